Source: an optimization exercise on an open RTL-to-GDS flow (aim: small area). Production flows keep margins and buffers that such runs may drop.
Where RTL was checked, it was by simulation tests only, not by an equivalence proof against the original.
Runs are listed by start time; runs that overlapped did not see each other's results, and the first one shown may already differ from the original design.
Not every run is shown, and edits may drop behaviour that the tests do not exercise.
No functional check of the RTL was part of runs 1, 7 and 8.
Power and IR drop assume default switching activity.

===== flow/config.mk =====
export PLATFORM = sky130hd
export DESIGN_NAME = ltc_rel
export DESIGN_NICKNAME = ltc_rel
export VERILOG_FILES = /design/flow/design.v
export SDC_FILE = /design/flow/constraint.sdc
export NUM_CORES = 4
export LEC_CHECK = 0
export CAP_MARGIN = 20
export CORE_MARGIN = 2
export CORE_UTILIZATION = 40
export SLEW_MARGIN = 20

===== flow/run.sh =====
#!/bin/bash
# synth_recipe.tcl (not shown) runs the flow's synth.tcl, then flattens the netlist and writes it again
# the make line also repeats each setting of config.mk as NAME=value (left out here)
make -C /OpenROAD-flow-scripts/flow DESIGN_CONFIG=/design/flow/config.mk WORK_HOME=/design/flow/orfs CLKGATE_MAP_FILE= SYNTH_SCRIPT=/design/flow/synth_recipe.tcl finish

===== flow/design.v =====
module ltc_sat_counter #(
    parameter W = 16
) (
    input  wire         clk,
    input  wire         rst,
    input  wire         inc,
    output reg  [W-1:0] count
);
    always @(posedge clk) begin
        if (rst)
            count <= {W{1'b0}};
        else if (inc && count != {W{1'b1}})
            count <= count + 1'b1;
    end
endmodule
module ltc_rel #(
    parameter integer ACK_TIMEOUT_TICKS = 50,
    parameter integer MAX_RETRIES       = 3
) (
    input  wire        clk,
    input  wire        rst,             
    input  wire        op_valid,
    output wire        op_ready,
    input  wire [2:0]  op_code,
    input  wire [3:0]  op_ch,
    input  wire [7:0]  op_seq,
    input  wire [1:0]  op_pri,
    input  wire        op_qfull,        
    output reg         res_valid,       
    output reg         res_accepted,
    output reg  [7:0]  res_seq,
    output reg         ev_valid,
    output reg         ev_fail,         
    output reg  [3:0]  ev_ch,
    output reg  [7:0]  ev_seq,
    output reg  [1:0]  ev_pri,
    output wire [11:0] st_timeouts,
    output wire [11:0] st_retries,
    output reg  [4:0]  st_pending
);
    localparam integer DEPTH = 16;
    localparam [2:0] OP_SUBMIT = 3'd0;
    localparam [2:0] OP_ACK    = 3'd1;
    localparam [2:0] OP_NACK   = 3'd2;
    localparam [2:0] OP_TICK   = 3'd3;
    localparam [2:0] OP_SWEEP  = 3'd4;
    localparam [2:0] OP_FLUSH  = 3'd5;
    localparam [1:0] S_IDLE  = 2'd0;
    localparam [1:0] S_SWEEP = 2'd1;
    localparam [1:0] S_FLUSH = 2'd2;
    reg [1:0]  state;
    reg [4:0]  idx;                  
    reg [31:0] now;
    reg [7:0]  tx_seq [0:15];
    reg [3:0]  e_ch    [0:DEPTH-1];
    reg [7:0]  e_seq   [0:DEPTH-1];
    reg [1:0]  e_pri   [0:DEPTH-1];
    reg [31:0] e_ts    [0:DEPTH-1];
    reg [1:0]  e_retry [0:DEPTH-1];
    assign op_ready = (state == S_IDLE);
    wire accept = op_valid && op_ready;
    wire [7:0] sub_seq = tx_seq[op_ch];
    reg        hit;
    reg [3:0]  hit_idx;
    reg        sub_dup;
    integer i;
    always @(*) begin
        hit = 1'b0;
        hit_idx = 4'd0;
        sub_dup = 1'b0;
        for (i = 0; i < DEPTH; i = i + 1) begin
            if (i < st_pending && e_ch[i] == op_ch && e_seq[i] == op_seq && !hit) begin
                hit = 1'b1;
                hit_idx = i[3:0];
            end
            if (i < st_pending && e_ch[i] == op_ch && e_seq[i] == sub_seq)
                sub_dup = 1'b1;
        end
    end
    wire sub_ok = !op_qfull && (st_pending != DEPTH) && !sub_dup;
    wire [3:0]  cur    = idx[3:0];
    wire [31:0] age    = now - e_ts[cur];
    wire        expired = (age > ACK_TIMEOUT_TICKS);
    wire        sweep_at_end = (idx == st_pending);
    reg        do_remove;         
    reg [3:0]  rm_idx;
    reg        do_retx;           
    reg [3:0]  rt_idx;
    reg        do_append;
    reg        inc_timeouts;
    always @(*) begin
        do_remove = 1'b0;
        rm_idx = 4'd0;
        do_retx = 1'b0;
        rt_idx = 4'd0;
        do_append = 1'b0;
        inc_timeouts = 1'b0;
        case (state)
            S_IDLE: if (op_valid) begin
                case (op_code)
                    OP_SUBMIT: do_append = sub_ok;
                    OP_ACK: begin
                        do_remove = hit;
                        rm_idx = hit_idx;
                    end
                    OP_NACK: if (hit) begin
                        if (e_retry[hit_idx] < MAX_RETRIES) begin
                            do_retx = 1'b1;
                            rt_idx = hit_idx;
                        end else begin
                            do_remove = 1'b1;
                            rm_idx = hit_idx;
                        end
                    end
                    default: ;
                endcase
            end
            S_SWEEP: if (!sweep_at_end && expired) begin
                inc_timeouts = 1'b1;
                if (e_retry[cur] < MAX_RETRIES) begin
                    do_retx = 1'b1;
                    rt_idx = cur;
                end else begin
                    do_remove = 1'b1;
                    rm_idx = cur;
                end
            end
            S_FLUSH: if (st_pending != 0) begin
                do_remove = 1'b1;
                rm_idx = 4'd0;
            end
            default: ;
        endcase
    end
    always @(posedge clk) begin
        if (rst) begin
            state <= S_IDLE;
            idx <= 5'd0;
            now <= 32'd0;
        end else begin
            case (state)
                S_IDLE: if (op_valid) begin
                    case (op_code)
                        OP_TICK: begin
                            now <= now + 32'd1;
                            idx <= 5'd0;
                            state <= S_SWEEP;
                        end
                        OP_SWEEP: begin
                            idx <= 5'd0;
                            state <= S_SWEEP;
                        end
                        OP_FLUSH: state <= S_FLUSH;
                        default: ;
                    endcase
                end
                S_SWEEP: begin
                    if (sweep_at_end)
                        state <= S_IDLE;
                    else if (!do_remove)
                        idx <= idx + 5'd1;    
                end
                S_FLUSH: if (st_pending == 0) state <= S_IDLE;
                default: state <= S_IDLE;
            endcase
        end
    end
    integer j;
    always @(posedge clk) begin
        if (rst) begin
            st_pending <= 5'd0;
            for (j = 0; j < 16; j = j + 1)
                tx_seq[j] <= 8'd0;
        end else begin
            if (do_append) begin
                e_ch[st_pending[3:0]]    <= op_ch;
                e_seq[st_pending[3:0]]   <= sub_seq;
                e_pri[st_pending[3:0]]   <= op_pri;
                e_ts[st_pending[3:0]]    <= now;
                e_retry[st_pending[3:0]] <= 2'd0;
                st_pending <= st_pending + 5'd1;
                tx_seq[op_ch] <= sub_seq + 8'd1;
            end
            if (do_retx) begin
                e_retry[rt_idx] <= e_retry[rt_idx] + 2'd1;
                e_ts[rt_idx]    <= now;
            end
            if (do_remove) begin
                for (j = 0; j < DEPTH - 1; j = j + 1) begin
                    if (j >= rm_idx) begin
                        e_ch[j]    <= e_ch[j+1];
                        e_seq[j]   <= e_seq[j+1];
                        e_pri[j]   <= e_pri[j+1];
                        e_ts[j]    <= e_ts[j+1];
                        e_retry[j] <= e_retry[j+1];
                    end
                end
                st_pending <= st_pending - 5'd1;
            end
        end
    end
    wire [3:0] ev_idx = do_retx ? rt_idx : rm_idx;
    always @(posedge clk) begin
        if (rst) begin
            res_valid <= 1'b0;
            ev_valid  <= 1'b0;
        end else begin
            res_valid <= accept && op_code == OP_SUBMIT;
            if (accept && op_code == OP_SUBMIT) begin
                res_accepted <= sub_ok;
                res_seq      <= sub_seq;
            end
            ev_valid <= do_retx || do_remove && !(state == S_IDLE && op_code == OP_ACK);
            if (do_retx || do_remove) begin
                ev_fail <= !do_retx;
                ev_ch   <= e_ch[ev_idx];
                ev_seq  <= e_seq[ev_idx];
                ev_pri  <= e_pri[ev_idx];
            end
        end
    end
    ltc_sat_counter #(.W(12)) u_timeouts (
        .clk(clk), .rst(rst), .inc(inc_timeouts), .count(st_timeouts));
    ltc_sat_counter #(.W(12)) u_retries (
        .clk(clk), .rst(rst), .inc(do_retx), .count(st_retries));
endmodule

===== flow/constraint.sdc =====
create_clock -name core_clock -period 9.0 [get_ports {clk}]
set_input_delay 1.8000 -clock core_clock [delete_from_list [all_inputs] [get_ports {clk}]]
set_output_delay 1.8000 -clock core_clock [all_outputs]
set_load 0.01 [all_outputs]

==> summary.log, run 1 <==
qor: placed_design.numPortBuffers 76
qor: worst_setup_path.cp_cell_sequence buf_12 -> mux4_2 -> mux4_2 -> inv_1 -> ha_1 -> a21o_1 -> a31oi_1 -> o32a_1 -> a21oi_1 -> o21a_1 -> or4_1 -> o2111ai_1 -> nor4_2 -> buf_4 -> nor3_1 -> and2_1 -> a31oi_1 -> buf_4 -> nor2_1 -> or2_1 -> and2_4 -> buf_12 -> mux2_4
qor: global_routing.overflow_after_grt 0
qor: min_path.holdCritPathClass reg -> reg
qor: detailed_routing.post-route-drc-count 0
qor: final_layout.layout.filler_cells 12300
qor: logic_synthesis.yosys.area.top_type_share 0.498
qor: global_routing.grt_max_degree 57
qor: logic_synthesis.fraction_of_the_yosys_area_taken_by_sequential_cells 0.525
qor: logic_synthesis.syn_area_per_cell 13.7 sq um
qor: clock_tree.clk_root_buffer_cell sky130_fd_sc_hd__clkbuf_16
qor: final_layout.layout.nets 4163
qor: logic_synthesis.post-synth-top-area-cell sky130_fd_sc_hd__edfxtp_1
qor: logic_synthesis.postSynth.topFlopCell sky130_fd_sc_hd__edfxtp_1
qor: timing.finalSetupTns 0 ns
qor: timing.worst_pin_slew 1.07 ns
qor: clock_tree.tritoncts_clock_tree built
qor: power_and_ir_drop.ratio_of_total_power_to_cell_area 162 nW/um^2
qor: detailed_routing.final_antenna_net_count 0
qor: global_routing.grt_util_all_layers 0.240
qor: logic_synthesis.net_count_after_synthesis 4110
qor: logic_synthesis.synth_edf_count 920
qor: placed_design.dp_worst_setup_slack 0.642 ns
qor: worst_setup_path.timing.critical_path.slowest_stage_cell sky130_fd_sc_hd__nor3_1
qor: worst_setup_path.crit_path_max_incr_delay 0.72 ns
qor: logic_synthesis.synthesized_instance_count 4047
qor: logic_synthesis.yosysWarnings 2
qor: placed_design.dpl.cell_count 5783
qor: timing.fmax 0.123 GHz
qor: logic_synthesis.most_frequent_cell_after_synthesis sky130_fd_sc_hd__edfxtp_1
qor: run.maxCapViolCount 0
qor: logic_synthesis.yosys.cell_types.count 93
qor: logic_synthesis.ys_ff_latch 994
qor: timing.min_period 8.14 ns
qor: worst_setup_path.worst_setup_path_start_kind register
qor: final_layout.multi_input_comb_area 24900 sq um
qor: clock_tree.clock_sinks 994
qor: global_routing.global_route_wire_length_before_repair 250 mm
qor: timing.finalHoldViolations 0
qor: timing.unrepaired_setup_endpoints_after_global_routing no
qor: worst_setup_path.critPathMaxFanout 39
qor: clock_tree.cts_resized 0
qor: detailed_routing.drt-wirelength-per-cell 28.7 um
qor: timing.whs 0.507 ns
qor: timing.slew_headroom 0.284
qor: final_layout.ff_latch_area 29100 sq um
qor: final_layout.post-route-cell-area 62600 sq um
qor: detailed_routing.route.detailed.vias_per_inst 6.00
qor: global_routing.number_of_antenna_violations_at_the_first_check_in_global_routing 4
qor: placed_design.detailed_place.area 59000 sq um
qor: run_status.run_status no timing/DRC/antenna violations
qor: clock_tree.clk-insertion-delay-late 0.75 ns
qor: final_layout.fin_cells 5984
qor: die.fp.dieH 376 um
qor: power_and_ir_drop.p_leak 22.9 nW
qor: worst_setup_path.critPathRequiredTime 9.46 ns
qor: detailed_routing.wl 172 mm
qor: die.placeableCoreArea 137000 sq um
qor: worst_setup_path.critical_path_class reg -> reg
qor: logic_synthesis.yosys-top-cells-area sky130_fd_sc_hd__edfxtp_1 50%, sky130_fd_sc_hd__mux4_2 9.9%, sky130_fd_sc_hd__mux2_2 8.4%
qor: clock_tree.cts.htree.levels 3
qor: clock_tree.ctsLongestPathBuffers 3
qor: die.floorplan.initialDensity 0.403
qor: clock_tree.postCtsSetupRepairBufs 0
qor: detailed_routing.pre_antenna_drt_iters 6
qor: logic_synthesis.ys_async_sr_fraction 0
qor: detailed_routing.num_vias 35900
qor: clock_tree.hold_buf_cts 0
qor: final_layout.areaGrowthSynthToFinish 12.9%
qor: die.std_cell_rows 136
qor: logic_synthesis.synth_cell_count_leaders 920 x sky130_fd_sc_hd__edfxtp_1, 416 x sky130_fd_sc_hd__mux2_2, 280 x sky130_fd_sc_hd__nand2_1
qor: timing.setup_ws 0.860 ns
qor: logic_synthesis.syn-cell-area 55500 sq um
qor: die.io_pins 77
qor: die.dieArea 142000 sq um
qor: timing.drv_slew 0
qor: die.die-width 376 um
qor: worst_setup_path.cp_data_arrival_time 8.60 ns
qor: timing.min_period_over_period 0.904
qor: timing.fin_worst_skew 0.0438 ns
qor: final_layout.layout-drive-gt1-share 0.271
qor: clock_tree.path_clk_slew 0.06 ns
qor: placed_design.gp_congestion 0.932
qor: global_routing.vias_in_the_first_global_route 35700
qor: timing.finalSetupViolCount 0
qor: placed_design.hpwl_detailed 113 mm
qor: power_and_ir_drop.vdd_ir_drop_max 133 uV
qor: detailed_routing.drt-initial-drc-count 3985
qor: clock_tree.cts_buffers 109
qor: worst_setup_path.worst_setup_path_end_kind register
-- placed cells by master (no fill, tap or decap), types with 74 or more instances in the layout --
cell type / n
sky130_fd_sc_hd__buf_4: 164
sky130_fd_sc_hd__clkbuf_16: 110
sky130_fd_sc_hd__edfxtp_1: 920
sky130_fd_sc_hd__inv_1: 77
sky130_fd_sc_hd__mux2_1: 169
sky130_fd_sc_hd__mux2_2: 416
sky130_fd_sc_hd__mux2i_1: 108
sky130_fd_sc_hd__mux4_2: 243
sky130_fd_sc_hd__nand2_1: 277
sky130_fd_sc_hd__nand4_1: 92
sky130_fd_sc_hd__nor2_1: 233
sky130_fd_sc_hd__o21ai_0: 74
sky130_fd_sc_hd__xnor2_1: 274
sky130_fd_sc_hd__xor2_1: 118
-- through the flow --
| step | total power, mW | utilization |
|---|---|---|
| 3_3_place_gp | 5.66 | 0.429 |
| 3_5_place_dp | 5.67 | 0.429 |
| 5_1_grt | 10.4 | 0.455 |
| 2_1_floorplan | 5.50 | - |
| 6_report | 10.1 | 0.455 |
| 4_1_cts | 10.2 | 0.455 |
-- state kept, by name, summed over array words and instances, names as in the netlist, named ones only --
signal,flops
res_valid,1
e_ts,512
e_pri,32
e_seq,128
tx_seq,128
res_accepted,1
u_timeouts.count,12
idx,5
e_retry,32
e_ch,64
ev_valid,1
state,2
u_retries.count,12
res_seq,8
ev_ch,4
ev_seq,8
st_pending,5
ev_pri,2
now,32
ev_fail,1
-- worst max-delay path: cells and delay by family (launching register included) --
kind                     cells  cell delay (ns)
flip-flops                   1             0.67
AND/OR/NAND/NOR              7             2.69
buffers and inverters        5             1.19
adder cells (fa/ha/maj)      1             0.35
multiplexers                 3             1.49
AO/OA/AOI/OAI                7             1.35
-- kinds of logic (layout without fill, tap and decap cells) --
| kind of cell | after synthesis | count (layout) | share of synthesized area |
|---|---|---|---|
| other cells | 0 | 1 | 0 |
| flops | 994 | 994 | 0.525 |
| xor+xnor | 392 | 392 | 0.0619 |
| compound gates | 351 | 351 | 0.0440 |
| simple gates | 886 | 886 | 0.0776 |
| buf+inv | 400 | 542 | 0.0328 |
| fa+ha+maj | 42 | 42 | 0.00961 |
| mux | 982 | 982 | 0.249 |
-- power breakdown --
group / internal (mW) / switching [mW]
clock network: 2.60 / 1.95
logic: 0.213 / 0.313
registers: 5.04 / 0.0112
total: 7.85 / 2.28
-- routing by layer --
layer  GRT usage  vias to the layer above  routed length (um)
met5           0                        -                   0
met4      0.0643                        0                4140
met3      0.0398                      266               13800
met2       0.378                     1513               79100
met1       0.342                    18600               74800
li1            -                    15600                   -
-- cell type report --
type	instances	share of cell area
multi-input cells	2653	0.397
clock buffers	133	0.0455
flip-flops and latches	994	0.465
well taps	1794	0.0359
clock inverters	67	0.0114
repair buffers	265	0.0401
diodes	1	0.0000400
inverters	77	0.00462
-- final timing paths --
check	start	end	slack, ns	cells after the start
max	register	e_ts[12][31]$_DFFE_PP_	0.86	23
max reg2reg	register	e_ts[12][31]$_DFFE_PP_	0.86	23
min	u_timeouts.count[4]$_SDFFE_PP0P_	u_timeouts.count[4]$_SDFFE_PP0P_	0.51	2
min reg2reg	u_timeouts.count[4]$_SDFFE_PP0P_	u_timeouts.count[4]$_SDFFE_PP0P_	0.51	2
==> inputs of run 2 (changes only) <==
==> flow/design.v (replaced) <==
module ltc_sat_counter #(
    parameter W = 16
) (
    input  wire         clk,
    input  wire         rst,
    input  wire         inc,
    output reg  [W-1:0] count
);
    always @(posedge clk) begin
        if (rst)
            count <= {W{1'b0}};
        else if (inc && count != {W{1'b1}})
            count <= count + 1'b1;
    end
endmodule
module ltc_rel #(
    parameter integer ACK_TIMEOUT_TICKS = 50,
    parameter integer MAX_RETRIES       = 3
) (
    input  wire        clk,
    input  wire        rst,             
    input  wire        op_valid,
    output wire        op_ready,
    input  wire [2:0]  op_code,
    input  wire [3:0]  op_ch,
    input  wire [7:0]  op_seq,
    input  wire [1:0]  op_pri,
    input  wire        op_qfull,        
    output wire        res_valid,       
    output wire        res_accepted,
    output wire [7:0]  res_seq,
    output wire        ev_valid,
    output wire        ev_fail,         
    output wire [3:0]  ev_ch,
    output wire [7:0]  ev_seq,
    output wire [1:0]  ev_pri,
    output wire [11:0] st_timeouts,
    output wire [11:0] st_retries,
    output wire [4:0]  st_pending
);
    localparam integer DEPTH = 16;
    localparam [2:0] OP_SUBMIT = 3'd0;
    localparam [2:0] OP_ACK    = 3'd1;
    localparam [2:0] OP_NACK   = 3'd2;
    localparam [2:0] OP_TICK   = 3'd3;
    localparam [2:0] OP_SWEEP  = 3'd4;
    localparam [2:0] OP_FLUSH  = 3'd5;
    reg [3:0]  ph;                   
    reg        clr;                  
    reg        busy;
    reg [2:0]  opc;                  
    reg [1:0]  rnd;                  
    reg        d;                    
    reg [5:0]  now;                  
    reg [4:0]  lc;                   
    reg [4:0]  n;                    
    reg [3:0]  ch;                   
    reg [7:0]  sq;                   
    reg [1:0]  pri;
    reg        okr;                  
    reg        apd;                  
    reg [3:0]  r_ch [0:DEPTH-1];
    reg [7:0]  r_sq [0:DEPTH-1];
    reg [1:0]  r_pr [0:DEPTH-1];
    reg [5:0]  r_ts [0:DEPTH-1];
    reg [1:0]  r_rt [0:DEPTH-1];
    reg        r_v  [0:DEPTH-1];
    reg [7:0]  q [0:15];
    wire is_sub  = (opc == OP_SUBMIT);
    wire is_ack  = (opc == OP_ACK);
    wire is_nack = (opc == OP_NACK);
    wire is_swp  = (opc == OP_TICK) || (opc == OP_SWEEP);
    wire is_flu  = (opc == OP_FLUSH);
    wire ph15 = (ph == 4'd15);
    wire last = is_sub ? (rnd == 2'd2) : (rnd == 2'd1);
    assign op_ready = ph15 && (!busy || last);
    wire accept = op_valid && op_ready;
    wire pass = busy && (is_sub ? (rnd == 2'd1) : (rnd == 2'd0));
    wire [4:0] t = {1'b0, ph};
    wire r0_in = (t < lc);
    wire skip  = pass && !d && r0_in && !r_v[0];
    wire [4:0] lce = lc - {4'd0, skip};
    wire s_in  = (t < lce);
    wire sel1  = d || skip;
    wire [3:0] s_ch = sel1 ? r_ch[1] : r_ch[0];
    wire [7:0] s_sq = sel1 ? r_sq[1] : r_sq[0];
    wire [1:0] s_pr = sel1 ? r_pr[1] : r_pr[0];
    wire [5:0] s_ts = sel1 ? r_ts[1] : r_ts[0];
    wire [1:0] s_rt = sel1 ? r_rt[1] : r_rt[0];
    wire       s_v  = s_in && (sel1 ? r_v[1] : r_v[0]);
    wire [5:0] age  = now - s_ts;
    wire expd   = (age > ACK_TIMEOUT_TICKS);
    wire rt_max = (s_rt == MAX_RETRIES);
    wire key    = (s_ch == ch) && (s_sq == sq);
    wire hitk    = pass && s_v && key;
    wire act_swp = pass && is_swp && s_v && expd;
    wire retx    = ((is_nack && hitk) || act_swp) && !rt_max;
    wire del_ev  = ((is_nack && hitk) || act_swp) && rt_max || (pass && is_flu && s_v);
    wire del     = del_ev || (is_ack && hitk);
    wire dup     = is_sub && hitk;
    wire app     = pass && is_sub && okr && !apd && !s_in && (t == lce);
    wire [3:0] f_ch = app ? ch  : s_ch;
    wire [7:0] f_sq = app ? sq  : s_sq;
    wire [1:0] f_pr = app ? pri : s_pr;
    wire [5:0] f_ts = (app || retx) ? now : s_ts;
    wire [1:0] f_rt = app ? 2'd0 : (retx ? s_rt + 2'd1 : s_rt);
    wire       f_v  = app || (s_v && !del);
    integer i;
    always @(posedge clk) begin
        for (i = 0; i < DEPTH - 1; i = i + 1) begin
            r_ch[i] <= r_ch[i+1];
            r_sq[i] <= r_sq[i+1];
            r_pr[i] <= r_pr[i+1];
            r_ts[i] <= r_ts[i+1];
            r_rt[i] <= r_rt[i+1];
            r_v[i]  <= r_v[i+1];
        end
        r_ch[DEPTH-1] <= f_ch;
        r_sq[DEPTH-1] <= f_sq;
        r_pr[DEPTH-1] <= f_pr;
        r_ts[DEPTH-1] <= f_ts;
        r_rt[DEPTH-1] <= f_rt;
        r_v[DEPTH-1]  <= f_v;
    end
    wire at_ch   = (ph == ch);
    wire capture = busy && is_sub && (rnd == 2'd0) && at_ch;
    wire seq_inc = busy && is_sub && (rnd == 2'd2) && okr && at_ch;
    wire [7:0] g = clr ? 8'd0 : (seq_inc ? sq + 8'd1 : q[0]);
    always @(posedge clk) begin
        for (i = 0; i < 15; i = i + 1)
            q[i] <= q[i+1];
        q[15] <= g;
    end
    always @(posedge clk) begin
        if (rst) begin
            ph   <= 4'd0;
            clr  <= 1'b1;
            busy <= 1'b0;
            d    <= 1'b0;
            now  <= 6'd0;
            lc   <= 5'd0;
            n    <= 5'd0;
        end else begin
            ph <= ph + 4'd1;
            if (ph15) begin
                clr <= 1'b0;
                d   <= 1'b0;
                if (accept) begin
                    busy <= (op_code <= OP_FLUSH);
                    opc  <= op_code;
                    rnd  <= 2'd0;
                    if (op_code == OP_TICK)
                        now <= now + 6'd1;
                end else if (busy) begin
                    if (last)
                        busy <= 1'b0;
                    else
                        rnd <= rnd + 2'd1;
                end
            end else if (skip) begin
                d <= 1'b1;
            end
            if (pass)
                lc <= lce + {4'd0, app};
            n <= n + {4'd0, app} - {4'd0, del};
        end
    end
    always @(posedge clk) begin
        if (accept) begin
            ch  <= op_ch;
            sq  <= op_seq;
            pri <= op_pri;
            okr <= !op_qfull && (n != DEPTH);
            apd <= 1'b0;
        end else begin
            if (capture)
                sq <= q[0];
            if (dup)
                okr <= 1'b0;
            if (app)
                apd <= 1'b1;
        end
    end
    assign res_valid    = busy && is_sub && (rnd == 2'd2) && ph15;
    assign res_accepted = okr;
    assign res_seq      = sq;
    assign ev_valid = retx || del_ev;
    assign ev_fail  = !retx;
    assign ev_ch    = s_ch;
    assign ev_seq   = s_sq;
    assign ev_pri   = s_pr;
    assign st_pending = n;
    ltc_sat_counter #(.W(12)) u_timeouts (
        .clk(clk), .rst(rst), .inc(act_swp), .count(st_timeouts));
    ltc_sat_counter #(.W(12)) u_retries (
        .clk(clk), .rst(rst), .inc(retx), .count(st_retries));
endmodule
==> summary.log, run 2 <==
qor: run.maxCapViolCount 0
qor: detailed_routing.post-route-drc-count 0
qor: clock_tree.hold_buf_cts 0
qor: global_routing.number_of_antenna_violations_at_the_first_check_in_global_routing 0
qor: detailed_routing.drt-wirelength-per-cell 14.4 um
qor: global_routing.global_route_wire_length_before_repair 40.0 mm
qor: worst_setup_path.path_delay_family compound AO/OA/AOI/OAI gates
qor: min_path.holdCritPathClass reg -> reg
qor: global_routing.grt_util_all_layers 0.130
qor: final_layout.areaGrowthSynthToFinish 19.7%
qor: logic_synthesis.synth_cell_count_leaders 544 x sky130_fd_sc_hd__dfxtp_1, 88 x sky130_fd_sc_hd__nor2_1, 56 x sky130_fd_sc_hd__nand2_1
qor: timing.unrepaired_setup_endpoints_after_global_routing no
qor: clock_tree.cts.htree.levels 2
qor: worst_setup_path.timing.critical_path.slowest_stage_cell sky130_fd_sc_hd__o31ai_1
qor: clock_tree.postCtsSetupRepairBufs 0
qor: timing.slew_headroom 0.408
qor: logic_synthesis.net_count_after_synthesis 1156
qor: detailed_routing.route.detailed.vias_per_inst 4.52
qor: global_routing.vias_in_the_first_global_route 7712
qor: final_layout.most_frequent_standard_cell_in_the_layout_excluding_fill_and_tap_cells sky130_fd_sc_hd__dfxtp_1
qor: clock_tree.clk-insertion-delay-late 0.56 ns
qor: detailed_routing.wl_met2 10.6 mm
qor: logic_synthesis.yosys.cell_types.count 67
qor: timing.fin_worst_skew 0.0227 ns
qor: final_layout.layout-drive-gt1-share 0.104
qor: min_path.worst_hold_startpoint r_v[2]$_DFF_P_
qor: worst_setup_path.reg2reg_depth 27
qor: placed_design.hpwl_detailed 16.0 mm
qor: final_layout.largest_registers q (128), r_sq (128), r_ts (96)
qor: logic_synthesis.syn_area_per_cell 13.6 sq um
qor: detailed_routing.final_antenna_net_count 0
qor: clock_tree.clock_sinks 564
qor: detailed_routing.pre_antenna_drt_iters 4
qor: final_layout.most_frequent_cells_in_the_layout 544 x sky130_fd_sc_hd__dfxtp_1, 88 x sky130_fd_sc_hd__nor2_1, 75 x sky130_fd_sc_hd__clkdlybuf4s50_1
qor: worst_setup_path.worst_setup_path_start_kind register
qor: timing.drv_slew 0
qor: logic_synthesis.yosysWarnings 9
qor: logic_synthesis.syn-cell-area 15000 sq um
qor: placed_design.gp_congestion 0.816
qor: clock_tree.cts_buffers 51
qor: timing.min_period 8.23 ns
qor: logic_synthesis.yosys-top-cells-area sky130_fd_sc_hd__dfxtp_1 72%, sky130_fd_sc_hd__edfxtp_1 4.0%, sky130_fd_sc_hd__ha_1 2.4%
qor: worst_setup_path.regToRegSetupSlack 2.13 ns
qor: timing.finalSetupViolCount 0
qor: detailed_routing.route.met3.wl 1.23 mm
qor: detailed_routing.routed_metal_1_wire_length 12.4 mm
qor: clock_tree.ctsLongestPathBuffers 3
qor: worst_setup_path.crit_path_max_incr_delay 0.58 ns
qor: timing.worst_pin_slew 0.881 ns
qor: logic_synthesis.most_frequent_cell_after_synthesis sky130_fd_sc_hd__dfxtp_1
qor: worst_setup_path.worst_setup_path_end_kind output pin
qor: placed_design.numPortBuffers 76
qor: clock_tree.clk_root_buffer_cell sky130_fd_sc_hd__clkbuf_16
qor: global_routing.grt_max_degree 71
qor: detailed_routing.num_vias 7776
qor: timing.fmax 0.122 GHz
qor: detailed_routing.wl 24.8 mm
qor: detailed_routing.maxUsedRoutingLayer met4
qor: min_path.min_delay_worst_endpoint r_v[1]$_DFF_P_
qor: die.die-width 198 um
qor: timing.finalHoldViolations 0
qor: die.fp.dieH 198 um
qor: die.io_pins 77
qor: clock_tree.cts_resized 0
qor: logic_synthesis.ys_ff_latch 564
qor: logic_synthesis.post-synth-top-area-cell sky130_fd_sc_hd__dfxtp_1
qor: worst_setup_path.cp_data_arrival_time 6.43 ns
qor: die.placeableCoreArea 36800 sq um
qor: final_layout.antenna_cells 0
qor: final_layout.layout.nets 1265
qor: worst_setup_path.crit_start opc[2]$_DFFE_PP_
qor: logic_synthesis.postSynth.topFlopCell sky130_fd_sc_hd__dfxtp_1
qor: die.dieArea 39100 sq um
qor: run_status.run_status no timing/DRC/antenna violations
qor: worst_setup_path.critical_path.n_buffers_inverters 1
qor: logic_synthesis.ys_async_sr_fraction 0
qor: worst_setup_path.cp_cell_sequence nor3_4 -> mux2_2 -> nand2_1 -> nor4_1 -> ha_1 -> ha_1 -> xnor2_1 -> ha_1 -> a21oi_1 -> o22ai_1 -> o21ai_0 -> o2111ai_1 -> a211oi_1 -> o311ai_0 -> or4_4 -> o31ai_1 -> nand2b_1 -> clkdlybuf4s50_1
qor: worst_setup_path.critical_path_class reg -> out
qor: timing.finalSetupTns 0 ns
qor: worst_setup_path.critPathMaxFanout 8
qor: timing.min_period_over_period 0.914
qor: logic_synthesis.fraction_of_the_yosys_area_taken_by_sequential_cells 0.765
qor: worst_setup_path.critPathRequiredTime 7.20 ns
qor: worst_setup_path.cpMostUsedCell sky130_fd_sc_hd__ha_1
qor: die.floorplan.initialDensity 0.408
qor: min_path.timing.hold.worst_path_depth 0
qor: worst_setup_path.reg2reg_to n[4]$_SDFF_PP0_
qor: die.std_cell_rows 70
qor: clock_tree.tritoncts_clock_tree built
qor: logic_synthesis.synth_edf_count 20
qor: clock_tree.path_clk_slew 0.07 ns
qor: worst_setup_path.origin_of_the_critical_flop_to_flop_path opc[2]$_DFFE_PP_
qor: logic_synthesis.synthesized_instance_count 1105
qor: detailed_routing.drt-initial-drc-count 245
qor: global_routing.overflow_after_grt 0
qor: logic_synthesis.yosys.area.top_type_share 0.725
==> run 2: cell count changes after synthesis, sizes merged, moves of 223 or more <==
cell and delta:
edfxtp -900, dfxtp +470, mux2 -604, nand2 -223, mux4 -243, xnor2 -251
==> run 2: area by class of cell <==
type	instances	area [sq um]
Clock buffer	77	1540
Timing Repair Buffer	80	786
Clock inverter	16	151
Tap cell	468	586
Multi-Input combinational cell	479	3280
Inverter	38	143
Fill cell	3231	18800
Sequential cell	564	11500
==> run 2: per-stage QoR <==
stage               instance area, sq um  setup WS [ns]  hold slack (ns)  instances   util
finish                             18000          0.775            0.317       1722  0.489
CTS                                18000          0.737            0.316       1722  0.489
global placement                   16300           1.48            0.310       1629  0.443
detailed placement                 16300           1.38            0.312       1629  0.443
global route                       18000          0.353            0.326       1722  0.489
floorplan                          15000           2.87            0.310       1105      -
==> run 2: layer usage <==
layer	GRT usage	up-vias
met5	0	-
met1	0.177	3683
met3	0.0312	47
li1	-	3897
met4	0.0443	0
met2	0.201	149
==> run 2: cell families after synthesis <==
| logic type | synth area share |
|---|---|
| xor gates and xnor gates | 0.0257 |
| DFF | 0.765 |
| AOI/OAI and AO/OA | 0.0419 |
| and+or+nand+nor | 0.0918 |
| muxes | 0.0322 |
| buffers and inverters | 0.0173 |
| adders and majority gates | 0.0262 |
==> run 2: worst register-to-register path, stage by stage (launching register included) <==
cell and delay [ns]:
sky130_fd_sc_hd__edfxtp_1 0.47, sky130_fd_sc_hd__nor3_4 0.31, sky130_fd_sc_hd__mux2_2 0.28, sky130_fd_sc_hd__nand2_1 0.23, sky130_fd_sc_hd__nor4_1 0.40, sky130_fd_sc_hd__ha_1 0.24
sky130_fd_sc_hd__ha_1 0.30, sky130_fd_sc_hd__xnor2_1 0.17, sky130_fd_sc_hd__ha_1 0.27, sky130_fd_sc_hd__a21oi_1 0.17, sky130_fd_sc_hd__o22ai_1 0.10, sky130_fd_sc_hd__o21ai_0 0.34
sky130_fd_sc_hd__o2111ai_1 0.28, sky130_fd_sc_hd__a211oi_1 0.27, sky130_fd_sc_hd__o311ai_0 0.16, sky130_fd_sc_hd__or4_4 0.55, sky130_fd_sc_hd__o31ai_1 0.58, sky130_fd_sc_hd__a21o_1 0.27
sky130_fd_sc_hd__ha_1 0.24, sky130_fd_sc_hd__inv_1 0.05, sky130_fd_sc_hd__ha_1 0.15, sky130_fd_sc_hd__inv_1 0.05, sky130_fd_sc_hd__fa_1 0.39, sky130_fd_sc_hd__inv_1 0.07
sky130_fd_sc_hd__a21oi_1 0.06, sky130_fd_sc_hd__nor2_1 0.11, sky130_fd_sc_hd__or3_1 0.12, sky130_fd_sc_hd__a21oi_1 0.06
==> run 2: worst max path at each step <==
stage,cells after the start,slack (ns),to
after detailed placement,18,1.38,ev_valid
final,18,0.77,ev_valid
after global routing,18,0.35,ev_valid
after global placement,18,1.48,ev_valid
after floorplan,18,2.87,ev_valid
after CTS,18,0.74,ev_valid
Power of run 2 is not shown: the default activity estimate is doubtful for this run.
==> inputs of run 3 (changes only) <==
--- a/flow/design.v
+++ b/flow/design.v
@@ -47,2 +47,3 @@
     localparam [2:0] OP_FLUSH  = 3'd5;
+    localparam [5:0] HOLE = 6'h3f;
     reg [3:0]  ph;                   
@@ -53,4 +54,2 @@
     reg        d;                    
-    reg [5:0]  now;                  
-    reg [4:0]  lc;                   
     reg [4:0]  n;                    
@@ -60,3 +59,2 @@
     reg        okr;                  
-    reg        apd;                  
     reg [3:0]  r_ch [0:DEPTH-1];
@@ -64,5 +62,4 @@
     reg [1:0]  r_pr [0:DEPTH-1];
-    reg [5:0]  r_ts [0:DEPTH-1];
+    reg [5:0]  r_ag [0:DEPTH-1];
     reg [1:0]  r_rt [0:DEPTH-1];
-    reg        r_v  [0:DEPTH-1];
     reg [7:0]  q [0:15];
@@ -71,2 +68,3 @@
     wire is_nack = (opc == OP_NACK);
+    wire is_tick = (opc == OP_TICK);
     wire is_swp  = (opc == OP_TICK) || (opc == OP_SWEEP);
@@ -78,7 +76,5 @@
     wire pass = busy && (is_sub ? (rnd == 2'd1) : (rnd == 2'd0));
-    wire [4:0] t = {1'b0, ph};
-    wire r0_in = (t < lc);
-    wire skip  = pass && !d && r0_in && !r_v[0];
-    wire [4:0] lce = lc - {4'd0, skip};
-    wire s_in  = (t < lce);
+    wire v0    = (r_ag[0][5:3] != 3'b111);
+    wire v1    = (r_ag[1][5:3] != 3'b111);
+    wire skip  = pass && !d && !v0;
     wire sel1  = d || skip;
@@ -87,9 +83,9 @@
     wire [1:0] s_pr = sel1 ? r_pr[1] : r_pr[0];
-    wire [5:0] s_ts = sel1 ? r_ts[1] : r_ts[0];
+    wire [5:0] s_ag = sel1 ? r_ag[1] : r_ag[0];
     wire [1:0] s_rt = sel1 ? r_rt[1] : r_rt[0];
-    wire       s_v  = s_in && (sel1 ? r_v[1] : r_v[0]);
-    wire [5:0] age  = now - s_ts;
-    wire expd   = (age > ACK_TIMEOUT_TICKS);
-    wire rt_max = (s_rt == MAX_RETRIES);
-    wire key    = (s_ch == ch) && (s_sq == sq);
+    wire       s_v  = sel1 ? (v1 && !ph15) : v0;
+    wire [5:0] age1   = s_ag + {5'd0, pass && is_tick};
+    wire       expd   = (age1 > ACK_TIMEOUT_TICKS);
+    wire       rt_max = (s_rt == MAX_RETRIES);
+    wire       key    = (s_ch == ch) && (s_sq == sq);
     wire hitk    = pass && s_v && key;
@@ -100,3 +96,4 @@
     wire dup     = is_sub && hitk;
-    wire app     = pass && is_sub && okr && !apd && !s_in && (t == lce);
+    wire app     = pass && is_sub && okr && ph15 && !s_v;
+    wire       keep = s_v && !del && !clr;
     wire [3:0] f_ch = app ? ch  : s_ch;
@@ -104,5 +101,4 @@
     wire [1:0] f_pr = app ? pri : s_pr;
-    wire [5:0] f_ts = (app || retx) ? now : s_ts;
+    wire [5:0] f_ag = (app || retx) ? 6'd0 : (keep ? age1 : HOLE);
     wire [1:0] f_rt = app ? 2'd0 : (retx ? s_rt + 2'd1 : s_rt);
-    wire       f_v  = app || (s_v && !del);
     integer i;
@@ -113,5 +109,4 @@
             r_pr[i] <= r_pr[i+1];
-            r_ts[i] <= r_ts[i+1];
+            r_ag[i] <= r_ag[i+1];
             r_rt[i] <= r_rt[i+1];
-            r_v[i]  <= r_v[i+1];
         end
@@ -120,5 +115,4 @@
         r_pr[DEPTH-1] <= f_pr;
-        r_ts[DEPTH-1] <= f_ts;
+        r_ag[DEPTH-1] <= f_ag;
         r_rt[DEPTH-1] <= f_rt;
-        r_v[DEPTH-1]  <= f_v;
     end
@@ -139,4 +133,2 @@
             d    <= 1'b0;
-            now  <= 6'd0;
-            lc   <= 5'd0;
             n    <= 5'd0;
@@ -151,4 +143,2 @@
                     rnd  <= 2'd0;
-                    if (op_code == OP_TICK)
-                        now <= now + 6'd1;
                 end else if (busy) begin
@@ -162,4 +152,2 @@
             end
-            if (pass)
-                lc <= lce + {4'd0, app};
             n <= n + {4'd0, app} - {4'd0, del};
@@ -173,3 +161,2 @@
             okr <= !op_qfull && (n != DEPTH);
-            apd <= 1'b0;
         end else begin
@@ -179,4 +166,2 @@
                 okr <= 1'b0;
-            if (app)
-                apd <= 1'b1;
         end
==> summary.log, run 3 <==
qor: die.std_cell_rows 67
qor: placed_design.hpwl_detailed 14.6 mm
qor: run_status.run_status no timing/DRC/antenna violations
qor: final_layout.layout-drive-gt1-share 0.130
qor: detailed_routing.pre_antenna_drt_iters 4
qor: timing.finalSetupTns 0 ns
qor: worst_setup_path.regToRegSetupSlack 3.85 ns
qor: die.placeableCoreArea 33600 sq um
qor: detailed_routing.num_vias 6757
qor: clock_tree.ctsLongestPathBuffers 3
qor: logic_synthesis.yosys.cell_types.count 61
qor: worst_setup_path.worst_setup_path_end_kind output pin
qor: clock_tree.tritoncts_clock_tree built
qor: min_path.timing.hold.worst_path_depth 0
qor: clock_tree.hold_buf_cts 0
qor: final_layout.most_frequent_standard_cell_in_the_layout_excluding_fill_and_tap_cells sky130_fd_sc_hd__dfxtp_1
qor: worst_setup_path.critPathCapture ev_valid
qor: detailed_routing.drt-wirelength-per-cell 14.4 um
qor: logic_synthesis.synth_cell_count_leaders 516 x sky130_fd_sc_hd__dfxtp_1, 46 x sky130_fd_sc_hd__nor2_1, 37 x sky130_fd_sc_hd__mux2_2
qor: die.io_pins 77
qor: clock_tree.cts.htree.levels 2
qor: clock_tree.path_clk_slew 0.06 ns
qor: global_routing.grt_max_degree 39
qor: clock_tree.clk_root_buffer_cell sky130_fd_sc_hd__clkbuf_16
qor: logic_synthesis.fraction_of_the_yosys_area_taken_by_sequential_cells 0.799
qor: clock_tree.cts_buffers 51
qor: final_layout.areaGrowthSynthToFinish 22.4%
qor: die.dieArea 35700 sq um
qor: timing.finalSetupViolCount 0
qor: die.die-width 189 um
qor: worst_setup_path.reg2reg_to n[4]$_SDFF_PP0_
qor: logic_synthesis.ys_ff_latch 536
qor: worst_setup_path.reg2reg_depth 22
qor: logic_synthesis.postSynth.topFlopCell sky130_fd_sc_hd__dfxtp_1
qor: logic_synthesis.syn-cell-area 13700 sq um
qor: global_routing.number_of_antenna_violations_at_the_first_check_in_global_routing 1
qor: global_routing.vias_in_the_first_global_route 6665
qor: clock_tree.clk-insertion-delay-late 0.54 ns
qor: global_routing.grt_util_all_layers 0.126
qor: timing.min_period 6.34 ns
qor: worst_setup_path.origin_of_the_critical_flop_to_flop_path opc[0]$_DFFE_PP_
qor: logic_synthesis.most_frequent_cell_after_synthesis sky130_fd_sc_hd__dfxtp_1
qor: min_path.holdCritPathClass reg -> reg
qor: logic_synthesis.synthesized_instance_count 930
qor: placed_design.numPortBuffers 76
qor: timing.finalHoldViolations 0
qor: worst_setup_path.critical_path_class reg -> out
qor: die.floorplan.initialDensity 0.407
qor: run.maxCapViolCount 0
qor: global_routing.overflow_after_grt 0
qor: detailed_routing.drt-initial-drc-count 311
qor: timing.worst_pin_slew 0.738 ns
qor: final_layout.layout.nets 1081
qor: logic_synthesis.yosys.area.top_type_share 0.755
qor: final_layout.largest_registers q (128), r_sq (128), r_ag (96)
qor: logic_synthesis.synth_edf_count 20
qor: logic_synthesis.net_count_after_synthesis 968
qor: detailed_routing.wl 22.1 mm
qor: timing.fmax 0.158 GHz
qor: worst_setup_path.crit_start opc[0]$_DFFE_PP_
qor: worst_setup_path.critPathMaxFanout 21
qor: die.fp.dieH 189 um
qor: detailed_routing.route.detailed.vias_per_inst 4.41
qor: worst_setup_path.worst_setup_path_start_kind register
qor: final_layout.most_frequent_cells_in_the_layout 516 x sky130_fd_sc_hd__dfxtp_1, 76 x sky130_fd_sc_hd__clkdlybuf4s50_1, 54 x sky130_fd_sc_hd__clkbuf_16
qor: worst_setup_path.cp_data_arrival_time 4.54 ns
qor: timing.unrepaired_setup_endpoints_after_global_routing no
qor: detailed_routing.post-route-drc-count 0
qor: clock_tree.cts_resized 0
qor: logic_synthesis.yosys-top-cells-area sky130_fd_sc_hd__dfxtp_1 76%, sky130_fd_sc_hd__edfxtp_1 4.4%, sky130_fd_sc_hd__mux2_2 3.0%
qor: clock_tree.clock_sinks 536
qor: timing.drv_slew 0
qor: logic_synthesis.post-synth-top-area-cell sky130_fd_sc_hd__dfxtp_1
qor: worst_setup_path.critPathRequiredTime 7.20 ns
qor: clock_tree.postCtsSetupRepairBufs 0
qor: timing.fin_worst_skew 0.0137 ns
qor: detailed_routing.final_antenna_net_count 0
qor: placed_design.gp_congestion 0.839
qor: logic_synthesis.yosysWarnings 8
qor: timing.slew_headroom 0.505
qor: global_routing.global_route_wire_length_before_repair 35.2 mm
qor: logic_synthesis.syn_area_per_cell 14.7 sq um
qor: timing.min_period_over_period 0.704
qor: logic_synthesis.ys_async_sr_fraction 0
[run 3: metrics by stage]
stage	setup WS (ns)	utilization	hold slack, ns	std cells	cell area, sq um
after floorplan	3.67	-	0.310	930	13700
after global placement	3.36	0.445	0.310	1438	14900
after CTS	2.70	0.498	0.313	1530	16700
final	2.66	0.498	0.313	1531	16700
after detailed placement	3.31	0.445	0.312	1438	14900
after global routing	2.47	0.498	0.320	1530	16700
[run 3: worst min path at each step]
stage	startpoint	endpoint
after global routing	q[1][6]$_DFF_P_	q[0][6]$_DFF_P_
after floorplan	q[1][0]$_DFF_P_	q[0][0]$_DFF_P_
after detailed placement	q[1][2]$_DFF_P_	q[0][2]$_DFF_P_
after CTS	q[1][6]$_DFF_P_	q[0][6]$_DFF_P_
after global placement	q[11][5]$_DFF_P_	q[10][5]$_DFF_P_
final	q[1][6]$_DFF_P_	q[0][6]$_DFF_P_
[run 3: layer usage]
metal  up-vias  GRT usage  share of wire
met1      3221      0.168           0.48
met3        34     0.0410          0.063
met5         -          0              0
met4         0     0.0475          0.026
li1       3365          -              -
met2       137      0.190           0.43
[run 3: logic make-up after synthesis]
| kind of cell | count (synthesis) | share of synthesized area |
|---|---|---|
| flip-flops | 536 | 0.799 |
| adder cells (fa/ha/maj) | 17 | 0.0161 |
| multiplexers | 46 | 0.0373 |
| buffers and inverters | 44 | 0.0125 |
| XOR/XNOR | 50 | 0.0326 |
| AO/OA/AOI/OAI | 85 | 0.0433 |
| AND/OR/NAND/NOR | 152 | 0.0589 |
[run 3: layout make-up]
cell class | instances | area (sq um)
Tap cell | 448 | 561
Sequential cell | 536 | 10900
Clock buffer | 71 | 1520
Clock inverter | 21 | 272
Antenna cell | 1 | 2.50
Multi-Input combinational cell | 350 | 2580
Inverter | 24 | 90.1
Fill cell | 2825 | 16900
Timing Repair Buffer | 80 | 791
[run 3: critical path: stages, from the launching register on]
cell and delay [ns]:
sky130_fd_sc_hd__edfxtp_1 0.48, sky130_fd_sc_hd__o31a_1 0.38, sky130_fd_sc_hd__o211a_2 0.28, sky130_fd_sc_hd__nor2_2 0.11
sky130_fd_sc_hd__buf_4 0.31, sky130_fd_sc_hd__mux2_2 0.38, sky130_fd_sc_hd__ha_1 0.32, sky130_fd_sc_hd__a2111oi_0 0.47
sky130_fd_sc_hd__a41o_1 0.26, sky130_fd_sc_hd__nor3_4 0.10, sky130_fd_sc_hd__or3_1 0.39, sky130_fd_sc_hd__clkdlybuf4s50_1 0.52
Power of run 3 is not shown: the default activity estimate is doubtful for this run.
==> inputs of run 4 (changes only) <==
--- a/flow/config.mk
+++ b/flow/config.mk
@@ -7,2 +7,3 @@
 export LEC_CHECK = 0
+export ABC_AREA = 1
 export CAP_MARGIN = 20
@@ -10,2 +11,3 @@
 export CORE_UTILIZATION = 40
+export CTS_BUF_LIST = sky130_fd_sc_hd__clkbuf_4
 export SLEW_MARGIN = 20
==> summary.log, run 4 <==
qor: timing.finalSetupTns 0 ns
qor: detailed_routing.pre_antenna_drt_iters 5
qor: detailed_routing.route.detailed.vias_per_inst 4.28
qor: die.dieArea 36700 sq um
qor: detailed_routing.drt-wirelength-per-cell 12.7 um
qor: worst_setup_path.critical_path_class reg -> out
qor: clock_tree.cts.htree.levels 4
qor: timing.finalHoldViolations 0
qor: clock_tree.clk_root_buffer_cell sky130_fd_sc_hd__clkbuf_4
qor: final_layout.most_frequent_cells_in_the_layout 516 x sky130_fd_sc_hd__dfxtp_1, 190 x sky130_fd_sc_hd__nand2_1, 186 x sky130_fd_sc_hd__clkbuf_4
qor: logic_synthesis.syn-cell-area 14100 sq um
qor: run.maxCapViolCount 0
qor: clock_tree.clock_sinks 536
qor: timing.slew_headroom 0.327
qor: detailed_routing.wl 24.4 mm
qor: global_routing.overflow_after_grt 0
qor: placed_design.gp_congestion 0.872
qor: logic_synthesis.net_count_after_synthesis 1211
qor: die.floorplan.initialDensity 0.407
qor: clock_tree.hold_buf_cts 0
qor: detailed_routing.final_antenna_net_count 0
qor: worst_setup_path.cp_data_arrival_time 4.69 ns
qor: timing.finalSetupViolCount 0
qor: die.die-width 192 um
qor: clock_tree.cts_resized 0
qor: clock_tree.tritoncts_clock_tree built
qor: final_layout.post-route-cell-area 17000 sq um
qor: worst_setup_path.crit_start rnd[1]$_SDFFCE_PP0P_
qor: logic_synthesis.yosys.area.top_type_share 0.735
qor: placed_design.detailed_place.area 15300 sq um
qor: logic_synthesis.ys_async_sr_fraction 0
qor: die.fp.dieH 192 um
qor: logic_synthesis.yosys-top-cells-area sky130_fd_sc_hd__dfxtp_1 73%, sky130_fd_sc_hd__nand2_1 5.1%, sky130_fd_sc_hd__edfxtp_1 4.3%
qor: final_layout.most_frequent_standard_cell_in_the_layout_excluding_fill_and_tap_cells sky130_fd_sc_hd__dfxtp_1
qor: logic_synthesis.yosysWarnings 8
qor: final_layout.areaGrowthSynthToFinish 21.1%
qor: logic_synthesis.syn_area_per_cell 12.0 sq um
qor: timing.min_period_over_period 0.721
qor: logic_synthesis.synthesized_instance_count 1173
qor: die.placeableCoreArea 34500 sq um
qor: detailed_routing.post-route-drc-count 0
qor: clock_tree.path_clk_slew 0.07 ns
qor: logic_synthesis.most_frequent_cell_after_synthesis sky130_fd_sc_hd__dfxtp_1
qor: die.std_cell_rows 68
qor: final_layout.layout.nets 1401
qor: logic_synthesis.fraction_of_the_yosys_area_taken_by_sequential_cells 0.777
qor: detailed_routing.num_vias 8196
qor: final_layout.largest_registers q (128), r_sq (128), r_ag (96)
qor: clock_tree.postCtsSetupRepairBufs 0
qor: final_layout.layout-drive-gt1-share 0.156
qor: global_routing.grt_max_degree 34
qor: final_layout.layout.filler_cells 3146
qor: worst_setup_path.worst_setup_path_end_kind output pin
qor: final_layout.layout.core_utilization 0.493
qor: min_path.worst_hold_startpoint r_ag[13][1]$_DFF_P_
qor: timing.drv_slew 0
qor: logic_synthesis.post-synth-top-area-cell sky130_fd_sc_hd__dfxtp_1
qor: detailed_routing.drt-initial-drc-count 380
qor: worst_setup_path.worst_setup_path_start_kind register
qor: min_path.holdCritPathClass reg -> reg
qor: timing.unrepaired_setup_endpoints_after_global_routing no
qor: placed_design.hpwl_detailed 15.8 mm
qor: die.io_pins 77
qor: logic_synthesis.ys_ff_latch 536
qor: global_routing.global_route_wire_length_before_repair 39.3 mm
qor: logic_synthesis.synth_cell_count_leaders 516 x sky130_fd_sc_hd__dfxtp_1, 190 x sky130_fd_sc_hd__nand2_1, 107 x sky130_fd_sc_hd__inv_1
qor: logic_synthesis.postSynth.topFlopCell sky130_fd_sc_hd__dfxtp_1
qor: logic_synthesis.synth_edf_count 20
qor: run_status.run_status no timing/DRC/antenna violations
qor: clock_tree.cts_buffers 131
qor: global_routing.grt_util_all_layers 0.139
qor: worst_setup_path.critPathMaxFanout 33
qor: timing.fin_worst_skew 0.0444 ns
qor: timing.fmax 0.154 GHz
qor: timing.worst_pin_slew 1.01 ns
qor: worst_setup_path.origin_of_the_critical_flop_to_flop_path rnd[1]$_SDFFCE_PP0P_
qor: worst_setup_path.critPathRequiredTime 7.20 ns
qor: global_routing.number_of_antenna_violations_at_the_first_check_in_global_routing 1
qor: logic_synthesis.yosys.cell_types.count 41
qor: global_routing.vias_in_the_first_global_route 8142
qor: clock_tree.clk-insertion-delay-late 0.77 ns
qor: placed_design.numPortBuffers 76
qor: timing.min_period 6.49 ns
qor: clock_tree.ctsLongestPathBuffers 3
-- run 4: cell types whose count changed in the layout (fill, tap and decap cells not counted), sizes merged, moves of 14 or more --
cell,previous run,this run
nand2,21,199
o21ai,14,39
xnor2,27,6
clkinv,9,31
a21oi,22,38
clkbuf,71,186
nand4,9,23
inv,28,110
mux2,37,0
nand3,24,71
-- run 4: final timing paths --
kind | to | slack [ns] | cells past startpoint
hold reg to reg | r_ag[12][1]$_DFF_P_ | 0.29 | 0
setup reg to reg | n[4]$_SDFF_PP0_ | 3.81 | 28
setup / recovery | ev_valid | 2.51 | 19
hold / removal | r_ag[12][1]$_DFF_P_ | 0.29 | 0
-- run 4: cell type report --
cell class / count / area, sq um / share of cell area
repair buffers: 78 / 776 / 0.0456
diodes: 1 / 2.50 / 0.000147
well taps: 455 / 569 / 0.0334
clock buffers: 186 / 1400 / 0.0820
clock inverters: 41 / 338 / 0.0198
flip-flops and latches: 536 / 10900 / 0.642
multi-input cells: 507 / 2610 / 0.153
inverters: 109 / 409 / 0.0240
-- run 4: worst max-delay path, stage by stage, from the launching register on --
cell                              delay, ns
sky130_fd_sc_hd__edfxtp_1              0.40
sky130_fd_sc_hd__inv_1                 0.10
sky130_fd_sc_hd__ha_1                  0.15
sky130_fd_sc_hd__inv_1                 0.05
sky130_fd_sc_hd__nand3_1               0.14
sky130_fd_sc_hd__nand4_4               0.34
sky130_fd_sc_hd__nand2_4               0.43
sky130_fd_sc_hd__inv_1                 0.19
sky130_fd_sc_hd__nand2_1               0.10
sky130_fd_sc_hd__nand2_1               0.06
sky130_fd_sc_hd__ha_1                  0.20
sky130_fd_sc_hd__ha_1                  0.23
sky130_fd_sc_hd__nand3_1               0.11
sky130_fd_sc_hd__nand2_1               0.08
sky130_fd_sc_hd__nor2_1                0.11
sky130_fd_sc_hd__nand3_1               0.14
sky130_fd_sc_hd__nand3_2               0.14
sky130_fd_sc_hd__nand2_4               0.13
sky130_fd_sc_hd__or2_2                 0.31
sky130_fd_sc_hd__clkdlybuf4s50_1       0.47
-- run 4: cells by family after synthesis --
group	share of synthesized area
buffers and inverters	0.0376
xor gates and xnor gates	0.0168
DFF	0.777
adders and majority gates	0.0157
AOI/OAI and AO/OA	0.0330
and+or+nand+nor	0.120
-- run 4: layer usage --
layer	wire length (um)	global-route usage	vias up
met5	0	0	-
met4	612	0.0740	0
met3	1070	0.0488	48
met2	10500	0.198	185
met1	12200	0.185	3762
li1	-	-	4201
-- run 4: stage by stage --
| step | setup slack [ns] | hold WS, ns | std cells |
|---|---|---|---|
| 2_1_floorplan | 4.63 | 0.310 | 1173 |
| 3_3_place_gp | 3.51 | 0.310 | 1685 |
| 3_5_place_dp | 3.32 | 0.312 | 1685 |
| 4_1_cts | 2.42 | 0.283 | 1912 |
| 5_1_grt | 2.13 | 0.284 | 1913 |
| 6_report | 2.51 | 0.290 | 1913 |
Power of run 4 is not shown: the default activity estimate is doubtful for this run.
==> inputs of run 5 (changes only) <==
--- a/flow/config.mk
+++ b/flow/config.mk
@@ -7,3 +7,2 @@
 export LEC_CHECK = 0
-export ABC_AREA = 1
 export CAP_MARGIN = 20
@@ -11,3 +10,4 @@
 export CORE_UTILIZATION = 40
-export CTS_BUF_LIST = sky130_fd_sc_hd__clkbuf_4
+export CTS_CLUSTER_DIAMETER = 60
+export CTS_CLUSTER_SIZE = 25
 export SLEW_MARGIN = 20
==> summary.log, run 5 <==
qor: worst_setup_path.cp_cell_sequence o31a_1 -> o211a_2 -> nor2_2 -> buf_4 -> mux2_2 -> ha_1 -> a2111oi_0 -> a41o_1 -> nor3_4 -> or3_1 -> clkdlybuf4s50_1
qor: worst_setup_path.critPathRequiredTime 7.20 ns
qor: worst_setup_path.critPathCapture ev_valid
qor: global_routing.number_of_antenna_violations_at_the_first_check_in_global_routing 1
qor: clock_tree.hold_buf_cts 0
qor: clock_tree.postCtsSetupRepairBufs 0
qor: clock_tree.path_clk_slew 0.09 ns
qor: detailed_routing.pre_antenna_drt_iters 4
qor: die.io_pins 77
qor: worst_setup_path.path_delay_family compound AO/OA/AOI/OAI gates
qor: die.floorplan.initialDensity 0.407
qor: logic_synthesis.postSynth.topFlopCell sky130_fd_sc_hd__dfxtp_1
qor: die.fp.dieH 189 um
qor: placed_design.gp_congestion 0.839
qor: logic_synthesis.ys_async_sr_fraction 0
qor: worst_setup_path.regToRegSetupSlack 3.86 ns
qor: worst_setup_path.reg2reg_to n[4]$_SDFF_PP0_
qor: detailed_routing.drt-wirelength-per-cell 14.5 um
qor: logic_synthesis.main_combinational_cell_family_by_area_after_synthesis simple AND/OR/NAND/NOR gates
qor: timing.unrepaired_setup_endpoints_after_global_routing no
qor: logic_synthesis.fraction_of_the_yosys_area_taken_by_sequential_cells 0.799
qor: detailed_routing.wl 21.7 mm
qor: detailed_routing.num_vias 6632
qor: timing.finalHoldViolations 0
qor: global_routing.overflow_after_grt 0
qor: placed_design.hpwl_detailed 14.6 mm
qor: detailed_routing.routed_metal_1_wire_length 10.5 mm
qor: worst_setup_path.origin_of_the_critical_flop_to_flop_path opc[0]$_DFFE_PP_
qor: detailed_routing.drt-initial-drc-count 320
qor: logic_synthesis.synth_edf_count 20
qor: logic_synthesis.share_of_synthesized_area_spent_on_multiplexers 0.0373
qor: logic_synthesis.syn-cell-area 13700 sq um
qor: clock_tree.cts_resized 0
qor: final_layout.layout.filler_cells 2906
qor: logic_synthesis.yosys.cell_types.count 61
qor: detailed_routing.maxUsedRoutingLayer met4
qor: final_layout.layout-drive-gt1-share 0.102
qor: clock_tree.clk-insertion-delay-late 0.58 ns
qor: worst_setup_path.critical_path_class reg -> out
qor: placed_design.numPortBuffers 76
qor: worst_setup_path.worst_setup_path_start_kind register
qor: timing.min_period 6.37 ns
qor: detailed_routing.final_antenna_net_count 0
qor: logic_synthesis.post-synth-top-area-cell sky130_fd_sc_hd__dfxtp_1
qor: die.std_cell_rows 67
qor: clock_tree.tritoncts_clock_tree built
qor: die.die-width 189 um
qor: placed_design.dpl.cell_count 1438
qor: worst_setup_path.crit_path_max_incr_delay 0.52 ns
qor: clock_tree.cts_buffers 31
qor: clock_tree.clk_root_buffer_cell sky130_fd_sc_hd__clkbuf_16
qor: timing.finalSetupViolCount 0
qor: worst_setup_path.worst_setup_path_end_kind output pin
qor: timing.drv_slew 0
qor: worst_setup_path.critical_path.n_buffers_inverters 2
qor: logic_synthesis.most_frequent_cell_after_synthesis sky130_fd_sc_hd__dfxtp_1
qor: final_layout.areaGrowthSynthToFinish 16.9%
qor: worst_setup_path.reg2reg_depth 22
qor: final_layout.most_frequent_cells_in_the_layout 516 x sky130_fd_sc_hd__dfxtp_1, 76 x sky130_fd_sc_hd__clkdlybuf4s50_1, 46 x sky130_fd_sc_hd__nor2_1
qor: final_layout.most_frequent_standard_cell_in_the_layout_excluding_fill_and_tap_cells sky130_fd_sc_hd__dfxtp_1
qor: global_routing.grt_util_all_layers 0.122
qor: timing.fin_worst_skew 0.0201 ns
qor: timing.worst_pin_slew 0.737 ns
qor: logic_synthesis.synthSimpleGateAreaFrac 0.0589
qor: min_path.holdCritPathClass reg -> reg
qor: detailed_routing.post-route-drc-count 0
qor: final_layout.multi_input_comb_area 2580 sq um
qor: detailed_routing.route.detailed.vias_per_inst 4.44
qor: die.dieArea 35700 sq um
qor: final_layout.layout.nets 1061
qor: detailed_routing.wl_met2 9.26 mm
qor: clock_tree.ctsLongestPathBuffers 3
qor: logic_synthesis.synth_cell_count_leaders 516 x sky130_fd_sc_hd__dfxtp_1, 46 x sky130_fd_sc_hd__nor2_1, 37 x sky130_fd_sc_hd__mux2_2
qor: final_layout.ff_latch_area 10900 sq um
qor: clock_tree.cts.htree.levels 1
qor: logic_synthesis.synth-compound-area-share 0.0433
qor: global_routing.global_route_wire_length_before_repair 34.4 mm
qor: timing.min_period_over_period 0.708
qor: worst_setup_path.cp_num_cells 11
qor: worst_setup_path.crit_start opc[0]$_DFFE_PP_
qor: timing.slew_headroom 0.505
qor: final_layout.largest_registers q (128), r_sq (128), r_ag (96)
qor: timing.fmax 0.157 GHz
qor: timing.finalSetupTns 0 ns
qor: logic_synthesis.yosys.area.top_type_share 0.755
qor: logic_synthesis.net_count_after_synthesis 968
qor: die.placeableCoreArea 33600 sq um
qor: logic_synthesis.syn_area_per_cell 14.7 sq um
qor: logic_synthesis.ys_ff_latch 536
qor: detailed_routing.route.met3.wl 1.37 mm
qor: global_routing.grt_max_degree 39
qor: clock_tree.clock_sinks 536
qor: run.maxCapViolCount 0
qor: logic_synthesis.yosysWarnings 8
qor: global_routing.vias_in_the_first_global_route 6402
qor: logic_synthesis.synth_adder_area_share 0.0161
qor: logic_synthesis.post_synth_xor_area_fraction 0.0326
qor: logic_synthesis.synthesized_instance_count 930
qor: run_status.run_status no timing/DRC/antenna violations
qor: worst_setup_path.critPathMaxFanout 21
qor: worst_setup_path.timing.critical_path.slowest_stage_cell sky130_fd_sc_hd__clkdlybuf4s50_1
qor: worst_setup_path.cp_data_arrival_time 4.57 ns
qor: logic_synthesis.yosys-top-cells-area sky130_fd_sc_hd__dfxtp_1 76%, sky130_fd_sc_hd__edfxtp_1 4.4%, sky130_fd_sc_hd__mux2_2 3.0%
qor: final_layout.fin_cells 1493
==> run 5: cells by family after synthesis <==
group                      count (synthesis)
adders and majority gates                 17
and+or+nand+nor                          152
buffers and inverters                     44
xor gates and xnor gates                  50
AOI/OAI and AO/OA                         85
muxes                                     46
DFF                                      536
==> run 5: metal layers <==
metal | global-route usage | up-vias
li1 | - | 3309
met1 | 0.168 | 3157
met2 | 0.184 | 127
met3 | 0.0339 | 39
met4 | 0.0412 | 0
met5 | 0 | -
==> run 5: cell type report <==
class                      instances  share of cell area
timing repair buffer              80              0.0495
clock buffer                      36              0.0503
tap                              448              0.0351
multi-input combinational        350               0.162
sequential                       536               0.684
antenna                            1            0.000157
clock inverter                    18              0.0141
inverter                          24             0.00564
==> run 5: worst min-delay path by stage <==
stage | to | cells past startpoint | slack (ns) | startpoint
2_1_floorplan | q[0][0]$_DFF_P_ | 0 | 0.31 | q[1][0]$_DFF_P_
3_3_place_gp | q[10][5]$_DFF_P_ | 0 | 0.31 | q[11][5]$_DFF_P_
3_5_place_dp | q[0][2]$_DFF_P_ | 0 | 0.31 | q[1][2]$_DFF_P_
4_1_cts | r_ag[12][5]$_DFF_P_ | 0 | 0.32 | r_ag[13][5]$_DFF_P_
5_1_grt | r_ag[6][2]$_DFF_P_ | 0 | 0.32 | r_ag[7][2]$_DFF_P_
6_report | r_ag[5][4]$_DFF_P_ | 0 | 0.32 | r_ag[6][4]$_DFF_P_
==> run 5: per-stage QoR <==
step                setup WS (ns)   util  area [sq um]  hold slack (ns)
floorplan                    3.67      -         13700            0.310
finish                       2.63  0.476         16000            0.317
global route                 2.44  0.475         16000            0.325
CTS                          2.66  0.475         16000            0.318
detailed placement           3.31  0.445         14900            0.312
global placement             3.36  0.445         14900            0.310
Power of run 5 is not shown: the default activity estimate is doubtful for this run.
==> inputs of run 6 (changes only) <==
--- a/flow/config.mk
+++ b/flow/config.mk
@@ -10,4 +10,5 @@
 export CORE_UTILIZATION = 40
-export CTS_CLUSTER_DIAMETER = 60
-export CTS_CLUSTER_SIZE = 25
+export CTS_BUF_LIST = sky130_fd_sc_hd__clkbuf_8
+export CTS_CLUSTER_DIAMETER = 50
+export CTS_CLUSTER_SIZE = 20
 export SLEW_MARGIN = 20
==> summary.log, run 6 <==
qor: placed_design.numPortBuffers 76
qor: die.std_cell_rows 67
qor: logic_synthesis.yosysWarnings 8
qor: worst_setup_path.timing.critical_path.slowest_stage_cell sky130_fd_sc_hd__clkdlybuf4s50_1
qor: placed_design.gp_congestion 0.839
qor: worst_setup_path.critPathMaxFanout 21
qor: logic_synthesis.synthSimpleGateAreaFrac 0.0589
qor: worst_setup_path.worst_setup_path_end_kind output pin
qor: global_routing.global_route_wire_length_before_repair 34.7 mm
qor: timing.drv_slew 0
qor: timing.finalSetupTns 0 ns
qor: logic_synthesis.synthesized_instance_count 930
qor: timing.slew_headroom 0.511
qor: clock_tree.ctsLongestPathBuffers 3
qor: logic_synthesis.post_synth_xor_area_fraction 0.0326
qor: logic_synthesis.synth-compound-area-share 0.0433
qor: detailed_routing.num_vias 6707
qor: min_path.timing.hold.worst_path_depth 0
qor: logic_synthesis.synth_cell_count_leaders 516 x sky130_fd_sc_hd__dfxtp_1, 46 x sky130_fd_sc_hd__nor2_1, 37 x sky130_fd_sc_hd__mux2_2
qor: worst_setup_path.worst_setup_path_start_kind register
qor: logic_synthesis.net_count_after_synthesis 968
qor: min_path.min_delay_worst_endpoint r_sq[1][3]$_DFF_P_
qor: detailed_routing.wl 21.9 mm
qor: worst_setup_path.reg2reg_depth 22
qor: worst_setup_path.critical_path.n_buffers_inverters 2
qor: worst_setup_path.critical_path_class reg -> out
qor: logic_synthesis.main_combinational_cell_family_by_area_after_synthesis simple AND/OR/NAND/NOR gates
qor: die.floorplan.initialDensity 0.407
qor: logic_synthesis.post-synth-top-area-cell sky130_fd_sc_hd__dfxtp_1
qor: clock_tree.clk-insertion-delay-late 0.58 ns
qor: detailed_routing.drt-wirelength-per-cell 14.5 um
qor: detailed_routing.drt-initial-drc-count 261
qor: final_layout.layout.nets 1071
qor: logic_synthesis.postSynth.topFlopCell sky130_fd_sc_hd__dfxtp_1
qor: clock_tree.hold_buf_cts 0
qor: placed_design.detailed_place.area 14900 sq um
qor: global_routing.overflow_after_grt 0
qor: worst_setup_path.path_delay_family compound AO/OA/AOI/OAI gates
qor: final_layout.layout.filler_cells 2899
qor: clock_tree.clk_root_buffer_cell sky130_fd_sc_hd__clkbuf_8
qor: timing.fin_worst_skew 0.0273 ns
qor: final_layout.largest_registers q (128), r_sq (128), r_ag (96)
qor: die.fp.dieH 189 um
qor: min_path.worst_hold_startpoint r_sq[2][3]$_DFF_P_
qor: die.dieArea 35700 sq um
qor: clock_tree.cts_buffers 41
qor: worst_setup_path.cp_cell_sequence o31a_1 -> o211a_2 -> nor2_2 -> buf_4 -> mux2_2 -> ha_1 -> a2111oi_0 -> a41o_1 -> nor3_4 -> or3_1 -> clkdlybuf4s50_1
qor: timing.min_period_over_period 0.709
qor: final_layout.post-route-cell-area 15900 sq um
qor: worst_setup_path.critPathRequiredTime 7.20 ns
qor: detailed_routing.post-route-drc-count 0
qor: timing.fmax 0.157 GHz
qor: worst_setup_path.crit_path_max_incr_delay 0.52 ns
qor: global_routing.number_of_antenna_violations_at_the_first_check_in_global_routing 0
qor: global_routing.grt_util_all_layers 0.124
qor: worst_setup_path.reg2reg_to n[4]$_SDFF_PP0_
qor: logic_synthesis.syn-cell-area 13700 sq um
qor: die.placeableCoreArea 33600 sq um
qor: logic_synthesis.most_frequent_cell_after_synthesis sky130_fd_sc_hd__dfxtp_1
qor: logic_synthesis.synth_adder_area_share 0.0161
qor: worst_setup_path.origin_of_the_critical_flop_to_flop_path opc[0]$_DFFE_PP_
qor: worst_setup_path.cp_num_cells 11
qor: placed_design.hpwl_detailed 14.6 mm
qor: logic_synthesis.fraction_of_the_yosys_area_taken_by_sequential_cells 0.799
qor: logic_synthesis.share_of_synthesized_area_spent_on_multiplexers 0.0373
qor: timing.setup_ws 2.62 ns
qor: clock_tree.clock_sinks 536
qor: clock_tree.postCtsSetupRepairBufs 0
qor: worst_setup_path.regToRegSetupSlack 3.84 ns
qor: logic_synthesis.yosys.area.top_type_share 0.755
qor: final_layout.layout-drive-gt1-share 0.116
qor: timing.worst_pin_slew 0.728 ns
qor: logic_synthesis.yosys.cell_types.count 61
qor: worst_setup_path.cp_data_arrival_time 4.58 ns
qor: timing.finalSetupViolCount 0
qor: detailed_routing.pre_antenna_drt_iters 4
qor: detailed_routing.final_antenna_net_count 0
qor: global_routing.vias_in_the_first_global_route 6503
qor: run.maxCapViolCount 0
qor: timing.unrepaired_setup_endpoints_after_global_routing no
qor: logic_synthesis.ys_ff_latch 536
qor: logic_synthesis.synth_edf_count 20
qor: final_layout.areaGrowthSynthToFinish 16.2%
qor: logic_synthesis.ys_async_sr_fraction 0
qor: min_path.holdCritPathClass reg -> reg
qor: logic_synthesis.syn_area_per_cell 14.7 sq um
qor: clock_tree.path_clk_slew 0.11 ns
qor: logic_synthesis.yosys-top-cells-area sky130_fd_sc_hd__dfxtp_1 76%, sky130_fd_sc_hd__edfxtp_1 4.4%, sky130_fd_sc_hd__mux2_2 3.0%
qor: final_layout.most_frequent_standard_cell_in_the_layout_excluding_fill_and_tap_cells sky130_fd_sc_hd__dfxtp_1
qor: detailed_routing.route.detailed.vias_per_inst 4.44
qor: global_routing.grt_max_degree 39
qor: final_layout.most_frequent_cells_in_the_layout 516 x sky130_fd_sc_hd__dfxtp_1, 76 x sky130_fd_sc_hd__clkdlybuf4s50_1, 46 x sky130_fd_sc_hd__nor2_1
qor: timing.finalHoldViolations 0
qor: run_status.run_status no timing/DRC/antenna violations
qor: clock_tree.tritoncts_clock_tree built
qor: final_layout.antenna_cells 0
qor: placed_design.dp_worst_setup_slack 3.31 ns
qor: timing.min_period 6.38 ns
qor: clock_tree.cts_resized 0
qor: die.die-width 189 um
qor: clock_tree.cts.htree.levels 2
qor: die.io_pins 77
[run 6: logic make-up (layout without fill, tap and decap cells)]
family                   Yosys count  count (layout)
XOR/XNOR                          50              50
multiplexers                      46              46
flip-flops                       536             536
AO/OA/AOI/OAI                     85              85
adder cells (fa/ha/maj)           17              17
AND/OR/NAND/NOR                  152             152
buffers and inverters             44             176
[run 6: area by class of cell]
cell class / instances / area, sq um / share of cell area
Sequential cell: 536 / 10900 / 0.688
Multi-Input combinational cell: 350 / 2580 / 0.163
Timing Repair Buffer: 80 / 791 / 0.0498
Clock buffer: 44 / 606 / 0.0381
Tap cell: 448 / 561 / 0.0353
Clock inverter: 28 / 325 / 0.0205
Inverter: 24 / 90.1 / 0.00567
[run 6: worst max-delay path by stage]
stage / start / endpoint / slack, ns
floorplan: opc[2]$_DFFE_PP_ / ev_valid / 3.67
global placement: opc[2]$_DFFE_PP_ / ev_valid / 3.36
detailed placement: opc[0]$_DFFE_PP_ / ev_valid / 3.31
CTS: opc[0]$_DFFE_PP_ / ev_valid / 2.64
global route: opc[0]$_DFFE_PP_ / ev_fail / 2.43
finish: opc[0]$_DFFE_PP_ / ev_valid / 2.62
[run 6: through the flow]
stage          utilization  instances  hold WS, ns
3_3_place_gp         0.445       1438        0.310
4_1_cts              0.472       1510        0.313
5_1_grt              0.473       1510        0.328
3_5_place_dp         0.445       1438        0.312
6_report             0.473       1510        0.311
2_1_floorplan            -        930        0.310
[run 6: routing by layer]
layer / up-vias / routed length [um] / GRT usage / share of wire
met1: 3205 / 10500 / 0.167 / 0.48
met2: 137 / 9460 / 0.188 / 0.43
met4: 0 / 473 / 0.0409 / 0.022
met3: 36 / 1500 / 0.0399 / 0.068
li1: 3329 / - / - / -
met5: - / 0 / 0 / 0
Power of run 6 is not shown: the default activity estimate is doubtful for this run.
==> inputs of run 7 (changes only) <==
--- a/flow/design.v
+++ b/flow/design.v
@@ -47,3 +47,5 @@
     localparam [2:0] OP_FLUSH  = 3'd5;
-    localparam [5:0] HOLE = 6'h3f;
+    localparam [5:0] HOLE  = 6'd0;
+    localparam [5:0] AGE0  = 6'b000001;
+    localparam [5:0] AGE50 = 6'b110101;     
     reg [3:0]  ph;                   
@@ -69,3 +71,2 @@
     wire is_tick = (opc == OP_TICK);
-    wire is_swp  = (opc == OP_TICK) || (opc == OP_SWEEP);
     wire is_flu  = (opc == OP_FLUSH);
@@ -76,4 +77,4 @@
     wire pass = busy && (is_sub ? (rnd == 2'd1) : (rnd == 2'd0));
-    wire v0    = (r_ag[0][5:3] != 3'b111);
-    wire v1    = (r_ag[1][5:3] != 3'b111);
+    wire v0    = (r_ag[0] != HOLE);
+    wire v1    = (r_ag[1] != HOLE);
     wire skip  = pass && !d && !v0;
@@ -86,4 +87,5 @@
     wire       s_v  = sel1 ? (v1 && !ph15) : v0;
-    wire [5:0] age1   = s_ag + {5'd0, pass && is_tick};
-    wire       expd   = (age1 > ACK_TIMEOUT_TICKS);
+    wire [5:0] age_nx = {s_ag[4:0], s_ag[5] ^ s_ag[4]};
+    wire [5:0] age1   = (pass && is_tick) ? age_nx : s_ag;
+    wire       expd   = (s_ag == AGE50);
     wire       rt_max = (s_rt == MAX_RETRIES);
@@ -91,3 +93,3 @@
     wire hitk    = pass && s_v && key;
-    wire act_swp = pass && is_swp && s_v && expd;
+    wire act_swp = pass && is_tick && s_v && expd;
     wire retx    = ((is_nack && hitk) || act_swp) && !rt_max;
@@ -101,3 +103,3 @@
     wire [1:0] f_pr = app ? pri : s_pr;
-    wire [5:0] f_ag = (app || retx) ? 6'd0 : (keep ? age1 : HOLE);
+    wire [5:0] f_ag = (app || retx) ? AGE0 : (keep ? age1 : HOLE);
     wire [1:0] f_rt = app ? 2'd0 : (retx ? s_rt + 2'd1 : s_rt);
@@ -140,3 +142,3 @@
                 if (accept) begin
-                    busy <= (op_code <= OP_FLUSH);
+                    busy <= (op_code <= OP_FLUSH) && (op_code != OP_SWEEP);
                     opc  <= op_code;
--- a/flow/config.mk
+++ b/flow/config.mk
@@ -10,5 +10,4 @@
 export CORE_UTILIZATION = 40
-export CTS_BUF_LIST = sky130_fd_sc_hd__clkbuf_8
-export CTS_CLUSTER_DIAMETER = 50
-export CTS_CLUSTER_SIZE = 20
+export CTS_CLUSTER_DIAMETER = 60
+export CTS_CLUSTER_SIZE = 30
 export SLEW_MARGIN = 20
==> summary.log, run 7 <==
qor: worst_setup_path.critPathRequiredTime 7.20 ns
qor: clock_tree.clk-insertion-delay-late 0.57 ns
qor: detailed_routing.drt-initial-drc-count 239
qor: logic_synthesis.share_of_synthesized_area_spent_on_multiplexers 0.0490
qor: timing.unrepaired_setup_endpoints_after_global_routing no
qor: clock_tree.cts_resized 0
qor: final_layout.layout.filler_cells 2923
qor: logic_synthesis.yosys.area.top_type_share 0.753
qor: detailed_routing.pre_antenna_drt_iters 4
qor: clock_tree.cts.htree.levels 1
qor: worst_setup_path.worst_setup_path_end_kind output pin
qor: global_routing.grt_max_degree 43
qor: clock_tree.clock_sinks 536
qor: detailed_routing.drt-wirelength-per-cell 14.6 um
qor: timing.fmax 0.169 GHz
qor: final_layout.most_frequent_cells_in_the_layout 516 x sky130_fd_sc_hd__dfxtp_1, 76 x sky130_fd_sc_hd__clkdlybuf4s50_1, 45 x sky130_fd_sc_hd__mux2_2
qor: logic_synthesis.syn-cell-area 13700 sq um
qor: logic_synthesis.most_frequent_cell_after_synthesis sky130_fd_sc_hd__dfxtp_1
qor: logic_synthesis.synth_adder_area_share 0.0151
qor: die.io_pins 77
qor: logic_synthesis.yosys.cell_types.count 62
qor: detailed_routing.final_antenna_net_count 0
qor: timing.slew_headroom 0.398
qor: min_path.holdCritPathClass reg -> reg
qor: detailed_routing.num_vias 6473
qor: final_layout.post-route-cell-area 16000 sq um
qor: timing.finalSetupViolCount 0
qor: min_path.timing.hold.worst_path_depth 0
qor: final_layout.areaGrowthSynthToFinish 16.8%
qor: die.placeableCoreArea 33600 sq um
qor: logic_synthesis.post-synth-top-area-cell sky130_fd_sc_hd__dfxtp_1
qor: detailed_routing.wl 21.7 mm
qor: worst_setup_path.regToRegSetupSlack 4.42 ns
qor: final_layout.largest_registers q (128), r_sq (128), r_ag (96)
qor: placed_design.gp_congestion 0.787
qor: logic_synthesis.net_count_after_synthesis 960
qor: global_routing.vias_in_the_first_global_route 6283
qor: logic_synthesis.ys_async_sr_fraction 0
qor: timing.fin_worst_skew 0.0212 ns
qor: logic_synthesis.yosysWarnings 8
qor: clock_tree.hold_buf_cts 0
qor: logic_synthesis.postSynth.topFlopCell sky130_fd_sc_hd__dfxtp_1
qor: logic_synthesis.yosys-top-cells-area sky130_fd_sc_hd__dfxtp_1 75%, sky130_fd_sc_hd__edfxtp_1 4.4%, sky130_fd_sc_hd__mux2_2 3.7%
qor: worst_setup_path.worst_setup_path_start_kind register
qor: die.floorplan.initialDensity 0.408
qor: logic_synthesis.synth_cell_count_leaders 516 x sky130_fd_sc_hd__dfxtp_1, 45 x sky130_fd_sc_hd__mux2_2, 39 x sky130_fd_sc_hd__nor2_1
qor: timing.worst_pin_slew 0.903 ns
qor: final_layout.layout.nets 1049
qor: worst_setup_path.critPathMaxFanout 24
qor: logic_synthesis.main_combinational_cell_family_by_area_after_synthesis simple AND/OR/NAND/NOR gates
qor: die.fp.dieH 189 um
qor: clock_tree.cts_buffers 29
qor: worst_setup_path.critical_path_class reg -> out
qor: clock_tree.path_clk_slew 0.11 ns
qor: worst_setup_path.reg2reg_depth 22
qor: worst_setup_path.cp_data_arrival_time 4.13 ns
qor: detailed_routing.post-route-drc-count 0
qor: logic_synthesis.synthesized_instance_count 923
qor: run.maxCapViolCount 0
qor: global_routing.global_route_wire_length_before_repair 34.3 mm
qor: final_layout.layout.core_utilization 0.477
qor: timing.min_period 5.93 ns
qor: logic_synthesis.ys_ff_latch 536
qor: die.dieArea 35800 sq um
qor: die.std_cell_rows 67
qor: global_routing.overflow_after_grt 0
qor: clock_tree.ctsLongestPathBuffers 3
qor: final_layout.layout-drive-gt1-share 0.109
qor: timing.whs 0.319 ns
qor: detailed_routing.route.detailed.vias_per_inst 4.37
qor: logic_synthesis.post_synth_xor_area_fraction 0.0281
qor: logic_synthesis.synth-compound-area-share 0.0339
qor: placed_design.detailed_place.area 15000 sq um
qor: logic_synthesis.synthSimpleGateAreaFrac 0.0630
qor: clock_tree.postCtsSetupRepairBufs 0
qor: clock_tree.clk_root_buffer_cell sky130_fd_sc_hd__clkbuf_16
qor: placed_design.hpwl_detailed 14.5 mm
qor: die.die-width 189 um
qor: run_status.run_status no timing/DRC/antenna violations
qor: logic_synthesis.fraction_of_the_yosys_area_taken_by_sequential_cells 0.797
qor: final_layout.most_frequent_standard_cell_in_the_layout_excluding_fill_and_tap_cells sky130_fd_sc_hd__dfxtp_1
qor: logic_synthesis.synth_edf_count 20
qor: global_routing.grt_util_all_layers 0.121
qor: logic_synthesis.syn_area_per_cell 14.9 sq um
qor: timing.drv_slew 0
qor: global_routing.number_of_antenna_violations_at_the_first_check_in_global_routing 1
qor: placed_design.numPortBuffers 76
qor: timing.finalSetupTns 0 ns
qor: timing.finalHoldViolations 0
qor: clock_tree.tritoncts_clock_tree built
qor: timing.min_period_over_period 0.659
[run 7: cell type report]
cell class                      instances  area, sq um  area share
Timing Repair Buffer                   80          798      0.0498
Multi-Input combinational cell        340         2600       0.162
Inverter                               25         93.8     0.00586
Clock buffer                           33          762      0.0476
Clock inverter                         19          275      0.0172
Antenna cell                            1         2.50    0.000156
Sequential cell                       536        10900       0.682
Tap cell                              448          561      0.0350
[run 7: final timing paths]
path / start / end
hold / removal: r_ag[8][3]$_DFF_P_ / r_ag[7][3]$_DFF_P_
setup / recovery: opc[2]$_DFFE_PP_ / ev_fail
setup reg to reg: opc[2]$_DFFE_PP_ / n[4]$_SDFF_PP0_
hold reg to reg: r_ag[8][3]$_DFF_P_ / r_ag[7][3]$_DFF_P_
[run 7: layer usage]
metal / track usage / vias up / share of wire
met3: 0.0237 / 43 / 0.034
met1: 0.167 / 3092 / 0.48
li1: - / 3261 / -
met4: 0.0391 / 0 / 0.028
met5: 0 / - / 0
met2: 0.192 / 77 / 0.46
[run 7: kinds of logic after synthesis]
group                      Yosys count
DFF                                536
buffers and inverters               47
adders and majority gates           16
xor gates and xnor gates            44
muxes                               59
and+or+nand+nor                    154
AOI/OAI and AO/OA                   67
[run 7: through the flow]
| step | setup WS, ns | std cells |
|---|---|---|
| 6_report | 3.07 | 1482 |
| 2_1_floorplan | 4.14 | 923 |
| 4_1_cts | 3.02 | 1481 |
| 3_5_place_dp | 3.64 | 1429 |
| 3_3_place_gp | 3.74 | 1428 |
| 5_1_grt | 2.78 | 1482 |
[run 7: worst max-delay path, cell delays in order, from the launching register on]
cell and delay [ns]:
sky130_fd_sc_hd__edfxtp_1 0.49, sky130_fd_sc_hd__nor3_4 0.35, sky130_fd_sc_hd__mux2i_4 0.40, sky130_fd_sc_hd__a21oi_2 0.09, sky130_fd_sc_hd__buf_4 0.26, sky130_fd_sc_hd__mux2_2 0.28, sky130_fd_sc_hd__ha_1 0.13, sky130_fd_sc_hd__inv_1 0.03
sky130_fd_sc_hd__or2_2 0.31, sky130_fd_sc_hd__nor4_2 0.35, sky130_fd_sc_hd__a41o_1 0.27, sky130_fd_sc_hd__nand2b_1 0.10, sky130_fd_sc_hd__clkdlybuf4s50_1 0.51
Power of run 7 is not shown: the default activity estimate is doubtful for this run.
==> inputs of run 8 (changes only) <==
--- a/flow/config.mk
+++ b/flow/config.mk
@@ -10,4 +10,4 @@
 export CORE_UTILIZATION = 40
-export CTS_CLUSTER_DIAMETER = 60
-export CTS_CLUSTER_SIZE = 30
+export CTS_CLUSTER_DIAMETER = 45
+export CTS_CLUSTER_SIZE = 35
 export SLEW_MARGIN = 20
==> summary.log, run 8 <==
qor: run_status.run_status no timing/DRC/antenna violations
qor: detailed_routing.final_antenna_net_count 0
qor: die.die-width 189 um
qor: clock_tree.postCtsSetupRepairBufs 0
qor: detailed_routing.drt-wirelength-per-cell 14.6 um
qor: timing.finalSetupTns 0 ns
qor: clock_tree.clk_root_buffer_cell sky130_fd_sc_hd__clkbuf_16
qor: global_routing.global_route_wire_length_before_repair 34.9 mm
qor: worst_setup_path.cp_data_arrival_time 4.11 ns
qor: detailed_routing.drt-initial-drc-count 224
qor: placed_design.dp_worst_setup_slack 3.64 ns
qor: final_layout.layout-drive-gt1-share 0.129
qor: final_layout.layout.nets 1060
qor: global_routing.vias_in_the_first_global_route 6432
qor: die.io_pins 77
qor: logic_synthesis.yosysWarnings 8
qor: final_layout.most_frequent_standard_cell_in_the_layout_excluding_fill_and_tap_cells sky130_fd_sc_hd__dfxtp_1
qor: clock_tree.cts_resized 0
qor: worst_setup_path.cp_cell_sequence nor3_4 -> mux2i_4 -> a21oi_2 -> buf_4 -> mux2_2 -> ha_1 -> inv_1 -> or2_2 -> nor4_2 -> a41o_1 -> nand2b_1 -> clkdlybuf4s50_1
qor: logic_synthesis.synthesized_instance_count 923
qor: detailed_routing.pre_antenna_drt_iters 5
qor: final_layout.layout.filler_cells 2892
qor: logic_synthesis.syn_area_per_cell 14.9 sq um
qor: global_routing.grt_util_all_layers 0.124
qor: logic_synthesis.yosys.area.top_type_share 0.753
qor: die.floorplan.initialDensity 0.408
qor: timing.unrepaired_setup_endpoints_after_global_routing no
qor: clock_tree.tritoncts_clock_tree built
qor: clock_tree.ctsLongestPathBuffers 3
qor: timing.finalHoldViolations 0
qor: final_layout.post-route-cell-area 16500 sq um
qor: die.dieArea 35800 sq um
qor: clock_tree.clk-insertion-delay-late 0.55 ns
qor: timing.worst_pin_slew 0.894 ns
qor: timing.min_period 5.91 ns
qor: logic_synthesis.ys_async_sr_fraction 0
qor: timing.drv_slew 0
qor: final_layout.multi_input_comb_area 2600 sq um
qor: die.placeableCoreArea 33600 sq um
qor: detailed_routing.num_vias 6549
qor: die.fp.dieH 189 um
qor: placed_design.numPortBuffers 76
qor: logic_synthesis.ys_ff_latch 536
qor: timing.min_period_over_period 0.657
qor: final_layout.most_frequent_cells_in_the_layout 516 x sky130_fd_sc_hd__dfxtp_1, 76 x sky130_fd_sc_hd__clkdlybuf4s50_1, 45 x sky130_fd_sc_hd__mux2_2
qor: final_layout.largest_registers q (128), r_sq (128), r_ag (96)
qor: logic_synthesis.post-synth-top-area-cell sky130_fd_sc_hd__dfxtp_1
qor: worst_setup_path.worst_setup_path_end_kind output pin
qor: timing.whs 0.319 ns
qor: final_layout.ff_latch_area 10900 sq um
qor: clock_tree.cts.htree.levels 2
qor: clock_tree.clock_sinks 536
qor: logic_synthesis.yosys-top-cells-area sky130_fd_sc_hd__dfxtp_1 75%, sky130_fd_sc_hd__edfxtp_1 4.4%, sky130_fd_sc_hd__mux2_2 3.7%
qor: logic_synthesis.synth_edf_count 20
qor: global_routing.overflow_after_grt 0
qor: timing.setup_ws 3.09 ns
qor: detailed_routing.route.detailed.vias_per_inst 4.35
qor: logic_synthesis.yosys.cell_types.count 62
qor: clock_tree.hold_buf_cts 0
qor: placed_design.gp_congestion 0.787
qor: logic_synthesis.synth_cell_count_leaders 516 x sky130_fd_sc_hd__dfxtp_1, 45 x sky130_fd_sc_hd__mux2_2, 39 x sky130_fd_sc_hd__nor2_1
qor: timing.fin_worst_skew 0.0199 ns
qor: detailed_routing.post-route-drc-count 0
qor: timing.fmax 0.169 GHz
qor: min_path.holdCritPathClass reg -> reg
qor: worst_setup_path.worst_setup_path_start_kind register
qor: clock_tree.path_clk_slew 0.09 ns
qor: worst_setup_path.crit_path_max_incr_delay 0.51 ns
qor: worst_setup_path.critPathMaxFanout 24
qor: timing.slew_headroom 0.404
qor: clock_tree.cts_buffers 40
qor: logic_synthesis.net_count_after_synthesis 960
qor: timing.finalSetupViolCount 0
qor: worst_setup_path.critical_path_class reg -> out
qor: die.std_cell_rows 67
qor: placed_design.hpwl_detailed 14.5 mm
qor: global_routing.number_of_antenna_violations_at_the_first_check_in_global_routing 1
qor: global_routing.grt_max_degree 43
qor: worst_setup_path.crit_start opc[2]$_DFFE_PP_
qor: logic_synthesis.syn-cell-area 13700 sq um
qor: logic_synthesis.most_frequent_cell_after_synthesis sky130_fd_sc_hd__dfxtp_1
qor: worst_setup_path.origin_of_the_critical_flop_to_flop_path opc[2]$_DFFE_PP_
qor: detailed_routing.wl 22.0 mm
qor: worst_setup_path.critPathRequiredTime 7.20 ns
qor: worst_setup_path.timing.critical_path.slowest_stage_cell sky130_fd_sc_hd__clkdlybuf4s50_1
qor: min_path.worst_hold_startpoint q[5][4]$_DFF_P_
qor: placed_design.detailed_place.area 15000 sq um
qor: final_layout.areaGrowthSynthToFinish 20.5%
qor: logic_synthesis.fraction_of_the_yosys_area_taken_by_sequential_cells 0.797
qor: logic_synthesis.postSynth.topFlopCell sky130_fd_sc_hd__dfxtp_1
qor: run.maxCapViolCount 0
run 8: cell counts after synthesis:
Identical to the previous run, type by type.
run 8: kinds of logic after synthesis:
kind of cell,after synthesis,share of synthesized area
AOI/OAI and AO/OA,67,0.0339
xor gates and xnor gates,44,0.0281
adders and majority gates,16,0.0151
buffers and inverters,47,0.0141
DFF,536,0.797
muxes,59,0.0490
and+or+nand+nor,154,0.0630
run 8: path summary, 6_finish.rpt:
kind	end	slack, ns	cells after the start
max	ev_fail	3.09	12
min	q[4][4]$_DFF_P_	0.32	0
max reg2reg	n[4]$_SDFF_PP0_	4.41	22
min reg2reg	q[4][4]$_DFF_P_	0.32	0
run 8: layer usage:
layer  global-route usage  vias up  wire length (um)
li1                     -     3300                 -
met1                0.167     3120             10600
met2                0.192       85             10000
met3               0.0311       44               871
met4               0.0463        0               498
met5                    0        -                 0
run 8: layout make-up:
type,instances,area share
inverter,25,0.00568
sequential,536,0.661
antenna,1,0.000151
clock buffer,43,0.0625
clock inverter,31,0.0312
tap,448,0.0339
timing repair buffer,80,0.0483
multi-input combinational,340,0.157
run 8: metrics by stage:
step / utilization / cells
final: 0.492 / 1504
after global routing: 0.492 / 1504
after CTS: 0.492 / 1503
after detailed placement: 0.446 / 1429
after global placement: 0.445 / 1428
after floorplan: - / 923
run 8: worst max-delay path: cells and delay by family (launching register included):
family | cells | cell delay, ns
compound gates | 2 | 0.36
fa+ha+maj | 1 | 0.13
buf+inv | 3 | 0.79
flops | 1 | 0.48
mux | 2 | 0.68
simple gates | 4 | 1.11
Power of run 8 is not shown: the default activity estimate is doubtful for this run.

re-timing with driven ports:
No port has a modelled driver above. Below, the same layouts with a new extraction and two added sets of constraints. Step 1 (the two cells are an assumption about what drives the block):
set clk [get_ports {clk}]
set_driving_cell -lib_cell sky130_fd_sc_hd__clkbuf_16 $clk
set_driving_cell -lib_cell sky130_fd_sc_hd__buf_2 [delete_from_list [all_inputs] $clk]
Step 2, shift: input delay + t, output delay - t, t = (earliest + latest rising clock arrival at the registers) / 2. This alone moves slack from input paths to output paths. Three values: ideal ports, drivers, drivers and shift; two values: the first two.
run | t (ns) | setup slack, ns | latest minus earliest clock arrival (ns)
run 1 | 0.803 | 0.860 / 0.860 / 0.382 | 0.043 / 0.044
run 2 | 0.598 | 0.775 / 0.728 / 1.326 | 0.024 / 0.024
run 3 | 0.585 | 2.663 / 2.615 / 3.200 | 0.015 / 0.015
run 4 | 0.789 | 2.511 / 2.469 / 3.258 | 0.049 / 0.048
run 5 | 0.613 | 2.632 / 2.585 / 3.197 | 0.021 / 0.021
run 6 | 0.603 | 2.619 / 2.577 / 3.180 | 0.029 / 0.029
run 7 | 0.605 | 3.066 / 3.018 / 3.624 | 0.021 / 0.021
run 8 | 0.587 | 3.090 / 3.041 / 3.627 | 0.023 / 0.023
After both steps every run listed still meets setup and hold. For run 1, which loses most, drivers alone change the setup slack by 0.000 ns; drivers and shift together by -0.478 ns.
